From an optimization exercise on the open Yosys and OpenROAD flow, aimed at small area; shortcuts taken in it are not production practice. In this exercise RTL edits were held to simulation tests only and were not proved equivalent to the original. The runs stand in the order in which they began. Some may have run side by side, so a run need not build on the results above it, and the first need not be the original design. Some runs may be left out. An edit can pass the tests and still lose a function that they never use. Power and IR drop assume default switching activity.

==> flow/design.v <==
module smbus_engine #(
    parameter CAP      = 48,    
    parameter FE_DELAY = 2      
) (
    input  wire        clk,
    input  wire        rst,
    input  wire        cmd_valid,
    output wire        cmd_ready,
    input  wire [7:0]  cmd_op,
    input  wire [3:0]  cmd_bus,
    input  wire [7:0]  cmd_addr,
    input  wire [7:0]  cmd_byte,
    input  wire [15:0] cmd_val16,
    input  wire [7:0]  cmd_t,
    input  wire [1:0]  cmd_datw,
    input  wire [1:0]  cmd_datr,
    input  wire        cmd_ed,
    input  wire        cfg_fast,
    input  wire [4:0]  cfg_nbus,
    input  wire [7:0]  cfg_max_retries,
    output wire        res_valid,
    output wire [3:0]  res_code,
    output wire [15:0] res_val,
    output wire [8:0]  res_size,
    output wire [8:0]  res_entry,
    output wire [7:0]  res_attempt,
    output wire        ev_valid,
    output wire [1:0]  ev_kind,
    output wire [1:0]  ev_reg,
    output wire [31:0] ev_wdata,
    input  wire        ev_ready,
    input  wire [31:0] ev_rdata,
    output wire [5:0]  buf_addr,
    output wire        buf_we,
    output wire [7:0]  buf_wdata,
    input  wire [7:0]  buf_rdata
);
    localparam EV_READ = 2'd0, EV_WRITE = 2'd1, EV_WAIT = 2'd2;
    localparam R_REQ = 2'd1, R_CS = 2'd2, R_RESP = 2'd3;
    localparam E_OK = 4'd0, E_FEMPTY = 4'd1, E_ACK = 4'd2, E_TIMEOUT = 4'd3,
               E_BUSCONF = 4'd4, E_FLUSHED = 4'd5, E_TIMISM = 4'd6,
               E_FOVF = 4'd7, E_BUFSMALL = 4'd8, E_SHAPE = 4'd9, E_NOBUS = 4'd12;
    localparam [8:0] ENTRY_NONE = 9'h1FF;
    localparam S_IDLE     = 5'd0,
               S_CHECK    = 5'd1,
               S_SEQ_PREP = 5'd2,
               S_SEQ_WR   = 5'd3,
               S_COL_PREP = 5'd4,
               S_COL_RD   = 5'd5,
               S_COL_CHK  = 5'd6,
               S_FE_WAIT  = 5'd7,
               S_POLL_PREP= 5'd8,
               S_POLL_RD  = 5'd9,
               S_POLL_CHK = 5'd10,
               S_POLL_WAIT= 5'd11,
               S_REC_RD   = 5'd12,
               S_REC_W1P  = 5'd13,
               S_REC_W1   = 5'd14,
               S_REC_WTP  = 5'd15,
               S_REC_WT   = 5'd16,
               S_REC_W2P  = 5'd17,
               S_REC_W2   = 5'd18,
               S_DECIDE   = 5'd19,
               S_DONE     = 5'd20,
               S_REC_PREP = 5'd21;
    localparam P_SINGLE = 2'd0, P_DISC = 2'd1, P_MAIN = 2'd2, P_FAST = 2'd3;
    reg [4:0]  state;
    reg [7:0]  op;
    reg [3:0]  bus;
    reg [7:0]  addr;
    reg [7:0]  cbyte;
    reg [15:0] val16;
    reg [7:0]  tclass;
    reg [1:0]  datw, datr;
    reg        ed;
    reg        fast;
    reg [4:0]  nbus;
    reg [7:0]  max_retries;
    reg [7:0]  blen;           
    reg [1:0]  pass;
    reg [5:0]  pss;
    reg        rdp;
    reg [7:0]  attempt;
    reg [31:0] req;            
    reg [5:0]  i;              
    reg [8:0]  k;              
    reg [3:0]  fe_n;
    reg [8:0]  total;          
    reg [10:0] elapsed;        
    reg [31:0] w;              
    reg [15:0] rdv;            
    reg [31:0] cs_v;
    reg [3:0]  err;
    reg [8:0]  err_size;
    reg [8:0]  err_entry;
    reg [7:0]  err_attempt;
    reg        evv;
    reg [1:0]  evk, evr;
    reg [31:0] evd;
    wire hs = evv & ev_ready;
    wire       op_rw    = op[0];
    wire [3:0] op_size  = op[4:1];
    wire       op_cls0  = (op[7:5] == 3'd0);
    wire k_quick = op_cls0 && op_size == 4'd0;
    wire k_byte  = op_cls0 && op_size == 4'd1;
    wire k_bdata = op_cls0 && op_size == 4'd2;
    wire k_wdata = op_cls0 && op_size == 4'd3;
    wire k_block = op_cls0 && op_size == 4'd5;
    wire k_i2cb  = op_cls0 && op_size == 4'd8;
    wire k_valid = k_quick | k_byte | k_bdata | k_wdata | k_block | k_i2cb;
    wire is_blw = k_block & ~op_rw;
    wire is_blr = k_block &  op_rw;
    wire is_ibw = k_i2cb  & ~op_rw;
    wire is_ibr = k_i2cb  &  op_rw;
    reg [8:0] plan_ss;
    always @(*) begin
        plan_ss = 9'd0;
        if (k_quick)              plan_ss = 9'd1;
        else if (k_byte)          plan_ss = 9'd2;
        else if (k_bdata)         plan_ss = op_rw ? 9'd4 : 9'd3;
        else if (k_wdata)         plan_ss = op_rw ? 9'd5 : 9'd4;
        else if (is_blw)          plan_ss = 9'd3 + {1'b0, blen};
        else if (is_ibw)          plan_ss = 9'd2 + {1'b0, blen};
        else if (is_ibr)          plan_ss = 9'd3 + {1'b0, blen};
    end
    wire [8:0] blen_p1 = {1'b0, blen} + 9'd1;
    wire shape_bad = ((is_blw | is_ibw) && (blen_p1 > CAP || plan_ss > 9'd63)) ||
                     (is_ibr && plan_ss > 9'd63);
    reg [10:0] budget;
    always @(*) begin
        case (tclass)
            8'd0:    budget = 11'd5;
            8'd1:    budget = 11'd40;
            8'd2:    budget = 11'd505;
            8'd3:    budget = 11'd1005;
            default: budget = 11'd100;
        endcase
    end
    wire [7:0] addr_w = {addr[6:0], 1'b0};
    wire [7:0] addr_r = {addr[6:0], 1'b1};
    reg [7:0]  payload;
    reg [5:0]  seq_buf_addr;
    always @(*) begin
        seq_buf_addr = 6'd0;
        payload      = 8'd0;
        if (k_bdata)
            payload = val16[7:0];
        else if (k_wdata)
            payload = (i == 6'd2) ? val16[7:0] : val16[15:8];
        else if (is_blw) begin
            seq_buf_addr = i - 6'd2;
            payload      = buf_rdata;
        end else if (is_ibw) begin
            seq_buf_addr = i - 6'd1;
            payload      = buf_rdata;
        end
    end
    reg [31:0] nreq;
    always @(*) begin
        nreq = req;
        nreq[27:24] = bus;                        
        nreq[19:18] = tclass[1:0];                
        if (i == 6'd0) begin
            nreq[23]   = 1'b1;                    
            nreq[13:8] = pss;                     
            nreq[22]   = 1'b1;                    
            nreq[7:0]  = addr_w | {7'd0, (pss <= 6'd2) ? rdp : 1'b0};
        end
        if (i == 6'd1) begin
            nreq[23]   = 1'b0;
            nreq[13:8] = 6'd0;
            nreq[7:0]  = cbyte;
            if (rdp && pss == 6'd2) nreq[22] = 1'b0;
        end
        if (rdp) begin
            if (i == 6'd2) begin
                nreq[23]  = 1'b1;
                nreq[7:0] = addr_r;
            end
            if (i == 6'd3) nreq[22] = 1'b0;
        end else if (i >= 6'd2) begin
            nreq[7:0] = payload;
        end
        if (i == pss - 6'd1) begin
            nreq[20]    = 1'b1;                   
            nreq[14]    = ed;                     
            nreq[17:16] = rdp ? datr : datw;      
        end
        if (pass == P_FAST && i == 6'd2) nreq[15] = 1'b1;    
        nreq[21] = ~(nreq[22] | nreq[20]);        
    end
    wire check_ti = !(pass == P_FAST && k >= 9'd3);
    reg [3:0] vcode;
    always @(*) begin
        vcode = E_OK;
        if (w[10])                                  vcode = E_ACK;
        else if (w[9])                              vcode = E_TIMEOUT;
        else if (w[8])                              vcode = E_BUSCONF;
        else if (w[11])                             vcode = E_FLUSHED;
        else if (check_ti && w[15:12] != k[3:0])    vcode = E_TIMISM;
        else if (w[30])                             vcode = E_FOVF;
    end
    reg        store;
    reg [8:0]  store_j;
    always @(*) begin
        store   = 1'b0;
        store_j = 9'd0;
        if (pass == P_FAST) begin
            if (k >= 9'd3) begin
                store   = 1'b1;
                store_j = k - 9'd3;
            end
        end else if (pass == P_MAIN) begin
            if (k >= 9'd3) begin
                store   = 1'b1;
                store_j = k - 9'd3;
            end
        end else if (pass == P_SINGLE && is_ibr) begin
            if (k >= 9'd2) begin
                store   = 1'b1;
                store_j = k - 9'd2;
            end
        end
    end
    wire store_over = store && (store_j >= CAP);
    wire [8:0] fast_total_now = (k == 9'd3) ? (9'd4 + {1'b0, w[7:0]}) : total;
    wire last_entry = (pass == P_FAST) ? (k >= 9'd3 && k == fast_total_now - 9'd1)
                                       : (k == {3'd0, pss} - 9'd1);
    wire [8:0] cur_size = (pass == P_FAST) ? ((k >= 9'd4) ? total : 9'd3) : {3'd0, pss};
    assign cmd_ready   = (state == S_IDLE);
    assign res_valid   = (state == S_DONE);
    assign res_code    = err;
    assign res_val     = k_wdata ? rdv : {8'd0, rdv[15:8]};
    assign res_size    = err_size;
    assign res_entry   = err_entry;
    assign res_attempt = err_attempt;
    assign ev_valid = evv;
    assign ev_kind  = evk;
    assign ev_reg   = evr;
    assign ev_wdata = evd;
    wire col_store_now = (state == S_COL_CHK) && !w[31] && (vcode == E_OK) && store && !store_over;
    assign buf_we    = col_store_now;
    assign buf_addr  = (state == S_COL_CHK) ? store_j[5:0] :
                       (state == S_SEQ_PREP) ? seq_buf_addr : 6'd0;
    assign buf_wdata = w[7:0];
    task start_attempt;
        begin
            req   <= 32'd0;
            i     <= 6'd0;
            rdp   <= op_rw;
            if (is_blr && fast) begin
                pass <= P_FAST;
                pss  <= 6'd3;
            end else if (is_blr) begin
                pass <= P_DISC;
                pss  <= 6'd4;
            end else begin
                pass <= P_SINGLE;
                pss  <= plan_ss[5:0];
            end
            state <= S_SEQ_PREP;
        end
    endtask
    task fail;
        input [3:0] code;
        input [8:0] size;
        input [8:0] entry;
        begin
            err         <= code;
            err_size    <= size;
            err_entry   <= entry;
            err_attempt <= attempt;
            state       <= S_REC_PREP;
        end
    endtask
    always @(posedge clk) begin
        if (rst) begin
            state <= S_IDLE;
            evv   <= 1'b0;
        end else begin
            case (state)
                S_IDLE: begin
                    if (cmd_valid) begin
                        op          <= cmd_op;
                        bus         <= cmd_bus;
                        addr        <= cmd_addr;
                        cbyte       <= cmd_byte;
                        val16       <= cmd_val16;
                        tclass      <= cmd_t;
                        datw        <= cmd_datw;
                        datr        <= cmd_datr;
                        ed          <= cmd_ed;
                        fast        <= cfg_fast;
                        nbus        <= cfg_nbus;
                        max_retries <= cfg_max_retries;
                        blen        <= buf_rdata;
                        state       <= S_CHECK;
                    end
                end
                S_CHECK: begin
                    attempt     <= 8'd0;
                    err_size    <= 9'd0;
                    err_entry   <= 9'd0;
                    err_attempt <= 8'd0;
                    if (!k_valid) begin
                        err   <= E_SHAPE;
                        state <= S_DONE;
                    end else if ({1'b0, bus} >= nbus) begin
                        err   <= E_NOBUS;
                        state <= S_DONE;
                    end else if (addr > 8'h7F) begin
                        err   <= E_SHAPE;
                        state <= S_DONE;
                    end else if (shape_bad) begin
                        err   <= E_SHAPE;
                        state <= S_DONE;
                    end else begin
                        start_attempt;
                    end
                end
                S_SEQ_PREP: begin
                    req   <= nreq;
                    evv   <= 1'b1;
                    evk   <= EV_WRITE;
                    evr   <= R_REQ;
                    evd   <= nreq;
                    state <= S_SEQ_WR;
                end
                S_SEQ_WR: begin
                    if (hs) begin
                        evv       <= 1'b0;
                        req[31:28]<= req[31:28] + 4'd1;
                        req[23]   <= 1'b0;
                        i         <= i + 6'd1;
                        if (i == pss - 6'd1) begin
                            k    <= 9'd0;
                            fe_n <= 4'd0;
                            if (pass == P_FAST) begin
                                elapsed <= 11'd0;
                                state   <= S_POLL_PREP;
                            end else begin
                                state   <= S_COL_PREP;
                            end
                        end else begin
                            state <= S_SEQ_PREP;
                        end
                    end
                end
                S_COL_PREP: begin
                    evv   <= 1'b1;
                    evk   <= EV_READ;
                    evr   <= R_RESP;
                    evd   <= 32'd0;
                    state <= S_COL_RD;
                end
                S_COL_RD: begin
                    if (hs) begin
                        evv   <= 1'b0;
                        w     <= ev_rdata;
                        state <= S_COL_CHK;
                    end
                end
                S_COL_CHK: begin
                    if (w[31]) begin
                        if (fe_n == 4'd10) begin
                            fail(E_FEMPTY, cur_size, k);
                        end else begin
                            fe_n  <= fe_n + 4'd1;
                            evv   <= 1'b1;
                            evk   <= EV_WAIT;
                            evr   <= 2'd0;
                            evd   <= FE_DELAY;
                            state <= S_FE_WAIT;
                        end
                    end else if (vcode != E_OK) begin
                        fail(vcode, cur_size, k);
                    end else if (store_over) begin
                        fail(E_BUFSMALL, cur_size, k);
                    end else begin
                        rdv  <= {w[7:0], rdv[15:8]};
                        fe_n <= 4'd0;
                        k    <= k + 9'd1;
                        if (pass == P_FAST && k == 9'd3)
                            total <= 9'd4 + {1'b0, w[7:0]};
                        if (last_entry) begin
                            if (pass == P_DISC) begin
                                if (w[7:0] > 8'd59) begin
                                    fail(E_BUFSMALL, 9'd4, ENTRY_NONE);
                                end else begin
                                    pass  <= P_MAIN;
                                    pss   <= 6'd4 + w[5:0];
                                    req   <= 32'd0;
                                    i     <= 6'd0;
                                    state <= S_SEQ_PREP;
                                end
                            end else begin
                                err   <= E_OK;
                                state <= S_DONE;
                            end
                        end else begin
                            state <= S_COL_PREP;
                        end
                    end
                end
                S_FE_WAIT: begin
                    if (hs) begin
                        evv   <= 1'b0;
                        state <= S_COL_PREP;
                    end
                end
                S_POLL_PREP: begin
                    evv   <= 1'b1;
                    evk   <= EV_READ;
                    evr   <= R_CS;
                    evd   <= 32'd0;
                    state <= S_POLL_RD;
                end
                S_POLL_RD: begin
                    if (hs) begin
                        evv   <= 1'b0;
                        w     <= ev_rdata;
                        state <= S_POLL_CHK;
                    end
                end
                S_POLL_CHK: begin
                    if (!w[26]) begin
                        state <= S_COL_PREP;
                    end else if (elapsed >= budget) begin
                        fail(E_TIMEOUT, 9'd3, ENTRY_NONE);
                    end else begin
                        evv   <= 1'b1;
                        evk   <= EV_WAIT;
                        evr   <= 2'd0;
                        evd   <= 32'd1;
                        state <= S_POLL_WAIT;
                    end
                end
                S_POLL_WAIT: begin
                    if (hs) begin
                        evv     <= 1'b0;
                        elapsed <= elapsed + 11'd1;
                        state   <= S_POLL_PREP;
                    end
                end
                S_REC_PREP: begin
                    evv   <= 1'b1;
                    evk   <= EV_READ;
                    evr   <= R_CS;
                    evd   <= 32'd0;
                    state <= S_REC_RD;
                end
                S_REC_RD: begin
                    if (hs) begin
                        evv   <= 1'b0;
                        cs_v  <= ev_rdata;
                        state <= S_REC_W1P;
                    end
                end
                S_REC_W1P: begin
                    evv   <= 1'b1;
                    evk   <= EV_WRITE;
                    evr   <= R_CS;
                    evd   <= cs_v | 32'hC000_0000;
                    state <= S_REC_W1;
                end
                S_REC_W1: begin
                    if (hs) begin
                        evv   <= 1'b0;
                        state <= S_REC_WTP;
                    end
                end
                S_REC_WTP: begin
                    evv   <= 1'b1;
                    evk   <= EV_WAIT;
                    evr   <= 2'd0;
                    evd   <= 32'd10;
                    state <= S_REC_WT;
                end
                S_REC_WT: begin
                    if (hs) begin
                        evv   <= 1'b0;
                        state <= S_REC_W2P;
                    end
                end
                S_REC_W2P: begin
                    evv   <= 1'b1;
                    evk   <= EV_WRITE;
                    evr   <= R_CS;
                    evd   <= (cs_v | 32'h4000_0000) & 32'h7FFF_FFFF;
                    state <= S_REC_W2;
                end
                S_REC_W2: begin
                    if (hs) begin
                        evv   <= 1'b0;
                        state <= S_DECIDE;
                    end
                end
                S_DECIDE: begin
                    if (err >= E_FEMPTY && err <= E_FOVF && attempt < max_retries) begin
                        attempt <= attempt + 8'd1;
                        start_attempt;
                    end else begin
                        state <= S_DONE;
                    end
                end
                S_DONE: begin
                    state <= S_IDLE;
                end
                default: state <= S_IDLE;
            endcase
        end
    end
endmodule
==> flow/run.sh <==
#!/bin/bash
# synth_recipe.tcl (not shown) runs the flow's synth.tcl, then flattens the netlist and writes it again
# the make line also repeats each setting of config.mk as NAME=value (left out here)
make -C /OpenROAD-flow-scripts/flow DESIGN_CONFIG=/design/flow/config.mk WORK_HOME=/design/flow/orfs CLKGATE_MAP_FILE= SYNTH_SCRIPT=/design/flow/synth_recipe.tcl finish
==> flow/config.mk <==
export PLATFORM = sky130hd
export DESIGN_NAME = smbus_engine
export DESIGN_NICKNAME = smbus_engine
export VERILOG_FILES = /design/flow/design.v
export SDC_FILE = /design/flow/constraint.sdc
export NUM_CORES = 4
export LEC_CHECK = 0
export CAP_MARGIN = 20
export CORE_MARGIN = 2
export CORE_UTILIZATION = 40
export PLACE_DENSITY = 0.6
export SLEW_MARGIN = 20
==> flow/constraint.sdc <==
create_clock -name core_clock -period 5.0 [get_ports {clk}]
set_input_delay 1.0000 -clock core_clock [delete_from_list [all_inputs] [get_ports {clk}]]
set_output_delay 1.0000 -clock core_clock [all_outputs]
set_load 0.01 [all_outputs]
==> run notes, run 1 <==
----------------------------------------------------
[Routing]
  Number of optimization iterations in the first detailed-route pass ... 6
  Vias per inst ... between 5 and 6
  DRC violation count after routing ... 0
  Number of DRC violations after detailed-routing iteration 0 ... roughly 1100
  Final wirelength ... 47800 µm
  Routed WL per cell ... 22.2 µm
  Antenna Violating Nets Remaining ... 0
  Vias post-DR ... 12200

[GRT]
  Pin count of the biggest net entering global routing ... 42
  Total global-route track usage ... 0.235
  Initial antenna violation count ... 2
  Global route total overflow ... 0
  Wire length of the first global-routing pass ... 72700 µm
  Vias in the first global route ... 11900

[Worst hold path]
  Min-delay worst type ... reg2reg

[Finish]
  Inserted Diodes ... 0
  Total non-filler cell area in the finished layout ... 19700 µm²
  Fraction of layout instances using a drive strength above 1 ... 0.0937
  Layout filler cell count ... 3526
  Area used by sequential logic in the layout ... between 8000 and 9000 µm²
  Final nets ... between 1500 and 2000
  Growth of design area from synthesis to finish ... 26.5%
  Total area of multi-input combinational cells ... 6190 µm²

[Critical path]
  Maximum fanout along the worst path ... 5
  Kind of capture point of the worst setup path ... primary output
  Startpoint class of the critical path ... register
  Endpoint required time on the critical path ... 4000 ps
  Data arrival, critical path ... 3740 ps
  Reg-to-reg critical path endpoint ... err[3]$_DFFE_PP_
  Internal reg-to-reg setup slack ... 350 ps
  Logic depth of the worst register-to-register path ... 15
  Critical path startpoint ... k[2]$_SDFFCE_PN0P_
  Capture point of the critical path ... buf_we
  Beginning of the worst register-to-register path ... k[1]$_SDFFCE_PN0P_
  Critical path start-end classification ... reg2out

[Floorplan]
  Horizontal extent of the die ... roughly 200 µm
  Initial core utilization ... 0.404
  Area of the die ... 40500 µm²
  Area of the core region ... 38500 µm²
  Row count ... 72
  Vert. Die Dim ... approximately 200 µm
  Number of top-level pins ... 215

[CTS]
  Number of buffers inserted during clock tree synthesis ... 34
  Number of hold buffers added after cts ... 0
  CTS H-Tree Depth ... 2
  Clock root cell ... clkbuf_16
  TritonCTS sink count ... 297
  TritonCTS clock tree ... done
  CTS max path bufs ... 3
  Worst-Skew Late Latency ... 550 ps
  Clock slew at the register clock pins of the worst setup and hold paths ... 70 ps

[Outcome]
  Status ... finished clean

[Pwr]
  Internal Dissipation ... approximately 0.0054 W
  Leakage power ... 6.95 nW
  Proportion of power drawn by combinational gates ... 0.207
  Net switching share of the total power ... 0.284
  Share of total power in sequential cells ... 0.439
  Power spent charging and discharging nets ... 0.00214 W
  IR Drop Worst-Case VDD ... 0.000288 V
  Power density normalized to cell area ... between 300 and 400 nW/µm²
  Clock network fraction of total power ... 0.354

[Synthesis]
  Cell area after synthesis ... 15600 µm²
  Count of unique library cells instantiated by Yosys ... about 80
  Largest cells by area after synthesis ... edfxtp_1 (56%), ha_1 (3.8%), nor2_1 (3.1%), nand2_1 (2.6%), xnor2_1 (2.6%)
  Fraction of the mapped netlist area in compound gates ... 0.132
  Post-Syn Area per Cell ... 11.1 µm²
  Fraction of post-synthesis cell area in the top cell type by area ... 0.562
  Cell type contributing the most total cell area after synthesis ... edfxtp_1
  Dominant synthesized flop cell ... edfxtp_1
  Arithmetic-cell share of the synthesized area counting full adders, half adders and majority gates ... 0.0378
  Simple-gate share of the synthesized area ... 0.154
  Combinational family with the most area after synthesis ... simple AND/OR/NAND/NOR gates
  Commonest cells in the netlist ... edfxtp_1 (291), nor2_1 (127), nand2_1 (109)
  Ys async rst share ... 0
  Post-synthesis cell count ... 1395
  Yosys warning count ... 1
  Count of flip-flops with a built-in enable after synthesis ... about 290
  XOR/XNOR Fraction of Synth Area ... 0.0428
  Syn nets ... 1557
  Multiplexer share of the synthesized area ... 0.0251
  Sequential element share of the synthesized area ... 0.570
  Most frequently used cell type in the post-synthesis netlist ... edfxtp_1
  #FFs+latches synth ... 297

[Place]
  Port-buffer cells ... 214
  Detailed placement HPWL ... 35000 µm
  Area after detailed placement ... 18500 µm²
  Final estimated routing congestion in global placement ... approximately 0.94

[STA]
  Max-slew headroom ... 0.290
  Setup-failing EPs final ... 0
  Final worst-path cycle share ... 0.947
  Post-Route Setup TNS ... 0 ps
  Worst-margin pin slew ... between 1000 and 1500 ps
  Final hold violation count ... 0
  Worst-case clock skew ... 25.7 ps
  RSZ-0062 raised after global routing ... false
  Final period demand of the worst path ... 4740 ps
  Fmax ... 211 MHz
  Number of pins with negative max-slew slack in the final report ... 0

[Job]
  Max-Cap Viols ... 0

----------------------------------------------------
kinds of logic after synthesis:
group	Yosys count
compound gates	308
simple gates	485
fa+ha+maj	47
xor+xnor	76
buf+inv	146
mux	36
flops	297
worst max-delay path, cell delays in order, from the launching register on:
cell             delay (ps)
edfxtp_1                400
inv_1                   200
ha_1                    280
nor4b_1                 280
buf_4                   190
nand3_1                 150
o211ai_1                210
a211o_1                 180
nand4b_1                160
nor3_4                  270
a21boi_2                290
clkdlybuf4s50_1         570
sequential cells by signal, summed over array words and instances, names as in the netlist, 9 cells and up:
name       count
err_entry      9
w             19
val16         16
req           25
err_size       9
rdv           16
cs_v          30
elapsed       11
total          9
evd           32
k              9
placed cells by master, fill, tap and decap left out, types with 45 or more instances in the layout:
master and instances:
nand3_1 61, o21ai_0 62, clkdlybuf4s50_1 214, nand2_1 109
a21oi_1 68, ha_1 45, inv_1 54, nor2_1 127
edfxtp_1 291, buf_4 50, xnor2_1 46
repair_timing:
item                                    4_1_cts  5_1_grt
endpoints found under the setup margin        1        1
gates resized for setup                       3        4
setup buffers                                 0        0
power by group through the flow:
stage	registers [W]	clock network [W]	logic (W)
after CTS	0.00331	0.00273	0.00157
after floorplan	0.00331	0	0.000886
after detailed placement	0.00336	0	0.00156
after global placement	0.00336	0	0.00154
after global routing	0.00334	0.00282	0.00171
final	0.00331	0.00267	0.00157
per-layer routing:
metal	wire length [µm]	GRT usage	vias to the layer above
li1	-	-	5651
met1	20700	0.322	5939
met2	22000	0.370	491
met3	3390	0.0470	91
met4	1670	0.0945	2
met5	11	0	-
cell type report:
| type | count | area share |
|---|---|---|
| tap | 518 | 0.0330 |
| clock buffer | 38 | 0.0451 |
| inverter | 55 | 0.0105 |
| timing repair buffer | 268 | 0.132 |
| sequential | 297 | 0.450 |
| multi-input combinational | 952 | 0.315 |
| clock inverter | 23 | 0.0149 |
through the flow:
stage	hold slack, ps	std cells	worst slack [ps]	power (W)	utilization
2_1_floorplan	424	1395	68.2	0.00419	-
3_3_place_gp	456	2089	355	0.00490	0.480
3_5_place_dp	464	2089	283	0.00492	0.480
4_1_cts	478	2150	26.3	0.00760	0.511
5_1_grt	494	2151	64.3	0.00786	0.511
6_report	480	2151	263	0.00755	0.511
worst min path at each step:
| stage | startpoint | end | slack (ps) | depth (start not counted) |
|---|---|---|---|---|
| after floorplan | op[0]$_DFFE_PP_ | rdp$_DFFE_PP_ | 420 | 0 |
| after global routing | rdv[11]$_DFFE_PP_ | rdv[3]$_DFFE_PP_ | 490 | 0 |
| after global placement | rdv[14]$_DFFE_PP_ | rdv[6]$_DFFE_PP_ | 460 | 0 |
| final | rdv[14]$_DFFE_PP_ | rdv[6]$_DFFE_PP_ | 480 | 0 |
| after CTS | rdv[14]$_DFFE_PP_ | rdv[6]$_DFFE_PP_ | 480 | 0 |
| after detailed placement | rdv[10]$_DFFE_PP_ | rdv[2]$_DFFE_PP_ | 460 | 0 |
==> run 2: changes to the inputs <==
==> flow/design.v (replaced) <==
module smbus_engine #(
    parameter CAP      = 48,    
    parameter FE_DELAY = 2      
) (
    input  wire        clk,
    input  wire        rst,
    input  wire        cmd_valid,
    output wire        cmd_ready,
    input  wire [7:0]  cmd_op,
    input  wire [3:0]  cmd_bus,
    input  wire [7:0]  cmd_addr,
    input  wire [7:0]  cmd_byte,
    input  wire [15:0] cmd_val16,
    input  wire [7:0]  cmd_t,
    input  wire [1:0]  cmd_datw,
    input  wire [1:0]  cmd_datr,
    input  wire        cmd_ed,
    input  wire        cfg_fast,
    input  wire [4:0]  cfg_nbus,
    input  wire [7:0]  cfg_max_retries,
    output wire        res_valid,
    output wire [3:0]  res_code,
    output wire [15:0] res_val,
    output wire [8:0]  res_size,
    output wire [8:0]  res_entry,
    output wire [7:0]  res_attempt,
    output wire        ev_valid,
    output wire [1:0]  ev_kind,
    output wire [1:0]  ev_reg,
    output wire [31:0] ev_wdata,
    input  wire        ev_ready,
    input  wire [31:0] ev_rdata,
    output wire [5:0]  buf_addr,
    output wire        buf_we,
    output wire [7:0]  buf_wdata,
    input  wire [7:0]  buf_rdata
);
    localparam E_OK = 4'd0, E_FEMPTY = 4'd1, E_TIMEOUT = 4'd3,
               E_BUFSMALL = 4'd8, E_SHAPE = 4'd9, E_NOBUS = 4'd12;
    localparam [4:0] S_IDLE = 5'b0_00_11,    
                     S_DONE = 5'b0_01_11,    
                     S_SEQ  = 5'b0_01_01,    
                     S_COL  = 5'b0_11_00,    
                     S_FEW  = 5'b0_00_10,    
                     S_PRD  = 5'b0_10_00,    
                     S_PWT  = 5'b0_01_10,    
                     S_RRD  = 5'b1_10_00,    
                     S_RW1  = 5'b1_10_01,    
                     S_RWT  = 5'b0_10_10,    
                     S_RW2  = 5'b0_10_01;    
    localparam [1:0] P_SINGLE = 2'b00, P_DISC = 2'b10, P_MAIN = 2'b11, P_FAST = 2'b01;
    reg [4:0]  state;
    reg        rdp;            
    reg        wd;             
    reg        blk;            
    reg        i2c;            
    reg [3:0]  bus;
    reg [6:0]  addr;
    reg [7:0]  cbyte;
    reg [15:0] val16;
    reg [1:0]  t2;             
    reg        tbig;           
    reg [1:0]  dat;            
    reg        ed;
    reg [7:0]  max_retries;
    reg [1:0]  pass;
    reg [8:0]  size;           
    reg [7:0]  attempt;
    reg [5:0]  cnt;            
    reg [29:0] dr;             
    reg [3:0]  err;
    wire [10:0] elapsed = dr[10:0];
    wire [3:0]  fe_n    = dr[19:16];
    wire [15:0] rdv     = dr[15:0];
    wire hs = ev_ready & ~(state[1] & state[0]);
    wire [31:0] r = ev_rdata;
    wire [5:0] cnt_inc = cnt + 6'd1;
    wire       last    = ({3'd0, cnt_inc} == size);
    wire       c_rw    = cmd_op[0];
    wire [3:0] c_size  = cmd_op[4:1];
    wire       c_cls0  = (cmd_op[7:5] == 3'd0);
    wire c_quick = c_cls0 && c_size == 4'd0;
    wire c_byte  = c_cls0 && c_size == 4'd1;
    wire c_bdata = c_cls0 && c_size == 4'd2;
    wire c_wdata = c_cls0 && c_size == 4'd3;
    wire c_block = c_cls0 && c_size == 4'd5;
    wire c_i2cb  = c_cls0 && c_size == 4'd8;
    wire c_valid = c_quick | c_byte | c_bdata | c_wdata | c_block | c_i2cb;
    wire [7:0] blen = buf_rdata;                    
    wire shape_bad = ((c_block | c_i2cb) && !c_rw && blen >= 8'd48) ||
                     (c_i2cb && c_rw && blen >= 8'd61);
    reg [5:0] plan_ss;
    always @(*) begin
        plan_ss = 6'd0;
        if (c_quick)      plan_ss = 6'd1;
        else if (c_byte)  plan_ss = 6'd2;
        else if (c_bdata) plan_ss = 6'd3 + {5'd0, c_rw};        
        else if (c_wdata) plan_ss = 6'd4 + {5'd0, c_rw};        
        else if (c_block) plan_ss = c_rw ? (cfg_fast ? 6'd3 : 6'd4) : blen[5:0] + 6'd3;
        else if (c_i2cb)  plan_ss = blen[5:0] + (c_rw ? 6'd3 : 6'd2);
    end
    reg [10:0] budget;
    always @(*) begin
        if (tbig) budget = 11'd100;
        else case (t2)
            2'd0: budget = 11'd5;
            2'd1: budget = 11'd40;
            2'd2: budget = 11'd505;
            default: budget = 11'd1005;
        endcase
    end
    wire i0 = (cnt == 6'd0);
    wire i1 = (cnt == 6'd1);
    wire i2 = (cnt == 6'd2);
    wire ilt3 = (cnt[5:2] == 4'd0) & ~(cnt[1] & cnt[0]);
    wire [7:0] payload = blk ? buf_rdata : (cnt[0] ? val16[15:8] : val16[7:0]);
    wire       d_lsb   = rdp & (~i0 | (size[8:2] == 7'd0) & ~(size[1] & size[0]));
    wire [7:0] d_w     = i1 ? cbyte : (i0 | rdp) ? {addr, d_lsb} : payload;
    wire       dod     = ~rdp | (ilt3 & ~(i1 & size[1] & ~size[0] & size[8:2] == 7'd0));
    wire [31:0] req = {cnt[3:0],                     
                       bus,                          
                       i0 | (rdp & i2),              
                       dod,                          
                       ~(dod | last),                
                       last,                         
                       t2,                           
                       last ? dat : 2'd0,            
                       pass == P_FAST && i2,         
                       last & ed,                    
                       i0 ? size[5:0] : 6'd0,        
                       d_w};                         
    wire check_ti = !(pass == P_FAST && cnt >= 6'd3);
    reg [3:0] vcode;
    always @(*) begin
        vcode = E_OK;
        if (r[10])                                  vcode = 4'd2;
        else if (r[9])                              vcode = 4'd3;
        else if (r[8])                              vcode = 4'd4;
        else if (r[11])                             vcode = 4'd5;
        else if (check_ti && r[15:12] != cnt[3:0])  vcode = 4'd6;
        else if (r[30])                             vcode = 4'd7;
    end
    wire       col   = (state == S_COL);
    wire [1:0] off   = {col | ~i2c, col ^ i2c};
    wire [6:0] bidx  = {1'b0, cnt} - {5'd0, off};
    wire       store = (pass[0] | (pass == P_SINGLE & i2c & rdp)) & ~bidx[6];
    wire       over  = bidx[5] & bidx[4];           
    assign cmd_ready   = (state == S_IDLE);
    assign res_valid   = (state == S_DONE);
    assign res_code    = err;
    assign res_val     = wd ? rdv : {8'd0, rdv[15:8]};
    assign res_size    = size;
    assign res_entry   = (cnt == 6'd63) ? 9'h1FF : {3'd0, cnt};
    assign res_attempt = attempt;
    wire seq = (state == S_SEQ);
    assign ev_valid = ~(state[1] & state[0]);
    assign ev_kind  = state[1:0];
    assign ev_reg   = state[3:2] & {2{~state[1]}};
    assign ev_wdata = seq ? req :
                      (state == S_FEW) ? FE_DELAY :
                      (state == S_PWT) ? 32'd1 :
                      (state == S_RWT) ? 32'd10 :
                      {state[4], 1'b1, dr};
    wire accept = col & hs & ~r[31] & (vcode == E_OK) & ~(store & over);
    assign buf_we    = accept & store;
    assign buf_addr  = (state == S_IDLE) ? 6'd0 : bidx[5:0];
    assign buf_wdata = r[7:0];
    always @(posedge clk) begin
        if (rst) begin
            state <= S_IDLE;
        end else begin
            case (state)
                S_IDLE: begin
                    if (cmd_valid) begin
                        rdp         <= c_rw;
                        wd          <= c_wdata;
                        blk         <= c_block | c_i2cb;
                        i2c         <= c_i2cb;
                        bus         <= cmd_bus;
                        addr        <= cmd_addr[6:0];
                        cbyte       <= cmd_byte;
                        val16       <= cmd_val16;
                        t2          <= cmd_t[1:0];
                        tbig        <= |cmd_t[7:2];
                        dat         <= c_rw ? cmd_datr : cmd_datw;
                        ed          <= cmd_ed;
                        max_retries <= cfg_max_retries;
                        attempt     <= 8'd0;
                        cnt         <= 6'd0;
                        size        <= {3'd0, plan_ss};
                        pass        <= (c_block & c_rw) ? (cfg_fast ? P_FAST : P_DISC) : P_SINGLE;
                        if (!c_valid) begin
                            err   <= E_SHAPE;
                            state <= S_DONE;
                        end else if ({1'b0, cmd_bus} >= cfg_nbus) begin
                            err   <= E_NOBUS;
                            state <= S_DONE;
                        end else if (cmd_addr[7] | shape_bad) begin
                            err   <= E_SHAPE;
                            state <= S_DONE;
                        end else begin
                            state <= S_SEQ;
                        end
                    end
                end
                S_SEQ: begin
                    if (hs) begin
                        if (last) begin
                            cnt        <= 6'd0;
                            dr[19:16]  <= 4'd0;
                            dr[10:0]   <= 11'd0;
                            state      <= (pass == P_FAST) ? S_PRD : S_COL;
                        end else begin
                            cnt <= cnt_inc;
                        end
                    end
                end
                S_COL: begin
                    if (hs) begin
                        if (r[31]) begin
                            if (fe_n == 4'd10) begin
                                err   <= E_FEMPTY;
                                state <= S_RRD;
                            end else begin
                                dr[19:16] <= fe_n + 4'd1;
                                state     <= S_FEW;
                            end
                        end else if (vcode != E_OK) begin
                            err   <= vcode;
                            state <= S_RRD;
                        end else if (store & over) begin
                            err   <= E_BUFSMALL;
                            state <= S_RRD;
                        end else begin
                            dr[15:0]  <= {r[7:0], dr[15:8]};
                            dr[19:16] <= 4'd0;
                            cnt       <= cnt_inc;
                            if ((pass == P_FAST && cnt == 6'd3) || (pass == P_DISC && last))
                                size <= 9'd4 + {1'b0, r[7:0]};
                            if ((pass == P_FAST && cnt == 6'd3) ? (r[7:0] == 8'd0) : (last && !(pass == P_FAST && cnt == 6'd2))) begin
                                if (pass == P_DISC) begin
                                    if (r[7:0] > 8'd59) begin
                                        size  <= 9'd4;
                                        cnt   <= 6'd63;
                                        err   <= E_BUFSMALL;
                                        state <= S_RRD;
                                    end else begin
                                        pass  <= P_MAIN;
                                        cnt   <= 6'd0;
                                        state <= S_SEQ;
                                    end
                                end else begin
                                    err   <= E_OK;
                                    state <= S_DONE;
                                end
                            end
                        end
                    end
                end
                S_FEW: if (hs) state <= S_COL;
                S_PRD: begin
                    if (hs) begin
                        if (!r[26]) begin
                            state <= S_COL;
                        end else if (elapsed == budget) begin
                            cnt   <= 6'd63;
                            err   <= E_TIMEOUT;
                            state <= S_RRD;
                        end else begin
                            state <= S_PWT;
                        end
                    end
                end
                S_PWT: begin
                    if (hs) begin
                        dr[10:0] <= elapsed + 11'd1;
                        state    <= S_PRD;
                    end
                end
                S_RRD: begin
                    if (hs) begin
                        dr    <= r[29:0];
                        state <= S_RW1;
                    end
                end
                S_RW1: if (hs) state <= S_RWT;
                S_RWT: if (hs) state <= S_RW2;
                S_RW2: begin
                    if (hs) begin
                        if (!err[3] && attempt != max_retries) begin
                            attempt <= attempt + 8'd1;
                            cnt     <= 6'd0;
                            if (pass[1]) begin
                                pass <= P_DISC;
                                size <= 9'd4;
                            end else if (pass[0]) begin
                                size <= 9'd3;
                            end
                            state   <= S_SEQ;
                        end else begin
                            state <= S_DONE;
                        end
                    end
                end
                default: state <= S_IDLE;    
            endcase
        end
    end
endmodule
==> run notes, run 2 <==
----------------------------------------------------
[Synthesis]
  Count of flip-flops with a built-in enable after synthesis ... 112 (-62%)
  Post-synthesis cell count ... 838 (-40%)
  Fraction of post-synthesis cell area in the top cell type by area ... 0.418 (-0.144)
  Yosys warning count ... 1 (unchanged)
  Count of unique library cells instantiated by Yosys ... 92 (+12%)
  Dominant synthesized flop cell ... edfxtp_1
  Commonest cells in the netlist ... edfxtp_1 (112), nand2_1 (88), nor2_1 (69), o21ai_0 (69), a21oi_1 (41)
  Largest cells by area after synthesis ... edfxtp_1 (42%), ha_1 (4.4%), o21ai_0 (4.3%), nand2_1 (4.1%), nor2_1 (3.2%)
  Sequential element share of the synthesized area ... 0.431 (-0.139)
  Syn nets ... 982 (-37%)
  Ys async rst share ... 0 (unchanged)
  Post-Syn Area per Cell ... 9.59 µm² (-14%)
  #FFs+latches synth ... 117 (-61%)
  Cell area after synthesis ... 8040 µm² (-48%)
  Most frequently used cell type in the post-synthesis netlist ... edfxtp_1
  Cell type contributing the most total cell area after synthesis ... edfxtp_1

[Critical path]
  Bufs and invs on worst path ... 2 (-1)
  Cell breakdown of the critical path ... nor4_2, nand2_1, nand2b_1, buf_4, nand2_1, o211ai_1, o21ai_0, o221ai_1, clkdlybuf4s50_1
  Cell type of the slowest stage on the worst timing path ... edfxtp_1
  Maximum fanout along the worst path ... 13 (+8)
  Maximum cell stage delay along the critical path ... 680 ps (+110 ps)
  Startpoint class of the critical path ... register
  Gate family responsible for the most delay along the worst path ... simple AND/OR/NAND/NOR gates
  Kind of capture point of the worst setup path ... primary output
  Data arrival, critical path ... 3580 ps (-160 ps)
  Cell seen most often among critical-path stages ... nand2_1
  Critical path start-end classification ... reg2out
  Endpoint required time on the critical path ... 4000 ps (about the same)

[Finish]
  Fraction of layout instances using a drive strength above 1 ... 0.108 (+0.0146)
  Commonest cells after routing, fill and taps aside ... clkdlybuf4s50_1 (213), edfxtp_1 (112), nand2_1 (88)
  Largest register FFs ... 30 (-6.3%)
  Layout filler cell count ... 1760 (-50%)
  Growth of design area from synthesis to finish ... 38.3%
  Biggest register ... dr
  Post-layout util ... 0.568 (+0.0564)
  Leading cell type in the layout, fill and taps excluded ... clkdlybuf4s50_1
  Inserted Diodes ... 0 (unchanged)
  Final nets ... 1184 (-33%)
  Top Registers ... dr (30), val16 (16), size (9)

[GRT]
  Global route total overflow ... 0 (unchanged)
  Initial antenna violation count ... 0 (-2)
  Wire length of the first global-routing pass ... 41500 µm (-43%)
  Vias in the first global route ... 7054 (-41%)
  Total global-route track usage ... 0.255 (+0.0195)
  Pin count of the biggest net entering global routing ... 54 (+29%)

[STA]
  Max-slew headroom ... 0.326 (+0.0360)
  Number of pins with negative max-slew slack in the final report ... 0 (unchanged)
  Post-Route Setup TNS ... 0 ps (unchanged)
  Final worst-path cycle share ... 0.917 (-0.0308)
  RSZ-0062 raised after global routing ... false
  Setup-failing EPs final ... 0 (unchanged)
  Final hold violation count ... 0 (unchanged)
  Fmax ... 218 MHz (+3.4%)
  Worst-margin pin slew ... 1000 ps (-62.3 ps)
  Worst-case clock skew ... 7.98 ps (-17.7 ps)
  Final period demand of the worst path ... 4580 ps (-154 ps)

[CTS]
  Number of buffers inserted during clock tree synthesis ... 17 (-50%)
  TritonCTS sink count ... 117 (-61%)
  Worst-Skew Late Latency ... 430 ps (-120 ps)
  CTS H-Tree Depth ... 4 (+2)
  CTS max path bufs ... 2 (-1)
  TritonCTS clock tree ... done
  Number of hold buffers added after cts ... 0 (unchanged)
  Clock root cell ... clkbuf_16
  Clock slew at the register clock pins of the worst setup and hold paths ... 60 ps (about the same)

[Place]
  Port-buffer cells ... 214 (unchanged)
  Final estimated routing congestion in global placement ... 0.945 (+1.0%)
  Detailed placement HPWL ... 20800 µm (-40%)

[Routing]
  Antenna Violating Nets Remaining ... 0 (unchanged)
  Vias post-DR ... 7409 (-39%)
  Number of DRC violations after detailed-routing iteration 0 ... 564 (-48%)
  Routed WL per cell ... 20.9 µm (-6.1%)
  DRC violation count after routing ... 0 (unchanged)
  Vias per inst ... 5.62 (-0.68%)
  Number of optimization iterations in the first detailed-route pass ... 5 (-1)
  Final wirelength ... 27500 µm (-42%)

[Floorplan]
  Area of the core region ... 19600 µm² (-49%)
  Row count ... 51 (-29%)
  Initial core utilization ... 0.410 (+0.00609)
  Vert. Die Dim ... 146 µm (-28%)
  Horizontal extent of the die ... 146 µm (-28%)
  Area of the die ... 21200 µm² (-48%)
  Number of top-level pins ... 215 (unchanged)

[Pwr]
  IR Drop Worst-Case VDD ... 0.000266 V (-7.8%)
  Post-layout power ... 0.00457 W (-39%)
  Leakage power ... 4.04 nW (-42%)
  Power density normalized to cell area ... 411 nW/µm² (+7.1%)

[Outcome]
  Status ... finished clean

[Job]
  Max-Cap Viols ... 0 (unchanged)

[Worst hold path]
  Min-delay worst type ... reg2reg

----------------------------------------------------
-- run 2: cell count changes after synthesis, moves of 11 or more --
cell / change
a211o_1: -11
a21oi_1: -28
a31oi_1: -15
and3_1: -15
clkbuf_1: -35
edfxtp_1: -179
ha_1: -19
inv_1: -22
nand2_1: -21
nand3_1: -40
nor2_1: -58
nor3_1: -27
o22ai_1: -11
xnor2_1: -22
-- run 2: report_power, final --
part           total, W  switching, W  internal, W
clock network   0.00131      0.000475     0.000837
registers       0.00145      0.000181      0.00127
logic           0.00181      0.000973     0.000840
total           0.00457       0.00163      0.00294
-- run 2: worst register-to-register path: cells and delay by family, from the launching register on --
kind                       cells  cell delay [ps]
DFF                            1              310
adders and majority gates      3              830
and+or+nand+nor                6             1440
AOI/OAI and AO/OA              3              760
buffers and inverters          3              250
-- run 2: cell families after synthesis --
family	count (synthesis)	synth area share
simple gates	293	0.186
compound gates	226	0.191
flops	117	0.431
buf+inv	97	0.0543
xor+xnor	48	0.0551
fa+ha+maj	29	0.0461
mux	28	0.0372
-- run 2: final cells by class --
class / count / area [µm²] / share of cell area
Sequential cell: 117 / 3460 / 0.311
Timing Repair Buffer: 245 / 2380 / 0.214
Multi-Input combinational cell: 624 / 4190 / 0.377
Clock buffer: 17 / 425 / 0.0383
Inverter: 35 / 131 / 0.0118
Tap cell: 265 / 332 / 0.0298
Clock inverter: 15 / 200 / 0.0180
-- run 2: timing repair --
item / in CTS / in global routing
setup endpoints to repair: 1 / 1
endpoints found under the hold margin: 0 / 0
resized for setup: 4 / 3
setup buffers: 2 / 2
pin swaps: 2 / 3
-- run 2: through the flow --
| step | cell area, µm² | setup WS, ps | hold slack [ps] | std cells |
|---|---|---|---|---|
| after CTS | 11100 | 98.3 | 657 | 1316 |
| final | 11100 | 417 | 656 | 1318 |
| after global routing | 11100 | 180 | 692 | 1318 |
| after detailed placement | 10400 | 137 | 638 | 1282 |
| after floorplan | 8040 | 720 | 561 | 838 |
| after global placement | 10400 | 115 | 630 | 1282 |
-- run 2: final timing paths --
kind / end / depth (start not counted) / startpoint / slack, ps
setup / recovery: ev_wdata[1] / 9 / cnt[3]$_DFFE_PP_ / 420
hold / removal: state[4]$_SDFFE_PP0P_ / 3 / state[4]$_SDFFE_PP0P_ / 660
setup reg to reg: size[5]$_DFFE_PP_ / 15 / state[0]$_SDFFE_PP1P_ / 1070
hold reg to reg: state[4]$_SDFFE_PP0P_ / 3 / state[4]$_SDFFE_PP0P_ / 660
-- run 2: metal layers --
layer,vias to the layer above,routed length [µm],global-route usage,share of wire
met5,-,0,0,0
li1,3492,-,-,-
met1,3576,11600,0.335,0.42
met3,42,2220,0.0636,0.081
met4,0,574,0.0775,0.021
met2,299,13100,0.415,0.48
==> run 3: changes to the inputs <==
--- a/flow/design.v
+++ b/flow/design.v
@@ -51,7 +51,6 @@
     localparam [1:0] P_SINGLE = 2'b00, P_DISC = 2'b10, P_MAIN = 2'b11, P_FAST = 2'b01;
     reg [4:0]  state;
     reg        rdp;            
-    reg        wd;             
     reg        blk;            
     reg        i2c;            
     reg [3:0]  bus;
@@ -69,9 +68,12 @@
     reg [5:0]  cnt;            
     reg [29:0] dr;             
     reg [3:0]  err;
-    wire [10:0] elapsed = dr[10:0];
+    wire [10:0] elapsed = {dr[29:20], dr[15]};
     wire [3:0]  fe_n    = dr[19:16];
-    wire [15:0] rdv     = dr[15:0];
+    wire [15:0] rdv     = {dr[15:8], dr[7:0]};
+    wire [10:0] el_step = {elapsed[9:0], elapsed[10] ^ elapsed[8]};
+    wire [3:0]  fe_step = {fe_n[2:0], fe_n[3] ^ fe_n[2]};
+    localparam [3:0] FE_SEED = 4'h2;               
     wire hs = ev_ready & ~(state[1] & state[0]);
     wire [31:0] r = ev_rdata;
     wire [5:0] cnt_inc = cnt + 6'd1;
@@ -101,12 +103,12 @@
     end
     reg [10:0] budget;
     always @(*) begin
-        if (tbig) budget = 11'd100;
+        if (tbig) budget = 11'h737;
         else case (t2)
-            2'd0: budget = 11'd5;
-            2'd1: budget = 11'd40;
-            2'd2: budget = 11'd505;
-            default: budget = 11'd1005;
+            2'd0: budget = 11'h33f;
+            2'd1: budget = 11'h453;
+            2'd2: budget = 11'h3f0;
+            default: budget = 11'h014;
         endcase
     end
     wire i0 = (cnt == 6'd0);
@@ -148,7 +150,7 @@
     assign cmd_ready   = (state == S_IDLE);
     assign res_valid   = (state == S_DONE);
     assign res_code    = err;
-    assign res_val     = wd ? rdv : {8'd0, rdv[15:8]};
+    assign res_val     = rdv;
     assign res_size    = size;
     assign res_entry   = (cnt == 6'd63) ? 9'h1FF : {3'd0, cnt};
     assign res_attempt = attempt;
@@ -173,7 +175,6 @@
                 S_IDLE: begin
                     if (cmd_valid) begin
                         rdp         <= c_rw;
-                        wd          <= c_wdata;
                         blk         <= c_block | c_i2cb;
                         i2c         <= c_i2cb;
                         bus         <= cmd_bus;
@@ -207,8 +208,8 @@
                     if (hs) begin
                         if (last) begin
                             cnt        <= 6'd0;
-                            dr[19:16]  <= 4'd0;
-                            dr[10:0]   <= 11'd0;
+                            dr[19:16]  <= FE_SEED;
+                            {dr[29:20], dr[15]} <= budget;
                             state      <= (pass == P_FAST) ? S_PRD : S_COL;
                         end else begin
                             cnt <= cnt_inc;
@@ -218,11 +219,11 @@
                 S_COL: begin
                     if (hs) begin
                         if (r[31]) begin
-                            if (fe_n == 4'd10) begin
+                            if (&fe_n) begin
                                 err   <= E_FEMPTY;
                                 state <= S_RRD;
                             end else begin
-                                dr[19:16] <= fe_n + 4'd1;
+                                dr[19:16] <= fe_step;
                                 state     <= S_FEW;
                             end
                         end else if (vcode != E_OK) begin
@@ -232,8 +233,9 @@
                             err   <= E_BUFSMALL;
                             state <= S_RRD;
                         end else begin
-                            dr[15:0]  <= {r[7:0], dr[15:8]};
-                            dr[19:16] <= 4'd0;
+                            if (cnt[0]) dr[15:0] <= {8'd0, r[7:0]};
+                            else        dr[15:8] <= r[7:0];
+                            dr[19:16] <= FE_SEED;
                             cnt       <= cnt_inc;
                             if ((pass == P_FAST && cnt == 6'd3) || (pass == P_DISC && last))
                                 size <= 9'd4 + {1'b0, r[7:0]};
@@ -262,7 +264,7 @@
                     if (hs) begin
                         if (!r[26]) begin
                             state <= S_COL;
-                        end else if (elapsed == budget) begin
+                        end else if (&elapsed) begin
                             cnt   <= 6'd63;
                             err   <= E_TIMEOUT;
                             state <= S_RRD;
@@ -273,7 +275,7 @@
                 end
                 S_PWT: begin
                     if (hs) begin
-                        dr[10:0] <= elapsed + 11'd1;
+                        {dr[29:20], dr[15]} <= el_step;
                         state    <= S_PRD;
                     end
                 end
==> flow/flow/run.sh (new file) <==
#!/bin/bash
# Layout flow: the standard flow (standard.sh, unchanged synthesis, floorplan,
# power grid, placement, routing), with two settings of its own:
#  - the port buffers are sky130_fd_sc_hd__buf_1 instead of the default pick
#    (every input and output port still gets its buffer);
#  - clock tree synthesis uses clkbuf_4 buffers and inserts no dummy loads.
# The make output goes to standard.log; each ORFS step keeps its own log under orfs/logs.
set -euo pipefail
bash standard.sh \
  "BUFFER_PORTS_ARGS=-buffer_cell sky130_fd_sc_hd__buf_1" \
  "CTS_ARGS=-sink_clustering_enable -repair_clock_nets -buf_list sky130_fd_sc_hd__clkbuf_4 -dont_use_dummy_load" \
  finish > standard.log 2>&1
==> flow/standard.sh (new file) <==
#!/bin/bash
# synth_recipe.tcl (not shown) runs the flow's synth.tcl, then flattens the netlist and writes it again
# the make line also repeats each setting of config.mk as NAME=value (left out here)
make -C /OpenROAD-flow-scripts/flow DESIGN_CONFIG=/design/flow/config.mk WORK_HOME=/design/flow/orfs CLKGATE_MAP_FILE= SYNTH_SCRIPT=/design/flow/synth_recipe.tcl "${@:-finish}"
removed: flow/run.sh
==> run notes, run 3 <==
----------------------------------------------------
[Outcome]
  Status ... finished clean

[Floorplan]
  Initial core utilization ... 0.406 (-0.00450)
  Area of the core region ... 18600 µm² (-5.2%)
  Area of the die ... 20000 µm² (-6.0%)
  Vert. Die Dim ... 141 µm (-3.1%)
  Row count ... 50 (-2.0%)
  Horizontal extent of the die ... 141 µm (-3.1%)
  Number of top-level pins ... 215 (unchanged)

[Critical path]
  Internal reg-to-reg setup slack ... 960 ps (-110 ps)
  Data arrival, critical path ... 3720 ps (+140 ps)
  Cell seen most often among critical-path stages ... ha_1
  Gate family responsible for the most delay along the worst path ... simple AND/OR/NAND/NOR gates
  Kind of capture point of the worst setup path ... primary output
  Reg-to-reg critical path endpoint ... dr[4]$_DFFE_PP_
  Endpoint required time on the critical path ... 4000 ps (about the same)
  Startpoint class of the critical path ... register
  Maximum cell stage delay along the critical path ... 440 ps (-240 ps)
  Cell breakdown of the critical path ... nor2b_1, and3_1, inv_2, ha_1, inv_1, ha_1, fa_1, or4b_4, o21bai_4, a211oi_4, or3_1, a2111oi_0, buf_1
  Beginning of the worst register-to-register path ... state[1]$_SDFFE_PP1P_
  Logic depth of the worst register-to-register path ... 14 (-1)
  Critical path start-end classification ... reg2out
  Maximum fanout along the worst path ... 16 (+3)
  Bufs and invs on worst path ... 3 (+1)
  Cell type of the slowest stage on the worst timing path ... fa_1

[Finish]
  Commonest cells after routing, fill and taps aside ... buf_1 (214), edfxtp_1 (111), nor2_1 (73)
  Total non-filler cell area in the finished layout ... 8560 µm² (-23%)
  Post-layout util ... 0.461 (-0.107)
  Fraction of layout instances using a drive strength above 1 ... 0.0750 (-0.0333)
  Top Registers ... dr (30), val16 (16), size (9)
  Largest register FFs ... 30 (unchanged)
  Biggest register ... dr
  Leading cell type in the layout, fill and taps excluded ... buf_1
  Final nets ... 1093 (-7.7%)
  Growth of design area from synthesis to finish ... 13.5%

[Routing]
  Antenna Violating Nets Remaining ... 0 (unchanged)
  Vias per inst ... 5.60 (-0.32%)
  Number of DRC violations after detailed-routing iteration 0 ... 505 (-10%)
  DRC violation count after routing ... 0 (unchanged)
  Vias post-DR ... 6629 (-11%)
  Routed WL per cell ... 20.8 µm (-0.15%)
  Number of optimization iterations in the first detailed-route pass ... 5 (unchanged)
  Final wirelength ... 24600 µm (-10%)

[STA]
  Final hold violation count ... 0 (unchanged)
  Max-slew headroom ... 0.372 (+0.0460)
  RSZ-0062 raised after global routing ... false
  Final period demand of the worst path ... 4720 ps (+134 ps)
  Setup-failing EPs final ... 0 (unchanged)
  Post-route worst hold slack ... 609 ps (-47.2 ps)
  Fmax ... 212 MHz (-2.8%)
  Final worst-path cycle share ... 0.943 (+0.0269)
  Post-Route Setup TNS ... 0 ps (unchanged)
  Number of pins with negative max-slew slack in the final report ... 0 (unchanged)
  Worst-margin pin slew ... 942 ps (-60.7 ps)
  Worst-case clock skew ... 41.6 ps (+33.7 ps)

[Place]
  Final estimated routing congestion in global placement ... 0.915 (-3.2%)
  Area after detailed placement ... 8430 µm² (-19%)
  Port-buffer cells ... 214 (unchanged)
  Detailed placement HPWL ... 19100 µm (-8.4%)

[Synthesis]
  Commonest cells in the netlist ... edfxtp_1 (111), nor2_1 (74), nand2_1 (69)
  Largest cells by area after synthesis ... edfxtp_1 (44%), ha_1 (4.6%), nor2_1 (3.7%), nand2_1 (3.4%), o21ai_0 (3.4%)
  Count of flip-flops with a built-in enable after synthesis ... 111 (-0.89%)
  Syn nets ... 911 (-7.2%)
  Post-synthesis cell count ... 767 (-8.5%)
  #FFs+latches synth ... 116 (-0.85%)
  Post-Syn Area per Cell ... 9.83 µm² (+2.5%)
  Ys async rst share ... 0 (unchanged)
  Cell type contributing the most total cell area after synthesis ... edfxtp_1
  Count of unique library cells instantiated by Yosys ... 82 (-11%)
  Dominant synthesized flop cell ... edfxtp_1
  Fraction of post-synthesis cell area in the top cell type by area ... 0.442 (+0.0236)
  Cell area after synthesis ... 7540 µm² (-6.2%)
  Yosys warning count ... 1 (unchanged)
  Sequential element share of the synthesized area ... 0.455 (+0.0245)
  Most frequently used cell type in the post-synthesis netlist ... edfxtp_1

[Job]
  Max-Cap Viols ... 0 (unchanged)

[Pwr]
  IR Drop Worst-Case VDD ... 0.000163 V (-39%)
  Leakage power ... 2.97 nW (-26%)
  Post-layout power ... 0.00312 W (-32%)
  Power density normalized to cell area ... 364 nW/µm² (-11%)

[GRT]
  Met3 Use GR ... 0.0577 (-0.00592)
  Initial antenna violation count ... 1 (+1)
  GR met2 Demand/Resource ... 0.391 (-0.0237)
  Highest-utilization routing layer at the global route stage ... met2
  Vias in the first global route ... 6375 (-9.6%)
  Wire length of the first global-routing pass ... 36700 µm (-12%)
  Total global-route track usage ... 0.245 (-0.00985)
  Pin count of the biggest net entering global routing ... 44 (-19%)
  GR Layer Usage met1 ... 0.320 (-0.0151)
  Global route total overflow ... 0 (unchanged)

[Worst hold path]
  Min-delay worst type ... in2reg
  Launch point of the worst hold path ... cmd_t[1]
  End of the worst hold path ... t2[1]$_DFFE_PP_
  Hold Path Depth ... 1 (-2)

[CTS]
  Clock root cell ... clkbuf_4
  Worst-Skew Late Latency ... 550 ps (+120 ps)
  TritonCTS clock tree ... done
  TritonCTS sink count ... 116 (-0.85%)
  CTS max path bufs ... 2 (unchanged)
  Clock slew at the register clock pins of the worst setup and hold paths ... 120 ps (+60 ps)
  CTS H-Tree Depth ... 4 (unchanged)
  Number of buffers inserted during clock tree synthesis ... 17 (unchanged)
  Number of hold buffers added after cts ... 0 (unchanged)

----------------------------------------------------
run 3: worst max-delay path by stage:
stage / cells after the start / start / slack (ps) / endpoint
2_1_floorplan: 17 / state[2]$_SDFFE_PP0P_ / 420 / dr[0]$_DFFE_PP_
3_3_place_gp: 13 / state[1]$_SDFFE_PP1P_ / 820 / buf_we
3_5_place_dp: 13 / state[1]$_SDFFE_PP1P_ / 740 / buf_we
4_1_cts: 13 / state[1]$_SDFFE_PP1P_ / 150 / buf_we
5_1_grt: 13 / state[4]$_SDFFE_PP0P_ / 50 / buf_we
6_report: 13 / state[1]$_SDFFE_PP1P_ / 280 / buf_we
run 3: cells by family (layout without fill, tap and decap cells):
kind of cell / count (synthesis) / after routing / synth area share
DFF: 116 / 116 / 0.455
buffers and inverters: 103 / 283 / 0.0680
adders and majority gates: 30 / 30 / 0.0504
other: 0 / 2 / 0
AOI/OAI and AO/OA: 196 / 196 / 0.176
xor gates and xnor gates: 40 / 40 / 0.0475
muxes: 21 / 21 / 0.0292
and+or+nand+nor: 261 / 261 / 0.174
run 3: layout make-up:
cell class                      instances  area [µm²]
Fill cell                            1865       10000
Antenna cell                            2        5.00
Timing Repair Buffer                  236         968
Inverter                               30         113
Multi-Input combinational cell        548        3620
Tap cell                              234         293
Clock buffer                           17         128
Sequential cell                       116        3430
run 3: where the power goes:
part	total (W)	switching, W	internal (W)
clock	0.000475	0.000320	0.000155
combinational	0.00128	0.000820	0.000463
sequential	0.00136	0.000118	0.00124
run 3: what timing repair did:
item | CTS | global route
endpoints found under the setup margin | 0 | 1
resized for setup | 0 | 1
endpoints found under the hold margin | 0 | 0
setup buffers | 0 | 0
run 3: layer usage:
| metal | part of all wire | wire [µm] |
|---|---|---|
| met2 | 0.46 | 11300 |
| met1 | 0.42 | 10300 |
| met5 | 0 | 0 |
| met4 | 0.036 | 894 |
| met3 | 0.087 | 2150 |
run 3: per-stage QoR:
stage                     std cells  setup slack [ps]
after global placement         1164               817
after floorplan                 767               415
after CTS                      1181               146
after global routing           1182              51.7
final                          1183               283
after detailed placement       1164               740
==> run 4: changes to the inputs <==
--- a/flow/design.v
+++ b/flow/design.v
@@ -74,7 +74,7 @@
     wire [10:0] el_step = {elapsed[9:0], elapsed[10] ^ elapsed[8]};
     wire [3:0]  fe_step = {fe_n[2:0], fe_n[3] ^ fe_n[2]};
     localparam [3:0] FE_SEED = 4'h2;               
-    wire hs = ev_ready & ~(state[1] & state[0]);
+    wire hs = ev_ready;        
     wire [31:0] r = ev_rdata;
     wire [5:0] cnt_inc = cnt + 6'd1;
     wire       last    = ({3'd0, cnt_inc} == size);
@@ -163,17 +163,18 @@
                       (state == S_PWT) ? 32'd1 :
                       (state == S_RWT) ? 32'd10 :
                       {state[4], 1'b1, dr};
+    wire disc_bad = pass == P_DISC && last && r[7:0] > 8'd59;
+    wire [3:0] col_code = r[31] ? E_FEMPTY :
+                          (vcode != E_OK) ? vcode :
+                          ((store & over) | disc_bad) ? E_BUFSMALL : E_OK;
     wire accept = col & hs & ~r[31] & (vcode == E_OK) & ~(store & over);
     assign buf_we    = accept & store;
     assign buf_addr  = (state == S_IDLE) ? 6'd0 : bidx[5:0];
     assign buf_wdata = r[7:0];
     always @(posedge clk) begin
-        if (rst) begin
-            state <= S_IDLE;
-        end else begin
+        begin
             case (state)
                 S_IDLE: begin
-                    if (cmd_valid) begin
                         rdp         <= c_rw;
                         blk         <= c_block | c_i2cb;
                         i2c         <= c_i2cb;
@@ -190,26 +191,17 @@
                         cnt         <= 6'd0;
                         size        <= {3'd0, plan_ss};
                         pass        <= (c_block & c_rw) ? (cfg_fast ? P_FAST : P_DISC) : P_SINGLE;
-                        if (!c_valid) begin
-                            err   <= E_SHAPE;
-                            state <= S_DONE;
-                        end else if ({1'b0, cmd_bus} >= cfg_nbus) begin
-                            err   <= E_NOBUS;
-                            state <= S_DONE;
-                        end else if (cmd_addr[7] | shape_bad) begin
-                            err   <= E_SHAPE;
-                            state <= S_DONE;
-                        end else begin
-                            state <= S_SEQ;
-                        end
-                    end
+                        err         <= (c_valid && {1'b0, cmd_bus} >= cfg_nbus) ? E_NOBUS : E_SHAPE;
+                        if (cmd_valid)
+                            state <= (!c_valid || {1'b0, cmd_bus} >= cfg_nbus || cmd_addr[7] || shape_bad)
+                                     ? S_DONE : S_SEQ;
                 end
                 S_SEQ: begin
+                    dr[19:16] <= FE_SEED;
+                    {dr[29:20], dr[15]} <= budget;
                     if (hs) begin
                         if (last) begin
                             cnt        <= 6'd0;
-                            dr[19:16]  <= FE_SEED;
-                            {dr[29:20], dr[15]} <= budget;
                             state      <= (pass == P_FAST) ? S_PRD : S_COL;
                         end else begin
                             cnt <= cnt_inc;
@@ -217,24 +209,22 @@
                     end
                 end
                 S_COL: begin
+                    if (cnt[0]) dr[15:0] <= {8'd0, r[7:0]};
+                    else        dr[15:8] <= r[7:0];
+                    err <= col_code;
                     if (hs) begin
                         if (r[31]) begin
                             if (&fe_n) begin
-                                err   <= E_FEMPTY;
                                 state <= S_RRD;
                             end else begin
                                 dr[19:16] <= fe_step;
                                 state     <= S_FEW;
                             end
                         end else if (vcode != E_OK) begin
-                            err   <= vcode;
                             state <= S_RRD;
                         end else if (store & over) begin
-                            err   <= E_BUFSMALL;
                             state <= S_RRD;
                         end else begin
-                            if (cnt[0]) dr[15:0] <= {8'd0, r[7:0]};
-                            else        dr[15:8] <= r[7:0];
                             dr[19:16] <= FE_SEED;
                             cnt       <= cnt_inc;
                             if ((pass == P_FAST && cnt == 6'd3) || (pass == P_DISC && last))
@@ -244,7 +234,6 @@
                                     if (r[7:0] > 8'd59) begin
                                         size  <= 9'd4;
                                         cnt   <= 6'd63;
-                                        err   <= E_BUFSMALL;
                                         state <= S_RRD;
                                     end else begin
                                         pass  <= P_MAIN;
@@ -252,7 +241,6 @@
                                         state <= S_SEQ;
                                     end
                                 end else begin
-                                    err   <= E_OK;
                                     state <= S_DONE;
                                 end
                             end
@@ -261,12 +249,12 @@
                 end
                 S_FEW: if (hs) state <= S_COL;
                 S_PRD: begin
+                    err <= E_TIMEOUT;
                     if (hs) begin
                         if (!r[26]) begin
                             state <= S_COL;
                         end else if (&elapsed) begin
                             cnt   <= 6'd63;
-                            err   <= E_TIMEOUT;
                             state <= S_RRD;
                         end else begin
                             state <= S_PWT;
@@ -280,10 +268,8 @@
                     end
                 end
                 S_RRD: begin
-                    if (hs) begin
-                        dr    <= r[29:0];
-                        state <= S_RW1;
-                    end
+                    dr <= r[29:0];                  
+                    if (hs) state <= S_RW1;
                 end
                 S_RW1: if (hs) state <= S_RWT;
                 S_RWT: if (hs) state <= S_RW2;
@@ -307,5 +293,6 @@
                 default: state <= S_IDLE;    
             endcase
         end
+        if (rst) state <= S_IDLE;
     end
 endmodule
==> run notes, run 4 <==
----------------------------------------------------
[STA]
  Final worst-path cycle share ... 0.953 (+0.00948)
  Worst-case clock skew ... 32.8 ps (-8.83 ps)
  Setup-failing EPs final ... 0 (unchanged)
  Post-Route Setup TNS ... 0 ps (unchanged)
  Worst-margin pin slew ... 878 ps (-64.1 ps)
  Number of pins with negative max-slew slack in the final report ... 0 (unchanged)
  Fmax ... 210 MHz (-0.99%)
  Final period demand of the worst path ... 4760 ps (+47.4 ps)
  Final hold violation count ... 0 (unchanged)
  Smallest setup slack after layout ... 235 ps (-47.4 ps)
  Max-slew headroom ... 0.415 (+0.0427)

[Routing]
  Vias per inst ... 5.58 (-0.44%)
  Number of DRC violations after detailed-routing iteration 0 ... 498 (-1.4%)
  Antenna Violating Nets Remaining ... 0 (unchanged)
  Final wirelength ... 23200 µm (-6.0%)
  DRC violation count after routing ... 0 (unchanged)
  Vias post-DR ... 6483 (-2.2%)
  Routed WL per cell ... 19.9 µm (-4.3%)
  Number of optimization iterations in the first detailed-route pass ... 5 (unchanged)

[Synthesis]
  Cell type contributing the most total cell area after synthesis ... edfxtp_1
  Count of flip-flops with a built-in enable after synthesis ... 111 (unchanged)
  Commonest cells in the netlist ... edfxtp_1 (111), nor2_1 (79), nand2_1 (69)
  Largest cells by area after synthesis ... edfxtp_1 (45%), ha_1 (4.5%), nor2_1 (4.0%), nand2_1 (3.5%), a21oi_1 (3.2%)
  Most frequently used cell type in the post-synthesis netlist ... edfxtp_1
  Fraction of post-synthesis cell area in the top cell type by area ... 0.448 (+0.00595)
  Sequential element share of the synthesized area ... 0.461 (+0.00612)
  Yosys warning count ... 1 (unchanged)
  Ys async rst share ... 0 (unchanged)
  Cell area after synthesis ... 7440 µm² (-1.3%)
  #FFs+latches synth ... 116 (unchanged)
  Post-Syn Area per Cell ... 9.87 µm² (+0.37%)
  Post-synthesis cell count ... 754 (-1.7%)
  Count of unique library cells instantiated by Yosys ... 79 (-3.7%)
  Syn nets ... 897 (-1.5%)
  Dominant synthesized flop cell ... edfxtp_1

[Place]
  Detailed placement HPWL ... 18100 µm (-5.0%)
  Cell count after placement ... 1143 (-1.8%)
  Final estimated routing congestion in global placement ... 0.961 (+5.1%)
  Worst slack, placed ... 439 ps (-301 ps)
  Port-buffer cells ... 214 (unchanged)

[CTS]
  CTS max path bufs ... 2 (unchanged)
  TritonCTS sink count ... 116 (unchanged)
  Clock slew at the register clock pins of the worst setup and hold paths ... 90 ps (-30 ps)
  CTS H-Tree Depth ... 4 (unchanged)
  TritonCTS clock tree ... done
  Worst-Skew Late Latency ... 520 ps (-30 ps)
  Number of buffers inserted during clock tree synthesis ... 17 (unchanged)
  Clock root cell ... clkbuf_4

[Finish]
  Layout filler cell count ... 1787 (-4.2%)
  Largest register FFs ... 30 (unchanged)
  Top Registers ... dr (30), val16 (16), size (9)
  Growth of design area from synthesis to finish ... 12.9%
  Commonest cells after routing, fill and taps aside ... buf_1 (214), edfxtp_1 (111), nor2_1 (79)
  Fraction of layout instances using a drive strength above 1 ... 0.0622 (-0.0127)
  Leading cell type in the layout, fill and taps excluded ... buf_1
  Final nets ... 1077 (-1.5%)
  Total area of multi-input combinational cells ... 3510 µm² (-2.9%)
  Biggest register ... dr
  Final non-filler cell total ... 1162 (-1.8%)
  Area used by sequential logic in the layout ... 3430 µm² (unchanged)

[Floorplan]
  Horizontal extent of the die ... 140 µm (-0.65%)
  Area of the die ... 19700 µm² (-1.3%)
  Initial core utilization ... 0.411 (+0.00556)
  Row count ... 49 (-2.0%)
  Number of top-level pins ... 215 (unchanged)
  Area of the core region ... 18100 µm² (-2.7%)
  Vert. Die Dim ... 140 µm (-0.65%)

[Pwr]
  Leakage power ... 3.10 nW (+4.3%)
  IR Drop Worst-Case VDD ... 0.000274 V (+68%)
  Power spent charging and discharging nets ... 0.00219 W (+74%)
  Post-layout power ... 0.00475 W (+52%)
  Share of total power in sequential cells ... 0.395 (-0.041)
  Internal Dissipation ... 0.00256 W (+38%)
  Clock network fraction of total power ... 0.097 (-0.055)
  Net switching share of the total power ... 0.461 (+0.0577)
  Power density normalized to cell area ... 565 nW/µm² (+55%)
  Proportion of power drawn by combinational gates ... 0.508 (+0.096)

[Outcome]
  Status ... finished clean

[Critical path]
  Gate family responsible for the most delay along the worst path ... simple AND/OR/NAND/NOR gates
  Cell breakdown of the critical path ... nor4b_4, and2_4, inv_2, ha_1, inv_1, ha_1, fa_1, or4b_1, o21bai_1, a21oi_2, nor3_2, o2111a_1, buf_1
  Kind of capture point of the worst setup path ... primary output
  Endpoint required time on the critical path ... 4000 ps (about the same)
  Maximum fanout along the worst path ... 13 (-3)
  Critical path start-end classification ... reg2out
  Startpoint class of the critical path ... register
  Cell seen most often among critical-path stages ... ha_1
  Data arrival, critical path ... 3760 ps (+40 ps)
  Bufs and invs on worst path ... 3 (unchanged)
  Cell type of the slowest stage on the worst timing path ... dfxtp_2
  Maximum cell stage delay along the critical path ... 470 ps (+30 ps)

[Job]
  Max-Cap Viols ... 0 (unchanged)

[GRT]
  Pin count of the biggest net entering global routing ... 36 (-18%)
  Initial antenna violation count ... 1 (unchanged)
  Vias in the first global route ... 6257 (-1.9%)
  Wire length of the first global-routing pass ... 35000 µm (-4.6%)
  Global route total overflow ... 0 (unchanged)
  Total global-route track usage ... 0.234 (-0.0112)

[Worst hold path]
  Min-delay worst type ... reg2reg

----------------------------------------------------
[run 4: cell types whose count changed in the layout (fill, tap and decap cells not counted), moves of 6 or more]
cell     change
nand3_1      -7
o21ai_0      -8
buf_4        -8
xor2_1       -9
xnor2_1     +11
nor2_1       +6
a21oi_1     +12
[run 4: area by class of cell]
cell class	count	share of cell area
antenna	1	0.000298
clock buffer	17	0.0152
inverter	34	0.0152
multi-input combinational	536	0.418
sequential	116	0.409
tap	229	0.0341
timing repair buffer	229	0.109
[run 4: what timing repair did]
| action | CTS | global route |
|---|---|---|
| setup buffers | 0 | 1 |
| cloned | 0 | 0 |
| hold buffers | 0 | 0 |
| setup endpoints to repair | 1 | 1 |
| resized for setup | 1 | 3 |
[run 4: tightest hold or removal path, stage by stage, from the launching register on]
cell and delay, ps:
dfxtp_2 400, nand2_1 80, mux2i_1 60
[run 4: final timing paths]
check | cells past startpoint | slack [ps] | end | startpoint
setup / recovery | 13 | 240 | buf_we | state[3]$_SDFFE_PP0P_
hold reg to reg | 2 | 570 | state[3]$_SDFFE_PP0P_ | state[3]$_SDFFE_PP0P_
setup reg to reg | 15 | 970 | size[5]$_DFFE_PP_ | state[3]$_SDFFE_PP0P_
hold / removal | 2 | 570 | state[3]$_SDFFE_PP0P_ | state[3]$_SDFFE_PP0P_
[run 4: power by group through the flow]
stage | registers [W] | logic (W) | clock network, W
6_report | 0.00188 | 0.00241 | 0.000462
5_1_grt | 0.00192 | 0.00267 | 0.000512
4_1_cts | 0.00187 | 0.00242 | 0.000472
3_5_place_dp | 0.00190 | 0.00242 | 0
3_3_place_gp | 0.00189 | 0.00241 | 0
2_1_floorplan | 0.00180 | 0.00168 | 0
[run 4: logic make-up after synthesis]
group,count (synthesis),share of synthesized area
adder cells (fa/ha/maj),28,0.0481
buffers and inverters,102,0.0696
AO/OA/AOI/OAI,192,0.173
multiplexers,21,0.0286
AND/OR/NAND/NOR,252,0.166
flip-flops,116,0.461
XOR/XNOR,43,0.0535
[run 4: per-stage QoR]
stage / hold slack, ps / instance area [µm²] / utilization
2_1_floorplan: 566 / 7440 / -
3_3_place_gp: 612 / 8250 / 0.456
3_5_place_dp: 615 / 8250 / 0.456
4_1_cts: 564 / 8380 / 0.463
5_1_grt: 585 / 8400 / 0.465
6_report: 570 / 8400 / 0.465
[run 4: per-layer routing]
metal | up-vias | routed length [µm] | global-route usage
li1 | 3114 | - | -
met1 | 3040 | 9620 | 0.297
met2 | 294 | 11000 | 0.383
met3 | 35 | 2090 | 0.0732
met4 | 0 | 471 | 0.0718
met5 | - | 0 | 0
==> run 5: changes to the inputs <==
--- a/flow/design.v
+++ b/flow/design.v
@@ -227,12 +227,11 @@
                         end else begin
                             dr[19:16] <= FE_SEED;
                             cnt       <= cnt_inc;
-                            if ((pass == P_FAST && cnt == 6'd3) || (pass == P_DISC && last))
+                            if ((pass == P_FAST && cnt == 6'd3) || (pass == P_DISC && last && r[7:0] <= 8'd59))
                                 size <= 9'd4 + {1'b0, r[7:0]};
                             if ((pass == P_FAST && cnt == 6'd3) ? (r[7:0] == 8'd0) : (last && !(pass == P_FAST && cnt == 6'd2))) begin
                                 if (pass == P_DISC) begin
                                     if (r[7:0] > 8'd59) begin
-                                        size  <= 9'd4;
                                         cnt   <= 6'd63;
                                         state <= S_RRD;
                                     end else begin
==> flow/flow/run.sh (replaced) <==
#!/bin/bash
# Layout flow: the standard flow (standard.sh) with these settings of its own:
#  - synthesis is the standard synthesis script, with an area-oriented ABC mapping
#    script (flow/abc_area.script) in place of ORFS's abc_speed.script; it maps only
#    the combinational logic, so the registers are the standard synthesis's;
#  - the port buffers are sky130_fd_sc_hd__buf_1 (every input and output port still
#    gets its buffer);
#  - clock tree synthesis uses clkbuf_4 buffers and inserts no dummy loads.
# Each step's output goes to a log file here (synth.log, standard.log); ORFS keeps a log
# per step under orfs/logs.
set -euo pipefail
rm -rf abc_scripts
cp -r "$FLOW_HOME/scripts" abc_scripts
cp flow/abc_area.script abc_scripts/abc_speed.script
bash standard.sh "SCRIPTS_DIR=$PWD/abc_scripts" synth > synth.log 2>&1
bash standard.sh \
  "BUFFER_PORTS_ARGS=-buffer_cell sky130_fd_sc_hd__buf_1" \
  "CTS_ARGS=-sink_clustering_enable -repair_clock_nets -buf_list sky130_fd_sc_hd__clkbuf_4 -dont_use_dummy_load" \
  finish > standard.log 2>&1
==> flow/flow/abc_area.script (new file) <==
&get -n
&st
&dch -f
&nf -a -F 10 -A 10
&st
&dch -f
&nf -a -F 10 -A 10
&st
&dch -f
&nf -a -F 10 -A 10
&put
topo
stime -c
==> run notes, run 5 <==
----------------------------------------------------
[Finish]
  Fraction of layout instances using a drive strength above 1 ... 0.0471 (-0.0151)
  Leading cell type in the layout, fill and taps excluded ... buf_1
  Top Registers ... dr (30), val16 (16), size (9)
  Final non-filler cell total ... 1117 (-3.9%)
  Total non-filler cell area in the finished layout ... 8130 µm² (-3.3%)
  Largest register FFs ... 30 (unchanged)
  Final nets ... 1036 (-3.8%)
  Growth of design area from synthesis to finish ... 16.8%
  Post-layout util ... 0.473 (+0.00844)
  Commonest cells after routing, fill and taps aside ... buf_1 (214), edfxtp_1 (111), nand2_1 (72)
  Biggest register ... dr

[STA]
  Fmax ... 210 MHz (-0.11%)
  Setup-failing EPs final ... 0 (unchanged)
  RSZ-0062 raised after global routing ... false
  Final period demand of the worst path ... 4770 ps (+5.31 ps)
  Final worst-path cycle share ... 0.954 (+0.00106)
  Number of pins with negative max-slew slack in the final report ... 0 (unchanged)
  Post-Route Setup TNS ... 0 ps (unchanged)
  Post-route worst hold slack ... 553 ps (-17.0 ps)
  Worst-margin pin slew ... 1070 ps (+192 ps)
  Worst-case clock skew ... 46.4 ps (+13.6 ps)
  Max-slew headroom ... 0.277 (-0.138)
  Final hold violation count ... 0 (unchanged)

[Place]
  Detailed placement HPWL ... 16900 µm (-6.7%)
  Final estimated routing congestion in global placement ... 0.891 (-7.3%)
  Area after detailed placement ... 7980 µm² (-3.4%)
  Port-buffer cells ... 214 (unchanged)
  Cell count after placement ... 1098 (-3.9%)

[Routing]
  Final wirelength ... 21800 µm (-5.8%)
  Antenna Violating Nets Remaining ... 0 (unchanged)
  Routed WL per cell ... 19.5 µm (-2.0%)
  Vias post-DR ... 6302 (-2.8%)
  DRC violation count after routing ... 0 (unchanged)
  Number of optimization iterations in the first detailed-route pass ... 7 (+2)
  Number of DRC violations after detailed-routing iteration 0 ... 507 (+1.8%)
  Vias per inst ... 5.64 (+1.1%)

[Pwr]
  Power density normalized to cell area ... 494 nW/µm² (-13%)
  IR Drop Worst-Case VDD ... 0.000274 V (-0.29%)
  Leakage power ... 2.84 nW (-8.3%)

[Critical path]
  Critical path start-end classification ... reg2out
  Data arrival, critical path ... 3770 ps (about the same)
  Beginning of the worst register-to-register path ... state[1]$_SDFFE_PP1P_
  Endpoint required time on the critical path ... 4000 ps (about the same)
  Reg-to-reg critical path endpoint ... state[2]$_SDFFE_PP0P_
  Internal reg-to-reg setup slack ... 840 ps (-130 ps)
  Logic depth of the worst register-to-register path ... 17 (+2)
  Startpoint class of the critical path ... register
  Maximum fanout along the worst path ... 7 (-6)
  Kind of capture point of the worst setup path ... primary output

[Synthesis]
  Dominant synthesized flop cell ... edfxtp_1
  Cell area after synthesis ... 6960 µm² (-6.5%)
  Sequential element share of the synthesized area ... 0.493 (+0.0320)
  Most frequently used cell type in the post-synthesis netlist ... edfxtp_1
  #FFs+latches synth ... 116 (unchanged)
  Ys async rst share ... 0 (unchanged)
  Count of unique library cells instantiated by Yosys ... 60 (-24%)
  Yosys warning count ... 1 (unchanged)
  Commonest cells in the netlist ... edfxtp_1 (111), nand2_1 (72), nor2_1 (50)
  Count of flip-flops with a built-in enable after synthesis ... 111 (unchanged)
  Cell type contributing the most total cell area after synthesis ... edfxtp_1
  Fraction of post-synthesis cell area in the top cell type by area ... 0.479 (+0.0311)
  Syn nets ... 816 (-9.0%)
  Post-synthesis cell count ... 673 (-11%)
  Largest cells by area after synthesis ... edfxtp_1 (48%), ha_1 (4.9%), nand2_1 (3.9%), o21ai_0 (3.5%), buf_4 (3.0%)
  Post-Syn Area per Cell ... 10.3 µm² (+4.8%)

[CTS]
  TritonCTS clock tree ... done
  Clock slew at the register clock pins of the worst setup and hold paths ... 80 ps (about the same)
  Worst-Skew Late Latency ... 560 ps (+40 ps)
  TritonCTS sink count ... 116 (unchanged)
  Clock root cell ... clkbuf_4
  Number of hold buffers added after cts ... 0 (unchanged)
  CTS max path bufs ... 2 (unchanged)
  CTS H-Tree Depth ... 4 (unchanged)
  Number of buffers inserted during clock tree synthesis ... 17 (unchanged)

[GRT]
  Vias in the first global route ... 6085 (-2.7%)
  Global route total overflow ... 0 (unchanged)
  Pin count of the biggest net entering global routing ... 48 (+33%)
  Total global-route track usage ... 0.240 (+0.00592)
  Initial antenna violation count ... 1 (unchanged)
  Wire length of the first global-routing pass ... 33000 µm (-5.6%)

[Floorplan]
  Initial core utilization ... 0.405 (-0.00633)
  Row count ... 48 (-2.0%)
  Area of the core region ... 17200 µm² (-5.0%)
  Vert. Die Dim ... 136 µm (-3.2%)
  Area of the die ... 18500 µm² (-6.3%)
  Number of top-level pins ... 215 (unchanged)
  Horizontal extent of the die ... 136 µm (-3.2%)

[Job]
  Max-Cap Viols ... 0 (unchanged)

[Worst hold path]
  Launch point of the worst hold path ... state[3]$_SDFFE_PP0P_
  End of the worst hold path ... state[3]$_SDFFE_PP0P_
  Hold Path Depth ... 2 (unchanged)
  Min-delay worst type ... reg2reg

[Outcome]
  Status ... finished clean

----------------------------------------------------
[run 5: logic make-up after synthesis]
logic type               share of synthesized area
AND/OR/NAND/NOR                              0.169
AO/OA/AOI/OAI                                0.185
flip-flops                                   0.493
buffers and inverters                       0.0512
adder cells (fa/ha/maj)                     0.0514
XOR/XNOR                                    0.0351
multiplexers                                0.0147
[run 5: worst max-delay path by stage]
stage	from	to	slack, ps
2_1_floorplan	state[3]$_SDFFE_PP0P_	size[0]$_DFFE_PP_	200
3_3_place_gp	state[3]$_SDFFE_PP0P_	buf_we	590
3_5_place_dp	state[3]$_SDFFE_PP0P_	buf_we	560
4_1_cts	state[1]$_SDFFE_PP1P_	buf_we	110
5_1_grt	state[1]$_SDFFE_PP1P_	buf_we	10
6_report	state[1]$_SDFFE_PP1P_	buf_we	230
[run 5: power breakdown]
| part | switching, W | internal [W] |
|---|---|---|
| clock network | 0.000311 | 0.000154 |
| logic | 0.00109 | 0.000636 |
| registers | 0.000301 | 0.00152 |
| total | 0.00170 | 0.00231 |
[run 5: what timing repair did]
action                                  CTS  global route
endpoints found under the setup margin    1             1
resized for setup                         1             2
pin swaps                                 0             1
hold endpoints to repair                  0             0
setup buffers                             0             1
[run 5: metrics by stage]
stage                     setup slack (ps)  power [W]
after global routing                  12.6    0.00430
after detailed placement               558    0.00357
after global placement                 585    0.00356
final                                  230    0.00401
after CTS                              109    0.00404
after floorplan                        199    0.00289
[run 5: metal layers]
metal  wire length (µm)  vias up  part of all wire  global-route usage
met5                  0        -                 0                   0
met4                708        0             0.032               0.101
met3               2050       42             0.094              0.0638
met2              10300      302              0.47               0.389
met1               8720     2966              0.40               0.304
li1                   -     2992                 -                   -
[run 5: area by class of cell]
type | instances | area (µm²)
inverter | 35 | 131
timing repair buffer | 233 | 943
tap | 225 | 282
clock buffer | 17 | 128
fill | 1760 | 9050
antenna | 1 | 2.50
multi-input combinational | 490 | 3200
sequential | 116 | 3440
[run 5: worst max-delay path, stage by stage (launching register included)]
cell and delay [ps]:
dfxtp_1 370, nand2b_1 220, or3_4 390, nor2_1 150, clkinv_1 130, ha_1 290
clkinv_1 60, ha_1 200, fa_1 430, nor3b_1 170, xor2_1 190, o211ai_1 170
nand4_1 180, nor2_1 140, buf_1 160
==> run 6: changes to the inputs <==
--- a/flow/design.v
+++ b/flow/design.v
@@ -98,8 +98,9 @@
         else if (c_byte)  plan_ss = 6'd2;
         else if (c_bdata) plan_ss = 6'd3 + {5'd0, c_rw};        
         else if (c_wdata) plan_ss = 6'd4 + {5'd0, c_rw};        
-        else if (c_block) plan_ss = c_rw ? (cfg_fast ? 6'd3 : 6'd4) : blen[5:0] + 6'd3;
-        else if (c_i2cb)  plan_ss = blen[5:0] + (c_rw ? 6'd3 : 6'd2);
+        else if (c_block) plan_ss = c_rw ? (cfg_fast ? 6'd3 : 6'd4) : 6'd3;
+        else if (c_i2cb)  plan_ss = c_rw ? 6'd3 : 6'd2;
+        if ((c_block & ~c_rw) | c_i2cb) plan_ss = plan_ss + blen[5:0];
     end
     reg [10:0] budget;
     always @(*) begin
@@ -213,11 +214,11 @@
                     else        dr[15:8] <= r[7:0];
                     err <= col_code;
                     if (hs) begin
+                        dr[19:16] <= r[31] ? fe_step : FE_SEED;
                         if (r[31]) begin
                             if (&fe_n) begin
                                 state <= S_RRD;
                             end else begin
-                                dr[19:16] <= fe_step;
                                 state     <= S_FEW;
                             end
                         end else if (vcode != E_OK) begin
@@ -225,7 +226,6 @@
                         end else if (store & over) begin
                             state <= S_RRD;
                         end else begin
-                            dr[19:16] <= FE_SEED;
                             cnt       <= cnt_inc;
                             if ((pass == P_FAST && cnt == 6'd3) || (pass == P_DISC && last && r[7:0] <= 8'd59))
                                 size <= 9'd4 + {1'b0, r[7:0]};
==> run notes, run 6 <==
----------------------------------------------------
[Critical path]
  Critical path startpoint ... state[1]$_SDFFE_PP1P_
  Reg-to-reg critical path endpoint ... state[2]$_SDFFE_PP0P_
  Maximum cell stage delay along the critical path ... 430 ps (about the same)
  Beginning of the worst register-to-register path ... state[1]$_SDFFE_PP1P_
  Endpoint required time on the critical path ... 4000 ps (about the same)
  Startpoint class of the critical path ... register
  Internal reg-to-reg setup slack ... 1160 ps (+320 ps)
  Logic depth of the worst register-to-register path ... 16 (-1)
  Gate family responsible for the most delay along the worst path ... simple AND/OR/NAND/NOR gates
  Data arrival, critical path ... 3660 ps (-110 ps)
  Capture point of the critical path ... buf_we
  Maximum fanout along the worst path ... 7 (unchanged)
  Cell type of the slowest stage on the worst timing path ... fa_1
  Kind of capture point of the worst setup path ... primary output
  Bufs and invs on worst path ... 3 (unchanged)
  Critical path start-end classification ... reg2out
  Cell breakdown of the critical path ... nand2b_1, nor3_2, and2_2, clkinv_1, ha_1, clkinv_1, ha_1, fa_1, nor3b_1, xnor2_1, o311ai_2, nor3_2, and3_1, buf_1
  Crit path depth ... 14 (unchanged)

[Worst hold path]
  Min-delay worst type ... in2reg
  Launch point of the worst hold path ... cmd_val16[13]

[Job]
  Max-Cap Viols ... 0 (unchanged)

[Synthesis]
  Most frequently used cell type in the post-synthesis netlist ... edfxtp_1
  Syn nets ... 797 (-2.3%)
  Largest cells by area after synthesis ... edfxtp_1 (49%), ha_1 (4.6%), nand2_1 (4.3%), o21ai_0 (3.2%), buf_4 (3.1%)
  Ys async rst share ... 0 (unchanged)
  Count of unique library cells instantiated by Yosys ... 62 (+3.3%)
  Commonest cells in the netlist ... edfxtp_1 (111), nand2_1 (78), nor2_1 (45)
  Count of flip-flops with a built-in enable after synthesis ... 111 (unchanged)
  Post-synthesis cell count ... 655 (-2.7%)
  Cell type contributing the most total cell area after synthesis ... edfxtp_1
  Cell area after synthesis ... 6870 µm² (-1.3%)
  #FFs+latches synth ... 116 (unchanged)
  Yosys warning count ... 1 (unchanged)
  Sequential element share of the synthesized area ... 0.500 (+0.00656)
  Post-Syn Area per Cell ... 10.5 µm² (+1.4%)
  Fraction of post-synthesis cell area in the top cell type by area ... 0.485 (+0.00637)
  Dominant synthesized flop cell ... edfxtp_1

[STA]
  Fmax ... 214 MHz (+2.3%)
  Max-slew headroom ... 0.411 (+0.134)
  RSZ-0062 raised after global routing ... false
  Post-Route Setup TNS ... 0 ps (unchanged)
  Setup-failing EPs final ... 0 (unchanged)
  Final hold violation count ... 0 (unchanged)
  Number of pins with negative max-slew slack in the final report ... 0 (unchanged)
  Final period demand of the worst path ... 4660 ps (-107 ps)
  Worst-case clock skew ... 39.7 ps (-6.71 ps)
  Post-route worst hold slack ... 610 ps (+56.7 ps)
  Final worst-path cycle share ... 0.933 (-0.0213)
  Smallest setup slack after layout ... 337 ps (+107 ps)
  Worst-margin pin slew ... 880 ps (-189 ps)

[Pwr]
  Power spent charging and discharging nets ... 0.00173 W (+1.5%)
  Power density normalized to cell area ... 503 nW/µm² (+1.8%)
  Internal Dissipation ... 0.00234 W (+1.3%)
  Clock network fraction of total power ... 0.112 (-0.004)
  Proportion of power drawn by combinational gates ... 0.442 (+0.012)
  Net switching share of the total power ... 0.425 (+0.000596)
  Share of total power in sequential cells ... 0.446 (-0.008)
  IR Drop Worst-Case VDD ... 0.000517 V (+89%)
  Leakage power ... 2.88 nW (+1.3%)

[Finish]
  Area used by sequential logic in the layout ... 3430 µm² (-0.11%)
  Fraction of layout instances using a drive strength above 1 ... 0.0580 (+0.0108)
  Biggest register ... dr
  Layout filler cell count ... 1640 (-6.8%)
  Final nets ... 1024 (-1.2%)
  Growth of design area from synthesis to finish ... 17.9%
  Total non-filler cell area in the finished layout ... 8100 µm² (-0.38%)
  Leading cell type in the layout, fill and taps excluded ... buf_1
  Total area of multi-input combinational cells ... 3150 µm² (-1.7%)
  Post-layout util ... 0.485 (+0.0116)
  Commonest cells after routing, fill and taps aside ... buf_1 (214), edfxtp_1 (111), nand2_1 (78)
  Top Registers ... dr (30), val16 (16), size (9)
  Largest register FFs ... 30 (unchanged)

[Routing]
  Vias post-DR ... 6164 (-2.2%)
  DRC violation count after routing ... 0 (unchanged)
  Final wirelength ... 21700 µm (-0.57%)
  Number of DRC violations after detailed-routing iteration 0 ... 649 (+28%)
  Antenna Violating Nets Remaining ... 0 (unchanged)
  Routed WL per cell ... 19.7 µm (+0.87%)
  Vias per inst ... 5.60 (-0.77%)
  Number of optimization iterations in the first detailed-route pass ... 5 (-2)

[GRT]
  Total global-route track usage ... 0.240 (about the same)
  Vias in the first global route ... 5844 (-4.0%)
  Wire length of the first global-routing pass ... 32700 µm (-1.0%)
  Pin count of the biggest net entering global routing ... 64 (+33%)
  Global route total overflow ... 0 (unchanged)
  Initial antenna violation count ... 1 (unchanged)

[CTS]
  TritonCTS clock tree ... done
  Number of hold buffers added after cts ... 0 (unchanged)
  CTS H-Tree Depth ... 4 (unchanged)
  TritonCTS sink count ... 116 (unchanged)
  Clock root cell ... clkbuf_4
  Clock slew at the register clock pins of the worst setup and hold paths ... 120 ps (+40 ps)
  CTS max path bufs ... 2 (unchanged)
  Number of buffers inserted during clock tree synthesis ... 17 (unchanged)
  Worst-Skew Late Latency ... 550 ps (about the same)

[Place]
  Worst slack, placed ... 512 ps (-45.9 ps)
  Area after detailed placement ... 7940 µm² (-0.44%)
  Port-buffer cells ... 214 (unchanged)
  Final estimated routing congestion in global placement ... 0.896 (+0.52%)
  Detailed placement HPWL ... 16400 µm (-3.3%)

[Floorplan]
  Row count ... 47 (-2.1%)
  Area of the core region ... 16700 µm² (-2.8%)
  Vert. Die Dim ... 135 µm (-0.64%)
  Area of the die ... 18200 µm² (-1.3%)
  Initial core utilization ... 0.411 (+0.00606)
  Horizontal extent of the die ... 135 µm (-0.64%)
  Number of top-level pins ... 215 (unchanged)

[Outcome]
  Status ... finished clean

----------------------------------------------------
[run 6: cell count changes in the layout (fill, tap and decap cells not counted), moves of 6 or more]
cell	before	now
buf_4	18	26
clkinv_1	35	29
a21oi_1	41	34
nand2_1	72	78
[run 6: cells by family (layout without fill, tap and decap cells)]
kind of cell / count (synthesis) / in the layout / share of synthesized area
muxes: 11 / 11 / 0.0164
DFF: 116 / 116 / 0.500
buffers and inverters: 61 / 286 / 0.0487
other: 0 / 1 / 0
AOI/OAI and AO/OA: 182 / 182 / 0.183
and+or+nand+nor: 232 / 232 / 0.166
adders and majority gates: 27 / 27 / 0.0514
xor gates and xnor gates: 26 / 26 / 0.0352
[run 6: worst min path at each step]
| stage | depth (start not counted) | end |
|---|---|---|
| floorplan | 2 | state[1]$_SDFFE_PP1P_ |
| finish | 1 | val16[13]$_DFFE_PP_ |
| global route | 1 | cbyte[7]$_DFFE_PP_ |
| detailed placement | 2 | state[1]$_SDFFE_PP1P_ |
| global placement | 2 | state[1]$_SDFFE_PP1P_ |
| CTS | 1 | val16[5]$_DFFE_PP_ |
[run 6: through the flow]
| stage | power, W | instances |
|---|---|---|
| floorplan | 0.00289 | 655 |
| global placement | 0.00361 | 1082 |
| detailed placement | 0.00363 | 1082 |
| CTS | 0.00409 | 1099 |
| global route | 0.00435 | 1101 |
| finish | 0.00407 | 1101 |
[run 6: worst register-to-register path, cell delays in order (launching register included)]
cell and delay (ps):
dfxtp_1 370, nand2b_1 190, nor3_2 150, and2_2 180, clkinv_1 80, ha_1 280, clkinv_1 50, ha_1 200
fa_1 430, nor3b_1 180, xnor2_1 180, o311ai_2 380, nor3_2 100, buf_4 170, a211o_1 380, a221o_1 290
a21oi_1 160
[run 6: timing repair]
item,CTS,global route
setup buffers,0,1
endpoints found under the setup margin,1,1
gates cloned,0,0
pin swaps,0,2
gates resized for setup,2,2
[run 6: metal layers]
layer | track usage | vias to the layer above | part of all wire
met5 | 0 | - | 0
met4 | 0.0845 | 0 | 0.024
met3 | 0.0687 | 34 | 0.095
met2 | 0.370 | 346 | 0.46
met1 | 0.324 | 2850 | 0.42
li1 | - | 2934 | -
[run 6: power by group through the flow]
stage | clock network [W] | logic (W) | registers, W
final | 0.000458 | 0.00180 | 0.00181
after global routing | 0.000513 | 0.00199 | 0.00185
after CTS | 0.000475 | 0.00180 | 0.00181
after detailed placement | 0 | 0.00179 | 0.00183
after global placement | 0 | 0.00179 | 0.00182
after floorplan | 0 | 0.00110 | 0.00180
[run 6: area by class of cell]
class | instances | area share
tap | 220 | 0.0340
antenna | 1 | 0.000309
inverter | 29 | 0.0134
clock buffer | 17 | 0.0158
timing repair buffer | 240 | 0.123
multi-input combinational | 478 | 0.389
sequential | 116 | 0.424
==> run 7: changes to the inputs <==
--- a/flow/design.v
+++ b/flow/design.v
@@ -89,18 +89,16 @@
     wire c_i2cb  = c_cls0 && c_size == 4'd8;
     wire c_valid = c_quick | c_byte | c_bdata | c_wdata | c_block | c_i2cb;
     wire [7:0] blen = buf_rdata;                    
-    wire shape_bad = ((c_block | c_i2cb) && !c_rw && blen >= 8'd48) ||
-                     (c_i2cb && c_rw && blen >= 8'd61);
+    wire o_i2c = cmd_op[4];
+    wire o_blk = cmd_op[4] | cmd_op[3];
+    wire shape_bad = (o_blk && !c_rw && blen >= 8'd48) ||
+                     (o_i2c && c_rw && blen >= 8'd61);
     reg [5:0] plan_ss;
     always @(*) begin
-        plan_ss = 6'd0;
-        if (c_quick)      plan_ss = 6'd1;
-        else if (c_byte)  plan_ss = 6'd2;
-        else if (c_bdata) plan_ss = 6'd3 + {5'd0, c_rw};        
-        else if (c_wdata) plan_ss = 6'd4 + {5'd0, c_rw};        
-        else if (c_block) plan_ss = c_rw ? (cfg_fast ? 6'd3 : 6'd4) : 6'd3;
-        else if (c_i2cb)  plan_ss = c_rw ? 6'd3 : 6'd2;
-        if ((c_block & ~c_rw) | c_i2cb) plan_ss = plan_ss + blen[5:0];
+        if (o_i2c)        plan_ss = c_rw ? 6'd3 : 6'd2;
+        else if (o_blk)   plan_ss = c_rw ? (cfg_fast ? 6'd3 : 6'd4) : 6'd3;
+        else              plan_ss = {4'd0, cmd_op[2:1]} + 6'd1 + {5'd0, cmd_op[2] & c_rw};
+        if (o_i2c | (o_blk & ~c_rw)) plan_ss = plan_ss + blen[5:0];
     end
     reg [10:0] budget;
     always @(*) begin
@@ -177,8 +175,8 @@
             case (state)
                 S_IDLE: begin
                         rdp         <= c_rw;
-                        blk         <= c_block | c_i2cb;
-                        i2c         <= c_i2cb;
+                        blk         <= o_blk;
+                        i2c         <= o_i2c;
                         bus         <= cmd_bus;
                         addr        <= cmd_addr[6:0];
                         cbyte       <= cmd_byte;
@@ -191,7 +189,7 @@
                         attempt     <= 8'd0;
                         cnt         <= 6'd0;
                         size        <= {3'd0, plan_ss};
-                        pass        <= (c_block & c_rw) ? (cfg_fast ? P_FAST : P_DISC) : P_SINGLE;
+                        pass        <= (o_blk & ~o_i2c & c_rw) ? (cfg_fast ? P_FAST : P_DISC) : P_SINGLE;
                         err         <= (c_valid && {1'b0, cmd_bus} >= cfg_nbus) ? E_NOBUS : E_SHAPE;
                         if (cmd_valid)
                             state <= (!c_valid || {1'b0, cmd_bus} >= cfg_nbus || cmd_addr[7] || shape_bad)
==> run notes, run 7 <==
----------------------------------------------------
[Outcome]
  Status ... finished clean

[Synthesis]
  Count of unique library cells instantiated by Yosys ... 63 (+1.6%)
  Dominant synthesized flop cell ... edfxtp_1
  Fraction of post-synthesis cell area in the top cell type by area ... 0.487 (+0.00186)
  Yosys warning count ... 1 (unchanged)
  #FFs+latches synth ... 116 (unchanged)
  Cell area after synthesis ... 6840 µm² (-0.38%)
  Ys async rst share ... 0 (unchanged)
  Count of flip-flops with a built-in enable after synthesis ... 111 (unchanged)
  Largest cells by area after synthesis ... edfxtp_1 (49%), ha_1 (5.1%), nand2_1 (3.9%), buf_4 (3.1%), nor2_1 (3.1%)
  Cell type contributing the most total cell area after synthesis ... edfxtp_1
  Post-Syn Area per Cell ... 10.4 µm² (-0.69%)
  Syn nets ... 802 (+0.63%)
  Most frequently used cell type in the post-synthesis netlist ... edfxtp_1
  Commonest cells in the netlist ... edfxtp_1 (111), nand2_1 (71), nor2_1 (56)
  Sequential element share of the synthesized area ... 0.502 (+0.00192)
  Post-synthesis cell count ... 657 (+0.31%)

[Critical path]
  Maximum cell stage delay along the critical path ... 380 ps (-50 ps)
  Kind of capture point of the worst setup path ... primary output
  Maximum fanout along the worst path ... 10 (+3)
  Data arrival, critical path ... 3720 ps (+60 ps)
  Endpoint required time on the critical path ... 4000 ps (about the same)
  Critical path start-end classification ... reg2out
  Cell type of the slowest stage on the worst timing path ... dfxtp_2
  Cell breakdown of the critical path ... nor4b_2, buf_4, and2_0, clkinv_1, ha_1, clkinv_1, ha_1, fa_2, nor3b_1, xnor2_1, or2_0, o211a_1, nand2_1, nor3_2, clkbuf_2
  Startpoint class of the critical path ... register

[Floorplan]
  Vert. Die Dim ... 135 µm (-0.19%)
  Number of top-level pins ... 215 (unchanged)
  Horizontal extent of the die ... 135 µm (-0.19%)
  Area of the die ... 18200 µm² (-0.37%)
  Initial core utilization ... 0.411 (about the same)
  Area of the core region ... 16600 µm² (-0.35%)
  Row count ... 47 (unchanged)

[STA]
  Smallest setup slack after layout ... 283 ps (-53.3 ps)
  Final period demand of the worst path ... 4720 ps (+53.3 ps)
  Worst-margin pin slew ... 991 ps (+111 ps)
  Post-Route Setup TNS ... 0 ps (unchanged)
  Fmax ... 212 MHz (-1.1%)
  Setup-failing EPs final ... 0 (unchanged)
  RSZ-0062 raised after global routing ... false
  Final hold violation count ... 0 (unchanged)
  Max-slew headroom ... 0.322 (-0.0889)
  Final worst-path cycle share ... 0.943 (+0.0107)
  Number of pins with negative max-slew slack in the final report ... 0 (unchanged)
  Worst-case clock skew ... 51.5 ps (+11.8 ps)

[GRT]
  Wire length of the first global-routing pass ... 32300 µm (-1.2%)
  Initial antenna violation count ... 0 (-1)
  Total global-route track usage ... 0.239 (-0.000729)
  Global route total overflow ... 0 (unchanged)
  Vias in the first global route ... 5776 (-1.2%)
  Pin count of the biggest net entering global routing ... 46 (-28%)

[Finish]
  Inserted Diodes ... 0 (-1)
  Layout filler cell count ... 1640 (unchanged)
  Largest register FFs ... 30 (unchanged)
  Commonest cells after routing, fill and taps aside ... buf_1 (213), edfxtp_1 (111), nand2_1 (71)
  Final nets ... 1022 (-0.20%)
  Top Registers ... dr (30), val16 (16), size (9)
  Fraction of layout instances using a drive strength above 1 ... 0.0549 (-0.00310)
  Growth of design area from synthesis to finish ... 17.2%
  Biggest register ... dr
  Leading cell type in the layout, fill and taps excluded ... buf_1

[Place]
  Port-buffer cells ... 214 (unchanged)
  Worst slack, placed ... 476 ps (-36.0 ps)
  Final estimated routing congestion in global placement ... 0.950 (+6.0%)
  Detailed placement HPWL ... 16700 µm (+2.0%)

[Worst hold path]
  Min-delay worst type ... reg2reg

[CTS]
  TritonCTS sink count ... 116 (unchanged)
  Clock slew at the register clock pins of the worst setup and hold paths ... 70 ps (-50 ps)
  CTS H-Tree Depth ... 4 (unchanged)
  Clock root cell ... clkbuf_4
  Number of hold buffers added after cts ... 0 (unchanged)
  TritonCTS clock tree ... done
  CTS max path bufs ... 2 (unchanged)
  Number of buffers inserted during clock tree synthesis ... 17 (unchanged)
  Worst-Skew Late Latency ... 540 ps (about the same)

[Pwr]
  IR Drop Worst-Case VDD ... 0.000229 V (-56%)
  Power density normalized to cell area ... 506 nW/µm² (+0.58%)
  Leakage power ... 2.81 nW (-2.2%)

[Routing]
  Number of optimization iterations in the first detailed-route pass ... 7 (+2)
  Vias post-DR ... 6100 (-1.0%)
  DRC violation count after routing ... 0 (unchanged)
  Routed WL per cell ... 19.8 µm (+0.34%)
  Vias per inst ... 5.57 (-0.50%)
  Antenna Violating Nets Remaining ... 0 (unchanged)
  Final wirelength ... 21700 µm (-0.20%)
  Number of DRC violations after detailed-routing iteration 0 ... 516 (-20%)

[Job]
  Max-Cap Viols ... 0 (unchanged)

----------------------------------------------------
[run 7: what timing repair did]
action,in CTS,in global routing
resized for setup,3,5
setup endpoints to repair,1,1
setup buffers,0,2
[run 7: final cells by class]
type,count,area (µm²),area share
flip-flops and latches,116,3440,0.429
clock buffers,17,128,0.0159
inverters,35,131,0.0164
well taps,220,275,0.0343
repair buffers,233,947,0.118
multi-input cells,474,3100,0.386
[run 7: report_power, final]
part / switching, W / internal (W)
combinational: 0.00114 / 0.000640
clock: 0.000301 / 0.000155
sequential: 0.000288 / 0.00153
[run 7: cells by family (layout without fill, tap and decap cells)]
family | Yosys count | count (layout) | synth area share
mux | 11 | 11 | 0.0165
fa+ha+maj | 30 | 30 | 0.0571
flops | 116 | 116 | 0.502
simple gates | 218 | 218 | 0.151
compound gates | 190 | 190 | 0.187
xor+xnor | 25 | 25 | 0.0340
buf+inv | 67 | 285 | 0.0521
[run 7: metrics by stage]
step / hold slack, ps / std cells / area (µm²) / total power [W] / util
final: 528 / 1095 / 8020 / 0.00405 / 0.482
after global routing: 564 / 1095 / 8020 / 0.00432 / 0.482
after CTS: 524 / 1093 / 7990 / 0.00407 / 0.480
after detailed placement: 568 / 1076 / 7850 / 0.00361 / 0.472
after global placement: 559 / 1076 / 7850 / 0.00360 / 0.472
after floorplan: 520 / 657 / 6860 / 0.00290 / -
[run 7: final timing paths]
| kind | cells after the start | slack [ps] | to | startpoint |
|---|---|---|---|---|
| setup / recovery | 15 | 280 | buf_we | state[0]$_SDFFE_PP1P_ |
| hold / removal | 2 | 530 | state[3]$_SDFFE_PP0P_ | state[3]$_SDFFE_PP0P_ |
| setup reg to reg | 17 | 1200 | state[1]$_SDFFE_PP1P_ | state[0]$_SDFFE_PP1P_ |
| hold reg to reg | 2 | 530 | state[3]$_SDFFE_PP0P_ | state[3]$_SDFFE_PP0P_ |
[run 7: worst max-delay path, delay by kind of cell (launching register included)]
family	cells	cell delay [ps]
and+or+nand+nor	6	1080
buffers and inverters	4	500
AOI/OAI and AO/OA	1	200
adders and majority gates	3	860
DFF	1	380
xor gates and xnor gates	1	180
[run 7: layer usage]
| metal | track usage | vias up | wire length [µm] |
|---|---|---|---|
| met2 | 0.404 | 275 | 10700 |
| met5 | 0 | - | 0 |
| li1 | - | 2918 | - |
| met4 | 0.0819 | 0 | 569 |
| met1 | 0.303 | 2867 | 8870 |
| met3 | 0.0533 | 40 | 1490 |
==> run 8: changes to the inputs <==
--- a/flow/design.v
+++ b/flow/design.v
@@ -117,7 +117,7 @@
     wire [7:0] payload = blk ? buf_rdata : (cnt[0] ? val16[15:8] : val16[7:0]);
     wire       d_lsb   = rdp & (~i0 | (size[8:2] == 7'd0) & ~(size[1] & size[0]));
     wire [7:0] d_w     = i1 ? cbyte : (i0 | rdp) ? {addr, d_lsb} : payload;
-    wire       dod     = ~rdp | (ilt3 & ~(i1 & size[1] & ~size[0] & size[8:2] == 7'd0));
+    wire       dod     = ~rdp | (ilt3 & ~(i1 & last));        
     wire [31:0] req = {cnt[3:0],                     
                        bus,                          
                        i0 | (rdp & i2),              
@@ -144,7 +144,7 @@
     wire       col   = (state == S_COL);
     wire [1:0] off   = {col | ~i2c, col ^ i2c};
     wire [6:0] bidx  = {1'b0, cnt} - {5'd0, off};
-    wire       store = (pass[0] | (pass == P_SINGLE & i2c & rdp)) & ~bidx[6];
+    wire       store = (pass[0] | (i2c & rdp)) & ~bidx[6];
     wire       over  = bidx[5] & bidx[4];           
     assign cmd_ready   = (state == S_IDLE);
     assign res_valid   = (state == S_DONE);
==> run notes, run 8 <==
----------------------------------------------------
[Critical path]
  Internal reg-to-reg setup slack ... 660 ps (-540 ps)
  Reg-to-reg critical path endpoint ... state[2]$_SDFFE_PP0P_
  Data arrival, critical path ... 3680 ps (-40 ps)
  Maximum fanout along the worst path ... 9 (-1)
  Endpoint required time on the critical path ... 4000 ps (about the same)
  Critical path start-end classification ... reg2out
  Startpoint class of the critical path ... register
  Logic depth of the worst register-to-register path ... 16 (-1)
  Beginning of the worst register-to-register path ... state[1]$_SDFFE_PP1P_
  Kind of capture point of the worst setup path ... primary output

[Floorplan]
  Row count ... 47 (unchanged)
  Number of top-level pins ... 215 (unchanged)
  Initial core utilization ... 0.410 (-0.000580)
  Area of the die ... 18100 µm² (-0.48%)
  Vert. Die Dim ... 134 µm (-0.24%)
  Area of the core region ... 16600 µm² (-0.35%)
  Horizontal extent of the die ... 134 µm (-0.24%)

[Routing]
  DRC violation count after routing ... 0 (unchanged)
  Final wirelength ... 21500 µm (-0.66%)
  Antenna Violating Nets Remaining ... 0 (unchanged)
  Vias post-DR ... 5968 (-2.2%)
  Vias per inst ... 5.54 (-0.53%)
  Routed WL per cell ... 20.0 µm (+1.0%)
  Number of optimization iterations in the first detailed-route pass ... 5 (-2)
  Number of DRC violations after detailed-routing iteration 0 ... 425 (-18%)

[Worst hold path]
  End of the worst hold path ... state[3]$_SDFFE_PP0P_
  Hold Path Depth ... 2 (unchanged)
  Min-delay worst type ... reg2reg
  Launch point of the worst hold path ... state[3]$_SDFFE_PP0P_

[Synthesis]
  Commonest cells in the netlist ... edfxtp_1 (111), nor2_1 (58), nand2_1 (44)
  Post-Syn Area per Cell ... 10.7 µm² (+2.5%)
  Most frequently used cell type in the post-synthesis netlist ... edfxtp_1
  Ys async rst share ... 0 (unchanged)
  Sequential element share of the synthesized area ... 0.504 (+0.00249)
  Largest cells by area after synthesis ... edfxtp_1 (49%), ha_1 (5.0%), nor2_1 (3.2%), a21oi_1 (3.2%), buf_4 (3.1%)
  Post-synthesis cell count ... 638 (-2.9%)
  Cell type contributing the most total cell area after synthesis ... edfxtp_1
  Syn nets ... 782 (-2.5%)
  Cell area after synthesis ... 6810 µm² (-0.49%)
  Dominant synthesized flop cell ... edfxtp_1
  Count of flip-flops with a built-in enable after synthesis ... 111 (unchanged)
  Yosys warning count ... 1 (unchanged)
  Count of unique library cells instantiated by Yosys ... 58 (-7.9%)
  #FFs+latches synth ... 116 (unchanged)
  Fraction of post-synthesis cell area in the top cell type by area ... 0.490 (+0.00242)

[CTS]
  CTS H-Tree Depth ... 4 (unchanged)
  Worst-Skew Late Latency ... 530 ps (about the same)
  Number of buffers inserted during clock tree synthesis ... 17 (unchanged)
  Clock slew at the register clock pins of the worst setup and hold paths ... 90 ps (+20 ps)
  TritonCTS clock tree ... done
  Buffers inserted during post-CTS setup optimization ... 0 (unchanged)
  Clock root cell ... clkbuf_4
  CTS max path bufs ... 2 (unchanged)
  TritonCTS sink count ... 116 (unchanged)
  Number of hold buffers added after cts ... 0 (unchanged)

[STA]
  Final period demand of the worst path ... 4680 ps (-35.5 ps)
  Fmax ... 214 MHz (+0.76%)
  Final worst-path cycle share ... 0.936 (-0.00710)
  RSZ-0062 raised after global routing ... false
  Smallest setup slack after layout ... 319 ps (+35.5 ps)
  Post-Route Setup TNS ... 0 ps (unchanged)
  Setup-failing EPs final ... 0 (unchanged)
  Number of pins with negative max-slew slack in the final report ... 0 (unchanged)
  Final hold violation count ... 0 (unchanged)
  Worst-case clock skew ... 33.0 ps (-18.5 ps)
  Worst-margin pin slew ... 922 ps (-68.8 ps)
  Max-slew headroom ... 0.385 (+0.0629)

[Pwr]
  Leakage power ... 2.77 nW (-1.5%)
  Power density normalized to cell area ... 498 nW/µm² (-1.5%)
  Share of total power in sequential cells ... 0.459 (+0.011)
  Proportion of power drawn by combinational gates ... 0.424 (-0.016)
  Power spent charging and discharging nets ... 0.00166 W (-4.3%)
  Internal Dissipation ... 0.00231 W (-0.39%)
  Post-layout power ... 0.00397 W (-2.1%)
  Net switching share of the total power ... 0.417 (-0.00976)
  IR Drop Worst-Case VDD ... 0.000194 V (-15%)
  Clock network fraction of total power ... 0.117 (+0.005)

[Finish]
  Commonest cells after routing, fill and taps aside ... buf_1 (214), edfxtp_1 (111), nor2_1 (58)
  Fraction of layout instances using a drive strength above 1 ... 0.0479 (-0.00696)
  Top Registers ... dr (30), val16 (16), size (9)
  Final nets ... 1002 (-2.0%)
  Leading cell type in the layout, fill and taps excluded ... buf_1
  Final non-filler cell total ... 1077 (-1.6%)
  Biggest register ... dr
  Largest register FFs ... 30 (unchanged)
  Layout filler cell count ... 1655 (+0.91%)
  Growth of design area from synthesis to finish ... 17.1% (about the same)
  Post-layout util ... 0.481 (-0.000933)

[GRT]
  Vias in the first global route ... 5729 (-0.81%)
  Wire length of the first global-routing pass ... 31900 µm (-1.2%)
  Total global-route track usage ... 0.238 (-0.000628)
  Initial antenna violation count ... 1 (+1)
  Pin count of the biggest net entering global routing ... 35 (-24%)
  Global route total overflow ... 0 (unchanged)

[Place]
  Cell count after placement ... 1059 (-1.6%)
  Final estimated routing congestion in global placement ... 0.883 (-7.1%)
  Detailed placement HPWL ... 16600 µm (-0.67%)
  Port-buffer cells ... 214 (unchanged)
  Worst slack, placed ... 498 ps (+22.4 ps)

[Job]
  Max-Cap Viols ... 0 (unchanged)

[Outcome]
  Status ... finished clean

----------------------------------------------------
run 8: changes by cell type after synthesis, sizes merged, moves of 5 or more:
cell	change
a211oi	+5
o31ai	-5
nand3	-5
nor2b	+5
and3	+5
nand2	-27
run 8: cell type report:
class / instances / area (µm²) / area share
Timing Repair Buffer: 233 / 946 / 0.119
Inverter: 36 / 135 / 0.0170
Clock buffer: 17 / 128 / 0.0160
Antenna cell: 1 / 2.50 / 0.000314
Multi-Input combinational cell: 454 / 3050 / 0.383
Sequential cell: 116 / 3430 / 0.431
Tap cell: 220 / 275 / 0.0345
run 8: worst max-delay path by stage:
stage,slack [ps],startpoint,depth (start not counted),to
6_report,320,state[1]$_SDFFE_PP1P_,13,buf_we
5_1_grt,30,state[1]$_SDFFE_PP1P_,13,buf_we
4_1_cts,80,state[3]$_SDFFE_PP0P_,13,buf_we
3_5_place_dp,500,state[3]$_SDFFE_PP0P_,16,state[2]$_SDFFE_PP0P_
3_3_place_gp,620,state[3]$_SDFFE_PP0P_,13,buf_we
2_1_floorplan,170,state[3]$_SDFFE_PP0P_,15,state[2]$_SDFFE_PP0P_
run 8: routing by layer:
layer	routed length [µm]	share of wire	global-route usage
met3	1710	0.079	0.0646
met5	0	0	0
met2	10600	0.49	0.394
met1	8750	0.41	0.302
met4	499	0.023	0.0830
run 8: stage by stage:
step                      hold WS (ps)  instance area [µm²]
after global routing               546                 7970
after detailed placement           559                 7820
after floorplan                    517                 6820
after global placement             551                 7820
after CTS                          575                 7960
final                              519                 7970
run 8: critical path, stage by stage, from the launching register on:
cell and delay (ps):
dfxtp_1 390, nand2b_1 280, nor3_4 250, and2_1 190, clkinv_1 90, ha_1 280
clkinv_1 60, ha_1 200, fa_1 400, nor3b_1 180, xnor2_1 270, nor3_1 120
nor4_2 260, buf_1 190
run 8: timing repair:
item,in CTS,in global routing
pin swaps,0,2
endpoints found under the hold margin,0,0
resized for setup,1,3
setup endpoints to repair,1,1
run 8: power groups by stage:
stage | clock (W) | combinational [W] | sequential (W)
after floorplan | 0 | 0.00105 | 0.00181
after global placement | 0 | 0.00168 | 0.00183
after detailed placement | 0 | 0.00168 | 0.00184
after CTS | 0.000475 | 0.00169 | 0.00182
after global routing | 0.000514 | 0.00186 | 0.00186
final | 0.000465 | 0.00168 | 0.00182
run 8: kinds of logic after synthesis:
group                      share of synthesized area
AOI/OAI and AO/OA                              0.185
xor gates and xnor gates                      0.0406
adders and majority gates                     0.0555
buffers and inverters                         0.0529
DFF                                            0.504
muxes                                         0.0165
and+or+nand+nor                                0.144
==> run 9: changes to the inputs <==
--- a/flow/design.v
+++ b/flow/design.v
@@ -37,19 +37,19 @@
 );
     localparam E_OK = 4'd0, E_FEMPTY = 4'd1, E_TIMEOUT = 4'd3,
                E_BUFSMALL = 4'd8, E_SHAPE = 4'd9, E_NOBUS = 4'd12;
-    localparam [4:0] S_IDLE = 5'b0_00_11,    
-                     S_DONE = 5'b0_01_11,    
-                     S_SEQ  = 5'b0_01_01,    
-                     S_COL  = 5'b0_11_00,    
-                     S_FEW  = 5'b0_00_10,    
-                     S_PRD  = 5'b0_10_00,    
-                     S_PWT  = 5'b0_01_10,    
-                     S_RRD  = 5'b1_10_00,    
-                     S_RW1  = 5'b1_10_01,    
-                     S_RWT  = 5'b0_10_10,    
-                     S_RW2  = 5'b0_10_01;    
+    localparam [3:0] S_IDLE = 4'b00_11,      
+                     S_DONE = 4'b01_11,      
+                     S_SEQ  = 4'b01_01,      
+                     S_RW1  = 4'b10_01,      
+                     S_RW2  = 4'b00_01,      
+                     S_COL  = 4'b11_00,      
+                     S_PRD  = 4'b10_00,      
+                     S_RRD  = 4'b00_00,      
+                     S_FEW  = 4'b00_10,      
+                     S_PWT  = 4'b01_10,      
+                     S_RWT  = 4'b10_10;      
     localparam [1:0] P_SINGLE = 2'b00, P_DISC = 2'b10, P_MAIN = 2'b11, P_FAST = 2'b01;
-    reg [4:0]  state;
+    reg [3:0]  state;
     reg        rdp;            
     reg        blk;            
     reg        i2c;            
@@ -153,15 +153,13 @@
     assign res_size    = size;
     assign res_entry   = (cnt == 6'd63) ? 9'h1FF : {3'd0, cnt};
     assign res_attempt = attempt;
-    wire seq = (state == S_SEQ);
     assign ev_valid = ~(state[1] & state[0]);
     assign ev_kind  = state[1:0];
-    assign ev_reg   = state[3:2] & {2{~state[1]}};
-    assign ev_wdata = seq ? req :
-                      (state == S_FEW) ? FE_DELAY :
-                      (state == S_PWT) ? 32'd1 :
-                      (state == S_RWT) ? 32'd10 :
-                      {state[4], 1'b1, dr};
+    wire st_a = state[3], st_b = state[2];
+    assign ev_reg   = state[1] ? 2'd0 :
+                      state[0] ? {~st_b, st_b} : {1'b1, st_a & st_b};
+    assign ev_wdata = state[1] ? (st_a ? 32'd10 : st_b ? 32'd1 : FE_DELAY) :
+                      st_b     ? req : {st_a, 1'b1, dr};
     wire disc_bad = pass == P_DISC && last && r[7:0] > 8'd59;
     wire [3:0] col_code = r[31] ? E_FEMPTY :
                           (vcode != E_OK) ? vcode :
==> run notes, run 9 <==
----------------------------------------------------
[Outcome]
  Status ... finished clean

[Synthesis]
  #FFs+latches synth ... 115 (-0.86%)
  Cell type contributing the most total cell area after synthesis ... edfxtp_1
  Yosys warning count ... 1 (unchanged)
  Post-synthesis cell count ... 626 (-1.9%)
  Fraction of post-synthesis cell area in the top cell type by area ... 0.497 (+0.00749)
  Most frequently used cell type in the post-synthesis netlist ... edfxtp_1
  Sequential element share of the synthesized area ... 0.509 (+0.00473)
  Cell area after synthesis ... 6700 µm² (-1.5%)
  Ys async rst share ... 0 (unchanged)
  Dominant synthesized flop cell ... edfxtp_1
  Syn nets ... 770 (-1.5%)
  Commonest cells in the netlist ... edfxtp_1 (111), nor2_1 (59), nand2_1 (55)
  Count of flip-flops with a built-in enable after synthesis ... 111 (unchanged)
  Largest cells by area after synthesis ... edfxtp_1 (50%), ha_1 (5.0%), a22o_1 (3.8%), nor2_1 (3.3%), nand2_1 (3.1%)
  Post-Syn Area per Cell ... 10.7 µm² (+0.38%)
  Count of unique library cells instantiated by Yosys ... 60 (+3.4%)

[Floorplan]
  Number of top-level pins ... 215 (unchanged)
  Area of the die ... 17800 µm² (-1.5%)
  Row count ... 47 (unchanged)
  Horizontal extent of the die ... 133 µm (-0.73%)
  Area of the core region ... 16500 µm² (-0.71%)
  Initial core utilization ... 0.407 (-0.00330)
  Vert. Die Dim ... 133 µm (-0.73%)

[CTS]
  TritonCTS clock tree ... done
  TritonCTS sink count ... 115 (-0.86%)
  Number of buffers inserted during clock tree synthesis ... 17 (unchanged)
  Clock slew at the register clock pins of the worst setup and hold paths ... 110 ps (+20 ps)
  CTS max path bufs ... 2 (unchanged)
  Clock root cell ... clkbuf_4
  CTS H-Tree Depth ... 4 (unchanged)
  Number of hold buffers added after cts ... 0 (unchanged)
  Worst-Skew Late Latency ... 540 ps (about the same)

[Pwr]
  Leakage power ... 2.77 nW (-0.26%)
  IR Drop Worst-Case VDD ... 0.000424 V (+120%)
  Power density normalized to cell area ... 550 nW/µm² (+10%)

[Routing]
  Number of optimization iterations in the first detailed-route pass ... 5 (unchanged)
  Final wirelength ... 22300 µm (+3.8%)
  Vias post-DR ... 6028 (+1.0%)
  Number of DRC violations after detailed-routing iteration 0 ... 490 (+15%)
  Vias per inst ... 5.68 (+2.4%)
  Routed WL per cell ... 21.0 µm (+5.3%)
  DRC violation count after routing ... 0 (unchanged)
  Antenna Violating Nets Remaining ... 0 (unchanged)

[Critical path]
  Maximum fanout along the worst path ... 12 (+3)
  Data arrival, critical path ... 3730 ps (+50 ps)
  Internal reg-to-reg setup slack ... 810 ps (+150 ps)
  Kind of capture point of the worst setup path ... primary output
  Critical path start-end classification ... reg2out
  Endpoint required time on the critical path ... 4000 ps (about the same)
  Cell breakdown of the critical path ... nor2_4, and3_1, clkinv_1, ha_1, clkinv_1, ha_1, fa_1, nor3b_1, xnor2_1, a211oi_1, and3b_1, nand2_1, nor3_2, buf_1
  Cell type of the slowest stage on the worst timing path ... fa_1
  Bufs and invs on worst path ... 3 (unchanged)
  Gate family responsible for the most delay along the worst path ... simple AND/OR/NAND/NOR gates
  Startpoint class of the critical path ... register
  Maximum cell stage delay along the critical path ... 420 ps (+20 ps)

[Place]
  Port-buffer cells ... 214 (unchanged)
  Cell count after placement ... 1044 (-1.4%)
  Final estimated routing congestion in global placement ... 0.917 (+3.8%)
  Detailed placement HPWL ... 17300 µm (+4.6%)

[GRT]
  Global route total overflow ... 0 (unchanged)
  Wire length of the first global-routing pass ... 33500 µm (+4.9%)
  Initial antenna violation count ... 1 (unchanged)
  Pin count of the biggest net entering global routing ... 39 (+11%)
  Total global-route track usage ... 0.250 (+0.0115)
  Vias in the first global route ... 5948 (+3.8%)

[Finish]
  Biggest register ... dr
  Top Registers ... dr (30), val16 (16), size (9)
  Final non-filler cell total ... 1062 (-1.4%)
  Largest register FFs ... 30 (unchanged)
  Final nets ... 987 (-1.5%)
  Leading cell type in the layout, fill and taps excluded ... buf_1
  Growth of design area from synthesis to finish ... 16.9%
  Commonest cells after routing, fill and taps aside ... buf_1 (214), edfxtp_1 (111), nor2_1 (57)
  Fraction of layout instances using a drive strength above 1 ... 0.0452 (-0.00271)

[STA]
  Worst-case clock skew ... 33.4 ps (+0.361 ps)
  Final worst-path cycle share ... 0.946 (+0.00976)
  Number of pins with negative max-slew slack in the final report ... 0 (unchanged)
  Fmax ... 211 MHz (-1.0%)
  Setup-failing EPs final ... 0 (unchanged)
  Final period demand of the worst path ... 4730 ps (+48.8 ps)
  Post-Route Setup TNS ... 0 ps (unchanged)
  RSZ-0062 raised after global routing ... false
  Post-route worst hold slack ... 619 ps (+99.3 ps)
  Final hold violation count ... 0 (unchanged)
  Max-slew headroom ... 0.448 (+0.0624)
  Worst-margin pin slew ... 808 ps (-115 ps)

[Job]
  Max-Cap Viols ... 0 (unchanged)

[Worst hold path]
  Min-delay worst type ... in2reg

----------------------------------------------------
[run 9: metal layers]
layer  GRT usage  up-vias  routed length (µm)
li1            -     2812                   -
met1       0.307     2905                9060
met2       0.429      269               11100
met3      0.0609       42                1520
met4      0.0881        0                 706
met5           0        -                   0
[run 9: final timing paths]
path / startpoint / end / cells past startpoint
setup / recovery: state[0]$_SDFFE_PP1P_ / buf_we / 14
hold / removal: cmd_ed / ed$_DFFE_PP_ / 1
setup reg to reg: state[0]$_SDFFE_PP1P_ / size[5]$_DFFE_PP_ / 16
hold reg to reg: dr[23]$_DFFE_PP_ / dr[24]$_DFFE_PP_ / 2
[run 9: area by class of cell]
class	count	area, µm²
flip-flops and latches	115	3410
clock buffers	17	128
fillers	1644	8630
repair buffers	228	908
diodes	1	2.50
inverters	30	113
well taps	220	275
multi-input cells	451	2990
[run 9: power breakdown]
group | switching [W] | leakage [nW] | internal, W
Clock | 0.000305 | 0.0782 | 0.000155
Combinational | 0.00130 | 1.59 | 0.000669
Sequential | 0.000311 | 1.10 | 0.00157
[run 9: repair_timing]
| item | CTS | global route |
|---|---|---|
| gates resized for setup | 1 | 3 |
| setup buffers | 0 | 0 |
| cloned | 0 | 0 |
| setup endpoints to repair | 1 | 1 |
[run 9: cells by family after synthesis]
| family | Yosys count | share of synthesized area |
|---|---|---|
| AND/OR/NAND/NOR | 204 | 0.145 |
| AO/OA/AOI/OAI | 185 | 0.194 |
| flip-flops | 115 | 0.509 |
| buffers and inverters | 60 | 0.0482 |
| adder cells (fa/ha/maj) | 29 | 0.0564 |
| XOR/XNOR | 23 | 0.0321 |
| multiplexers | 10 | 0.0153 |
[run 9: through the flow]
stage / power (W) / setup slack (ps) / cell area (µm²) / util
final: 0.00431 / 270 / 7840 / 0.476
after floorplan: 0.00304 / 335 / 6700 / -
after global placement: 0.00382 / 648 / 7690 / 0.467
after global routing: 0.00458 / 59.5 / 7840 / 0.476
after detailed placement: 0.00386 / 507 / 7690 / 0.467
after CTS: 0.00432 / 36.1 / 7820 / 0.475
==> run 10: changes to the inputs <==
==> flow/flow/abc_area.script (replaced) <==
&get -n
&st
&dch -f
&nf -p -R 1000 -F 10
&st
&dch -f
&nf -p -R 1000 -F 10
&st
&dch -f
&nf -p -R 1000 -F 10
&put
topo
stime -c
==> run notes, run 10 <==
----------------------------------------------------
[Critical path]
  Logic depth of the worst register-to-register path ... 16 (unchanged)
  Bufs and invs on worst path ... 3 (unchanged)
  Maximum cell stage delay along the critical path ... 460 ps (+40 ps)
  Data arrival, critical path ... 3530 ps (-200 ps)
  Critical path start-end classification ... reg2out
  Beginning of the worst register-to-register path ... state[0]$_SDFFE_PP1P_
  Startpoint class of the critical path ... register
  Reg-to-reg critical path endpoint ... state[2]$_SDFFE_PP0P_
  Cell type of the slowest stage on the worst timing path ... dfxtp_1
  Endpoint required time on the critical path ... 4000 ps (about the same)
  Cell breakdown of the critical path ... nor2_1, and3_1, clkinv_1, ha_1, clkinv_1, ha_1, fa_1, nor3b_1, xor2_1, nand3_1, and2_0, nand2_1, nor2_1, buf_1
  Internal reg-to-reg setup slack ... 1220 ps (+410 ps)
  Gate family responsible for the most delay along the worst path ... simple AND/OR/NAND/NOR gates
  Crit path depth ... 14 (unchanged)
  Kind of capture point of the worst setup path ... primary output
  Maximum fanout along the worst path ... 16 (+4)

[STA]
  Worst-margin pin slew ... 1010 ps (+201 ps)
  Final worst-path cycle share ... 0.906 (-0.0396)
  Post-Route Setup TNS ... 0 ps (unchanged)
  Final hold violation count ... 0 (unchanged)
  Fmax ... 221 MHz (+4.4%)
  Worst-case clock skew ... 43.0 ps (+9.64 ps)
  RSZ-0062 raised after global routing ... false
  Setup-failing EPs final ... 0 (unchanged)
  Smallest setup slack after layout ... 468 ps (+198 ps)
  Max-slew headroom ... 0.327 (-0.120)
  Final period demand of the worst path ... 4530 ps (-198 ps)
  Number of pins with negative max-slew slack in the final report ... 0 (unchanged)

[Place]
  Port-buffer cells ... 214 (unchanged)
  Detailed placement HPWL ... 16600 µm (-4.3%)
  Final estimated routing congestion in global placement ... 0.918 (+0.16%)
  Worst slack, placed ... 1000 ps (+495 ps)

[Worst hold path]
  End of the worst hold path ... cbyte[4]$_DFFE_PP_
  Hold Path Depth ... 1 (unchanged)
  Min-delay worst type ... in2reg
  Launch point of the worst hold path ... cmd_byte[4]

[Routing]
  Vias post-DR ... 6004 (-0.40%)
  Number of optimization iterations in the first detailed-route pass ... 5 (unchanged)
  Sum of routed wire segments on met1 ... 8510 µm (-6.1%)
  DRC violation count after routing ... 0 (unchanged)
  Number of DRC violations after detailed-routing iteration 0 ... 445 (-9.2%)
  Final wirelength ... 21500 µm (-3.5%)
  Antenna Violating Nets Remaining ... 0 (unchanged)
  Highest routed metal layer ... met5
  Routed WL per cell ... 20.3 µm (-3.6%)
  Wire length on met2 ... 11000 µm (-0.52%)
  Met3 routed WL ... 1510 µm (-0.66%)
  Vias per inst ... 5.65 (-0.49%)

[CTS]
  Buffers inserted during post-CTS setup optimization ... 0 (unchanged)
  Cts repair resizes ... 0 (-1)
  TritonCTS sink count ... 115 (unchanged)
  CTS max path bufs ... 2 (unchanged)
  CTS H-Tree Depth ... 4 (unchanged)
  Clock slew at the register clock pins of the worst setup and hold paths ... 120 ps (about the same)
  TritonCTS clock tree ... done
  Number of buffers inserted during clock tree synthesis ... 17 (unchanged)
  Worst-Skew Late Latency ... 550 ps (about the same)
  Number of hold buffers added after cts ... 0 (unchanged)
  Clock root cell ... clkbuf_4

[Synthesis]
  Largest cells by area after synthesis ... edfxtp_1 (50%), ha_1 (5.1%), a22o_1 (3.8%), nor2_1 (3.5%), o21ai_0 (3.2%)
  Multiplexer share of the synthesized area ... 0.0154 (+0.000104)
  Cell area after synthesis ... 6660 µm² (-0.67%)
  Simple-gate share of the synthesized area ... 0.153 (+0.00774)
  Fraction of post-synthesis cell area in the top cell type by area ... 0.501 (+0.00336)
  Yosys warning count ... 1 (unchanged)
  Count of flip-flops with a built-in enable after synthesis ... 111 (unchanged)
  Fraction of the mapped netlist area in compound gates ... 0.185 (-0.00902)
  Sequential element share of the synthesized area ... 0.513 (+0.00344)
  Commonest cells in the netlist ... edfxtp_1 (111), nor2_1 (62), nand2_1 (54)
  XOR/XNOR Fraction of Synth Area ... 0.0303 (-0.00185)
  Count of unique library cells instantiated by Yosys ... 55 (-8.3%)
  Ys async rst share ... 0 (unchanged)
  Dominant synthesized flop cell ... edfxtp_1
  Post-Syn Area per Cell ... 10.6 µm² (-0.83%)
  Combinational family with the most area after synthesis ... compound AO/OA/AOI/OAI gates
  Most frequently used cell type in the post-synthesis netlist ... edfxtp_1
  Syn nets ... 771 (+0.13%)
  Arithmetic-cell share of the synthesized area counting full adders, half adders and majority gates ... 0.0567 (+0.000381)
  #FFs+latches synth ... 115 (unchanged)
  Post-synthesis cell count ... 627 (+0.16%)
  Cell type contributing the most total cell area after synthesis ... edfxtp_1

[GRT]
  Total global-route track usage ... 0.246 (-0.00370)
  Vias in the first global route ... 5974 (+0.44%)
  Global route total overflow ... 0 (unchanged)
  Wire length of the first global-routing pass ... 33200 µm (-0.93%)
  Initial antenna violation count ... 1 (unchanged)
  Pin count of the biggest net entering global routing ... 33 (-15%)

[Floorplan]
  Area of the core region ... 16400 µm² (-0.36%)
  Row count ... 47 (unchanged)
  Horizontal extent of the die ... 133 µm (-0.33%)
  Area of the die ... 17700 µm² (-0.65%)
  Number of top-level pins ... 215 (unchanged)
  Initial core utilization ... 0.406 (-0.00129)
  Vert. Die Dim ... 133 µm (-0.33%)

[Finish]
  Growth of design area from synthesis to finish ... 16.9% (about the same)
  Final nets ... 989 (+0.20%)
  Layout filler cell count ... 1638 (-0.36%)
  Largest register FFs ... 30 (unchanged)
  Commonest cells after routing, fill and taps aside ... buf_1 (214), edfxtp_1 (111), nor2_1 (61)
  Top Registers ... dr (30), val16 (16), size (9)
  Fraction of layout instances using a drive strength above 1 ... 0.0439 (-0.00129)
  Biggest register ... dr
  Inserted Diodes ... 0 (-1)
  Leading cell type in the layout, fill and taps excluded ... buf_1

[Outcome]
  Status ... finished clean

[Pwr]
  Post-layout power ... 0.00418 W (-3.0%)
  Leakage power ... 2.75 nW (-0.59%)
  IR Drop Worst-Case VDD ... 0.000246 V (-42%)
  Power density normalized to cell area ... 537 nW/µm² (-2.4%)

[Job]
  Max-Cap Viols ... 0 (unchanged)

----------------------------------------------------
## run 10: area by class of cell
class,instances,area (µm²),area share
tap,220,275,0.0353
inverter,28,105,0.0135
clock buffer,17,128,0.0164
timing repair buffer,229,916,0.118
sequential,115,3410,0.438
multi-input combinational,454,2950,0.379
## run 10: worst reg2reg max path, cell delays in order (launching register included)
cell and delay (ps):
dfxtp_1 460, nor2_1 230, and3_1 210, clkinv_1 90, ha_1 290, clkinv_1 60
ha_1 200, fa_1 420, nor3b_1 170, xor2_1 170, nand3_1 110, and2_0 180
nand2_1 100, o21ai_0 600, nor2_1 170, o21ai_0 120, a21oi_1 80
## run 10: how the worst max path moves through the flow
stage / startpoint / endpoint / slack, ps
3_5_place_dp: state[0]$_SDFFE_PP1P_ / buf_we / 1000
4_1_cts: state[0]$_SDFFE_PP1P_ / buf_we / 420
5_1_grt: state[0]$_SDFFE_PP1P_ / buf_we / 80
2_1_floorplan: state[1]$_SDFFE_PP1P_ / buf_we / 700
6_report: state[0]$_SDFFE_PP1P_ / buf_we / 470
3_3_place_gp: state[0]$_SDFFE_PP1P_ / buf_we / 1040
## run 10: routing by layer
layer / GRT usage / up-vias
li1: - / 2795
met1: 0.294 / 2893
met2: 0.427 / 274
met3: 0.0659 / 40
met4: 0.0872 / 2
met5: 0 / -
## run 10: power by group
group	leakage [nW]	internal, W	switching [W]	total, W
Combinational	1.56	0.000639	0.00122	0.00186
Sequential	1.11	0.00156	0.000301	0.00187
Clock	0.0782	0.000155	0.000302	0.000456
## run 10: logic make-up after synthesis
| group | count (synthesis) |
|---|---|
| AOI/OAI and AO/OA | 179 |
| xor gates and xnor gates | 23 |
| adders and majority gates | 29 |
| buffers and inverters | 58 |
| DFF | 115 |
| muxes | 10 |
| and+or+nand+nor | 213 |
## run 10: through the flow
step	utilization	hold WS, ps	cell area [µm²]	std cells
after floorplan	-	515	6660	627
after global placement	0.467	595	7650	1046
final	0.475	609	7790	1063
after global routing	0.475	548	7790	1063
after CTS	0.474	569	7780	1063
after detailed placement	0.467	599	7650	1046

port drivers added, routing unchanged:
No port has a modelled driver above. Below, the same layouts with a new extraction and two added sets of constraints. Step 1 sets driving cells, clkbuf_16 on the clock port and buf_2 on the other inputs (assumed; they add their load-dependent delay and slew). Step 2 times the ports against the registers' clock, not the clock port: input delays grow and output delays shrink by t, the midpoint of the rising clock arrivals with the driver on. Slacks: ideal ports / drivers / drivers and shift; pairs: ideal ports / drivers.
| run | shift t [ns] | slack for setup (ns) | latest minus earliest clock arrival (ns) | worst data-port slew with drivers (ns) | pins driven straight from the clock port |
|---|---|---|---|---|---|
| run 1 | 0.588 | 0.263 / 0.210 / 0.351 | 0.026 / 0.026 | 0.06 | 1 |
| run 2 | 0.470 | 0.417 / 0.370 / 0.644 | 0.009 / 0.010 | 0.06 | 1 |
| run 3 | 0.569 | 0.283 / 0.243 / 0.812 | 0.042 / 0.042 | 0.07 | 1 |
| run 4 | 0.545 | 0.235 / 0.196 / 0.741 | 0.040 / 0.040 | 0.05 | 1 |
| run 5 | 0.580 | 0.230 / 0.187 / 0.767 | 0.047 / 0.047 | 0.05 | 1 |
| run 6 | 0.561 | 0.337 / 0.299 / 0.861 | 0.044 / 0.043 | 0.07 | 1 |
| run 7 | 0.548 | 0.283 / 0.248 / 0.796 | 0.052 / 0.052 | 0.06 | 1 |
| run 8 | 0.554 | 0.319 / 0.279 / 0.665 | 0.033 / 0.033 | 0.05 | 1 |
| run 9 | 0.563 | 0.270 / 0.229 / 0.792 | 0.042 / 0.042 | 0.06 | 1 |
| run 10 | 0.563 | 0.468 / 0.429 / 0.992 | 0.050 / 0.050 | 0.06 | 1 |
After both steps setup and hold are still met in every run listed.
